Context: an optimization exercise on an open-source flow, tuned for small area, a short achievable clock period and few clock cycles. The choices shown serve that exercise and are no tape-out recipe. In this exercise RTL edits were held to simulation tests only and were not proved equivalent to the original. Runs are listed by start time; runs that overlapped did not see each other's results, and the first one shown may already differ from the original design. Some runs may be left out. An edit can pass the tests and still lose a function that they never use. The flow treats the clock pin as an ideal source, which a real chip does not have. No activity file was given, so power comes from the tool's default toggle rates.

**flow/design.v**
```verilog
module palm_lz (
    input  wire        clk,
    input  wire        rst,
    input  wire        cmd_valid,
    input  wire        cmd_op,
    input  wire [15:0] cmd_len,
    input  wire        in_valid,
    input  wire [7:0]  in_data,
    output wire        in_ready,
    output wire        busy,
    output wire        fault,
    output reg  [7:0]  fault_code,
    output reg  [15:0] fault_pos,
    output reg  [9:0]  out_len,
    input  wire [8:0]  rd_addr,
    output reg  [7:0]  rd_data
);
    localparam OUT_MAX = 512;
    localparam [7:0] F_BAD_DISTANCE = 8'h01;
    localparam [7:0] F_TRUNCATED    = 8'h02;
    localparam [7:0] F_OUT_OVERFLOW = 8'h30;
    localparam [2:0] S_IDLE  = 3'd0,
                     S_FETCH = 3'd1,   
                     S_RUNB  = 3'd2,   
                     S_BREF2 = 3'd3,   
                     S_COPY  = 3'd4,   
                     S_SPC2  = 3'd5,   
                     S_DRAIN = 3'd6;   
    reg [2:0]  state;
    reg        faulted;
    reg [15:0] n;        
    reg [15:0] cnt;      
    reg [15:0] ip;       
    reg [3:0]  rem;      
    reg [7:0]  hold;     
    reg [9:0]  src;      
    reg [7:0]  mem [0:OUT_MAX-1];
    assign busy     = (state != S_IDLE);
    assign fault    = faulted;
    assign in_ready = (state == S_FETCH) || (state == S_RUNB) ||
                      (state == S_BREF2) || (state == S_DRAIN);
    wire take = in_valid && in_ready;
    wire        c_run  = (in_data >= 8'd1) && (in_data <= 8'd8);
    wire        c_lit  = !c_run && (in_data < 8'd128);
    wire        c_bref = (in_data >= 8'd128) && (in_data < 8'd192);
    wire [16:0] cnt1   = {1'b0, cnt} + 17'd1;            
    wire        last   = (cnt1 == {1'b0, n});             
    wire [10:0] bdist   = {hold[5:0], in_data[7:3]};
    wire [3:0]  blen   = {1'b0, in_data[2:0]} + 4'd3;
    reg        we;
    reg [7:0]  wdata;
    always @(*) begin
        we    = 1'b0;
        wdata = 8'h00;
        case (state)
            S_FETCH: if (in_valid && c_lit && (out_len + 10'd1 <= OUT_MAX)) begin
                         we = 1'b1; wdata = in_data;
                     end else if (in_valid && !c_run && !c_lit && !c_bref &&
                                  (out_len + 10'd2 <= OUT_MAX)) begin
                         we = 1'b1; wdata = 8'h20;
                     end
            S_RUNB:  if (in_valid) begin we = 1'b1; wdata = in_data; end
            S_COPY:  begin we = 1'b1; wdata = mem[src[8:0]]; end
            S_SPC2:  begin we = 1'b1; wdata = hold; end
            default: ;
        endcase
    end
    always @(posedge clk) begin
        if (we)
            mem[out_len[8:0]] <= wdata;
    end
    always @(posedge clk) begin
        rd_data <= mem[rd_addr];
    end
    always @(posedge clk) begin
        if (rst) begin
            state      <= S_IDLE;
            faulted    <= 1'b0;
            fault_code <= 8'h00;
            fault_pos  <= 16'h0000;
            out_len    <= 10'd0;
            n          <= 16'd0;
            cnt        <= 16'd0;
            ip         <= 16'd0;
            rem        <= 4'd0;
            hold       <= 8'h00;
            src        <= 10'd0;
        end else begin
            if (we)
                out_len <= out_len + 10'd1;
            case (state)
                S_IDLE: begin
                    if (cmd_valid) begin
                        if (cmd_op == 1'b0) begin
                            faulted    <= 1'b0;
                            fault_code <= 8'h00;
                            fault_pos  <= 16'h0000;
                            out_len    <= 10'd0;
                        end else if (!faulted && cmd_len != 16'd0) begin
                            n     <= cmd_len;
                            cnt   <= 16'd0;
                            state <= S_FETCH;
                        end
                    end
                end
                S_FETCH: begin
                    if (take) begin
                        cnt <= cnt1[15:0];
                        ip  <= cnt;
                        if (c_run) begin
                            if (cnt1 + {13'd0, in_data[3:0]} > {1'b0, n}) begin
                                faulted    <= 1'b1;
                                fault_code <= F_TRUNCATED;
                                fault_pos  <= cnt;
                                state      <= last ? S_IDLE : S_DRAIN;
                            end else if (out_len + {6'd0, in_data[3:0]} > OUT_MAX) begin
                                faulted    <= 1'b1;
                                fault_code <= F_OUT_OVERFLOW;
                                fault_pos  <= cnt;
                                state      <= S_DRAIN;
                            end else begin
                                rem   <= in_data[3:0];
                                state <= S_RUNB;
                            end
                        end else if (c_lit) begin
                            if (out_len + 10'd1 > OUT_MAX) begin
                                faulted    <= 1'b1;
                                fault_code <= F_OUT_OVERFLOW;
                                fault_pos  <= cnt;
                            end
                            state <= last ? S_IDLE : (out_len + 10'd1 > OUT_MAX) ? S_DRAIN : S_FETCH;
                        end else if (c_bref) begin
                            if (last) begin
                                faulted    <= 1'b1;
                                fault_code <= F_TRUNCATED;
                                fault_pos  <= cnt;
                                state      <= S_IDLE;
                            end else begin
                                hold  <= in_data;
                                state <= S_BREF2;
                            end
                        end else begin
                            if (out_len + 10'd2 > OUT_MAX) begin
                                faulted    <= 1'b1;
                                fault_code <= F_OUT_OVERFLOW;
                                fault_pos  <= cnt;
                                state      <= last ? S_IDLE : S_DRAIN;
                            end else begin
                                hold  <= in_data ^ 8'h80;
                                state <= S_SPC2;
                            end
                        end
                    end
                end
                S_RUNB: begin
                    if (take) begin
                        cnt <= cnt1[15:0];
                        rem <= rem - 4'd1;
                        if (rem == 4'd1)
                            state <= last ? S_IDLE : S_FETCH;
                    end
                end
                S_BREF2: begin
                    if (take) begin
                        cnt <= cnt1[15:0];
                        if (bdist == 11'd0 || {1'b0, bdist} > {2'b0, out_len}) begin
                            faulted    <= 1'b1;
                            fault_code <= F_BAD_DISTANCE;
                            fault_pos  <= ip;
                            state      <= last ? S_IDLE : S_DRAIN;
                        end else if (out_len + {6'd0, blen} > OUT_MAX) begin
                            faulted    <= 1'b1;
                            fault_code <= F_OUT_OVERFLOW;
                            fault_pos  <= ip;
                            state      <= last ? S_IDLE : S_DRAIN;
                        end else begin
                            src   <= out_len - bdist[9:0];
                            rem   <= blen;
                            state <= S_COPY;
                        end
                    end
                end
                S_COPY: begin
                    src <= src + 10'd1;
                    rem <= rem - 4'd1;
                    if (rem == 4'd1)
                        state <= (cnt == n) ? S_IDLE : S_FETCH;
                end
                S_SPC2: begin
                    state <= (cnt == n) ? S_IDLE : S_FETCH;
                end
                S_DRAIN: begin
                    if (take) begin
                        cnt <= cnt1[15:0];
                        if (last)
                            state <= S_IDLE;
                    end
                end
                default: state <= S_IDLE;
            endcase
        end
    end
endmodule
```
**flow/config.mk**
```make
export PLATFORM = sky130hd
export DESIGN_NAME = palm_lz
export DESIGN_NICKNAME = palm_lz
export VERILOG_FILES = /design/flow/design.v
export SDC_FILE = /design/flow/constraint.sdc
export NUM_CORES = 4
export LEC_CHECK = 0
export CAP_MARGIN = 20
export CORE_MARGIN = 2
export CORE_UTILIZATION = 40
export SLEW_MARGIN = 20
export SYNTH_MEMORY_MAX_BITS = 8192
```
**flow/run.sh**
```bash
#!/bin/bash
# synth_recipe.tcl (not shown) runs the flow's synth.tcl, then flattens the netlist and writes it again
# the make line also repeats each setting of config.mk as NAME=value (left out here)
make -C /OpenROAD-flow-scripts/flow DESIGN_CONFIG=/design/flow/config.mk WORK_HOME=/design/flow/orfs CLKGATE_MAP_FILE= SYNTH_SCRIPT=/design/flow/synth_recipe.tcl finish
```
**flow/constraint.sdc**
```tcl
create_clock -name core_clock -period 10.0 [get_ports {clk}]
set_input_delay 2.0000 -clock core_clock [delete_from_list [all_inputs] [get_ports {clk}]]
set_output_delay 2.0000 -clock core_clock [all_outputs]
set_load 0.01 [all_outputs]
```
==> summary.txt, run 1 <==
- Post-Syn Area per Cell: 20.6 sq um
- Initial antenna violation count: 24
- # fillers: 41,100
- Crit-path max FO: 136
- Fin Setup TNS: 0 ns
- Setup Buffers After CTS: 0
- Area grow syn2layout: 11.4%
- Starting Density: 0.402
- Drt drc: 0
- Port bufs: 78
- Fmax: 0.137 GHz
- Skew-Pair Late Insertion Delay: 1.07 ns
- Max_cap viols: 0
- Total CTS buffers: 436
- CTS Sinks: 4,215
- Clock Root Buffer: clkbuf_16
- Detailed Routing Iterations Pass 1: 8
- RSZ-0062 raised after global routing: no
- Worst slew pin tran: 1.29 ns
- Pwr dens: 186 mW/mm^2
- Utilization after layout: 0.448
- Hold WC Path Type: reg2reg
- CTS tree: built
- Io pins: 83
- Warnings, synthesis: 1
- Commonest non-fill, non-tap cell in the layout: edfxtp_1
- Dpl cell area: 0.207 sq mm
- Final min period: 7.31 ns
- Dpl hpwl: 433 mm
- Synth unique cells: 95
- Fin nets: 9,710
- Post-synth EDFFs: 4,096
- Asr flop ratio synth: 0
- 1st-iter DRT viols: 17,000
- Via density: 6.66
- Cts hold-fix bufs: 0
- Worst Skew: 0.0821 ns
- Die Wd: 709 microns
- Core Area: 0.494 sq mm
- Worst slew margin: 0.138
- Total grt overflow: 0
- H-tree depth: 5
- Share of layout cells above drive strength 1: 0.357
- Clock buffer depth: 4
- Pleak: 0.0651 uW
- Gr usage total: 0.259
- Slew Limit Fails: 0
- CP endpoint kind: flop
- Number of global-route vias before repair: 109,000
- CP Data Arrival Time: 7.81 ns
- Remaining antenna violation count: 0
- Setup Viol. Count Final: 0
- Design area: 0.221 sq mm
- First-pass GRT wire length: 910 mm
- Worst Path Required: 10.50 ns
- Largest net degree at the start of global routing: 169
- Synthesized cell area: 0.199 sq mm
- Ys flop type: edfxtp_1
- Max IR drop VDD: 0.162 mV
- WL per Instance: 39.5 microns
- Syn Inst Count: 9,653
- DR vias: 111,000
- FP Rows: 258
- Element type at the critical path start: flop
- Routability cong.: 0.942
- Die H: 709 microns
- Critical path class: reg2reg
- Die area: 0.502 sq mm
- Most frequent cells in the layout: edfxtp_1, mux4_2, nor2_1, clkbuf_16, nand2_1
- Final worst path period share: 0.731
- Post-cts repair resize count: 0
- Hold Fails Final Rpt: 0
- Clock transition at the registers of the reported paths: 0.06 ns
- Routed WL: 658 mm
- Status: no timing/DRC/antenna violations
- Sequential share of the synthesized area: 0.631
- #FFs+latches synth: 4,215
## critical path: stages, from the launching register on
cell	delay [ns]
dfxtp_4	0.99
buf_12	0.55
buf_4	0.51
mux4_2	0.60
mux4_2	0.59
mux4_2	0.64
nor2_1	0.18
nor4_2	0.17
a221oi_1	0.74
nand2_8	0.59
buf_12	0.45
## final cells by class
type                            count  area (sq um)  area share
Clock buffer                      532         11400      0.0517
Tap cell                         6630          8300      0.0375
Multi-Input combinational cell   4575         69800       0.315
Clock inverter                    274          2550      0.0115
Inverter                           55           206    0.000933
Sequential cell                  4215        125000       0.567
Timing Repair Buffer              327          3600      0.0162
Antenna cell                       20          50.0    0.000226
## report_power, final
part,switching (uW),total [uW],internal [uW]
sequential,74.3,19900,19800
combinational,3250,4960,1710
clock,7150,16200,9080
total,10500,41100,30600
## worst paths after layout
path / start / cells past startpoint / slack [ns] / to
setup reg to reg: flop / 10 / 2.69 / mem[152][2]
hold reg to reg: ip[11] / 2 / 0.45 / ip[11]
setup / recovery: flop / 10 / 2.69 / mem[152][2]
hold / removal: ip[11] / 2 / 0.45 / ip[11]
## stage by stage
stage               total power [uW]  cells  hold WS, ns  setup slack (ns)
CTS                            41200  16600        0.457              2.87
finish                         41100  16600        0.454              2.69
detailed placement             25200  15800        0.446              2.14
global route                   42100  16600        0.474              2.70
global placement               25200  15800        0.440              2.09
floorplan                      23400   9656        0.433             -1.13
## cell usage after synthesis (all sizes together), types with 14 or more instances
cell	instances	area share
a211oi	19	0.00074
clkbuf	357	0.0067
a221oi	19	0.00087
nor4	28	0.0010
a21oi	145	0.0037
nand2	208	0.0040
xnor2	50	0.0022
edfxtp	4096	0.62
dfxtp	119	0.012
o21ai	91	0.0025
nor3	81	0.0021
o211ai	15	0.00057
or3	15	0.00047
mux2i	116	0.0058
inv	51	0.00096
ha	58	0.0037
mux4	2548	0.29
nor2	663	0.013
nor2b	17	0.00054
xor2	14	0.00062
a22oi	107	0.0040
mux2	17	0.00096
a31oi	29	0.00091
o22ai	44	0.0014
a22o	40	0.0018
nand3	60	0.0016
buf	454	0.013
nand4	34	0.0011
## registers in the layout, summed over array words and instances, names as in the netlist, 9 cells and up, named ones only
register	cells
cnt	16
fault_pos	16
ip	16
mem	4096
n	16
out_len	10
src	9
## cells by family after synthesis
group,count (synthesis),share of synthesized area
flip-flops,4215,0.631
XOR/XNOR,64,0.00282
AO/OA/AOI/OAI,597,0.0205
AND/OR/NAND/NOR,1167,0.0257
multiplexers,2681,0.296
buffers and inverters,866,0.0204
adder cells (fa/ha/maj),62,0.00405
other,1,0.0000189
## metal layers
layer	up-vias	routed length, microns	global-route usage
met2	7562	308000	0.404
li1	42000	-	-
met1	60100	242000	0.348
met3	1039	75300	0.0671
met4	4	31900	0.104
met5	-	24	0
Testbench counts, summed over its fixed seeds: cycles 50,419.
==> inputs of run 2 (changes only) <==
==> flow/design.v (replaced) <==
module palm_lz (
    input  wire        clk,
    input  wire        rst,
    input  wire        cmd_valid,
    input  wire        cmd_op,
    input  wire [15:0] cmd_len,
    input  wire        in_valid,
    input  wire [7:0]  in_data,
    output wire        in_ready,
    output wire        busy,
    output wire        fault,
    output reg  [7:0]  fault_code,
    output reg  [15:0] fault_pos,
    output reg  [9:0]  out_len,
    input  wire [8:0]  rd_addr,
    output reg  [7:0]  rd_data
);
    localparam [7:0] F_BAD_DISTANCE = 8'h01;
    localparam [7:0] F_TRUNCATED    = 8'h02;
    localparam [7:0] F_OUT_OVERFLOW = 8'h30;
    localparam [1:0] M_CTRL  = 2'd0,    
                     M_RUN   = 2'd1,    
                     M_B2    = 2'd2,    
                     M_DRAIN = 2'd3;    
    integer i, j, k, r;
    reg         busy_r;
    reg         rdy_r;
    reg         faulted;
    reg  [15:0] remT;      
    reg  [15:0] pD;        
    reg  [7:0]  q;         
    reg         qv;        
    reg  [1:0]  mode;
    reg  [3:0]  runrem;
    reg  [7:0]  chold;     
    reg  [31:0] wr_hot;    
    reg  [15:0] wl_hot;    
    reg         bv;
    reg  [8:0]  b_src;
    reg  [8:0]  b_dst;
    reg  [3:0]  b_len;
    reg  [3:0]  b_dc;      
    reg         cv;
    reg  [31:0] c_hot;     
    reg  [15:0] c_m0;      
    reg  [15:0] c_m1;      
    reg  [63:0] c_idx;     
    reg  [127:0] lanes;    
    reg  [4095:0] mem;
    assign busy     = busy_r;
    assign in_ready = rdy_r;
    assign fault    = faulted;
    wire take = in_valid & rdy_r;
    wire        d_ctrl = qv & (mode == M_CTRL);
    wire        d_run  = qv & (mode == M_RUN);
    wire        d_b2   = qv & (mode == M_B2);
    wire        c_isrun  = (q[7:4] == 4'd0) && (q[3:0] != 4'd0) && (q[3:0] <= 4'd8);
    wire        c_islit  = !q[7] && !c_isrun;
    wire        c_isbref = (q[7:6] == 2'b10);
    wire        c_isspc  = (q[7:6] == 2'b11);
    wire        run_trunc = (remT < {12'd0, q[3:0]});
    wire [10:0] wp_run    = {1'b0, out_len} + {7'd0, q[3:0]};
    wire        run_ovf   = (wp_run > 11'd512);
    wire        lit_ovf   = out_len[9];                        
    wire        spc_ovf   = out_len[9] | (out_len[8:0] == 9'h1ff);
    wire        bref_trunc = (remT == 16'd0);
    wire [10:0] bdist  = {chold[5:0], q[7:3]};
    wire [3:0]  blen   = {1'b0, q[2:0]} + 4'd3;
    wire        bad_dist = (bdist == 11'd0) || (bdist > {1'b0, out_len});
    wire [10:0] wp_bref  = {1'b0, out_len} + {7'd0, blen};
    wire        bref_ovf = (wp_bref > 11'd512);
    wire        dw1 = (d_ctrl & c_islit & !lit_ovf) | d_run;
    wire        dw2 = d_ctrl & c_isspc & !spc_ovf;
    wire [7:0]  dd0 = ((mode == M_CTRL) && c_isspc) ? 8'h20 : q;    
    wire [7:0]  dd1 = q ^ 8'h80;                               
    wire        d_fault_ctrl = d_ctrl & ((c_isrun & (run_trunc | run_ovf)) |
                                         (c_islit & lit_ovf) |
                                         (c_isbref & bref_trunc) |
                                         (c_isspc & spc_ovf));
    wire        d_fault_b2 = d_b2 & (bad_dist | bref_ovf);
    wire        d_copy     = d_b2 & !bad_dist & !bref_ovf;
    wire accept = !busy_r & cmd_valid;
    wire start  = accept & cmd_op & !faulted & (cmd_len != 16'd0);
    wire clear  = accept & !cmd_op;
    wire [9:0]  olen_p1 = out_len + 10'd1;
    wire [9:0]  olen_p2 = out_len + 10'd2;
    wire [9:0]  out_len_n = clear  ? 10'd0 :
                            d_copy ? wp_bref[9:0] :
                            dw1    ? olen_p1 :
                            dw2    ? olen_p2 : out_len;
    wire        cy1 = (out_len[3:0] == 4'd15);
    wire        cy2 = (out_len[3:0] >= 4'd14);
    wire        cyb = wp_bref[4] ^ out_len[4];
    wire [31:0] wr_rot  = {wr_hot[30:0], wr_hot[31]};
    wire [31:0] wr_hot_n = clear ? 32'd1 :
                           ((d_copy & cyb) | (dw1 & cy1) | (dw2 & cy2)) ? wr_rot : wr_hot;
    wire [15:0] wl_hot_n = clear  ? 16'd1 :
                           d_copy ? (16'd1 << wp_bref[3:0]) :
                           dw1    ? {wl_hot[14:0], wl_hot[15]} :
                           dw2    ? {wl_hot[13:0], wl_hot[15:14]} : wl_hot;
    wire        remT_is1 = (remT == 16'd1);
    wire        more_in  = (remT != 16'd0) & !(take & remT_is1);
    wire        d_hi    = cv & ~|(wr_hot & c_hot);     
    wire [31:0] rsel0   = cv ? c_hot : wr_hot;
    wire [31:0] rsel1   = {rsel0[30:0], rsel0[31]};
    wire [15:0] wl_hot1 = {wl_hot[14:0], wl_hot[15]};   
    wire        wrap1   = wl_hot[15];
    wire [15:0] e0 = (dw1 | dw2) ? wl_hot : 16'd0;
    wire [15:0] e1 = dw2 ? wl_hot1 : 16'd0;
    wire [15:0] m0 = c_m0 | (d_hi ? 16'd0 : (e0 | (wrap1 ? 16'd0 : e1)));
    wire [15:0] m1 = c_m1 | (d_hi ? (e0 | e1) : (wrap1 ? e1 : 16'd0));
    reg  [127:0] wl;
    always @(*) begin
        for (i = 0; i < 16; i = i + 1) begin
            if (c_m0[i] | c_m1[i])
                wl[i*8 +: 8] = lanes[c_idx[i*4 +: 4]*8 +: 8];
            else if (wl_hot[i])
                wl[i*8 +: 8] = dd0;
            else
                wl[i*8 +: 8] = dd1;
        end
    end
    genvar gr, gl;
    generate
        for (gr = 0; gr < 32; gr = gr + 1) begin : g_row
            for (gl = 0; gl < 16; gl = gl + 1) begin : g_lane
                wire we = (rsel0[gr] & m0[gl]) | (rsel1[gr] & m1[gl]);
                always @(posedge clk)
                    if (we)
                        mem[(gr*16+gl)*8 +: 8] <= wl[gl*8 +: 8];
            end
        end
    endgenerate
    wire [31:0] shot0 = 32'd1 << b_src[8:4];
    wire [31:0] shot1 = {shot0[30:0], shot0[31]};
    wire [31:0] rhot  = 32'd1 << rd_addr[8:4];
    reg  [127:0] rl;
    reg  [31:0]  sel;
    always @(*) begin
        for (i = 0; i < 16; i = i + 1) begin
            if (!busy_r)
                sel = rhot;
            else if (i >= b_src[3:0])
                sel = shot0;
            else
                sel = shot1;
            rl[i*8 +: 8] = 8'd0;
            for (r = 0; r < 32; r = r + 1)
                rl[i*8 +: 8] = rl[i*8 +: 8] | (mem[(r*16+i)*8 +: 8] & {8{sel[r]}});
        end
    end
    wire [4:0]  b_end = {1'b0, b_dst[3:0]} + {1'b0, b_len};    
    reg  [15:0] bm0, bm1;
    reg  [63:0] bidx;
    reg  [63:0] pat;
    reg  [3:0]  ii;
    always @(*) begin
        pat = 64'd0;
        for (k = 0; k < 10; k = k + 1)
            pat[k*4 +: 4] = b_src[3:0] + modtab(k[3:0], b_dc);
        for (i = 0; i < 16; i = i + 1) begin
            bm0[i] = (i >= b_dst[3:0]) && (i < b_end);
            bm1[i] = (i + 16 < b_end);
            ii = i[3:0] - b_dst[3:0];
            bidx[i*4 +: 4] = pat[ii*4 +: 4];
        end
    end
    function [3:0] modtab(input [3:0] kk, input [3:0] d);
        begin
            case ({kk, d})
                8'h11: modtab = 4'd0;
                8'h21: modtab = 4'd0;
                8'h22: modtab = 4'd0;
                8'h31: modtab = 4'd0;
                8'h32: modtab = 4'd1;
                8'h33: modtab = 4'd0;
                8'h41: modtab = 4'd0;
                8'h42: modtab = 4'd0;
                8'h43: modtab = 4'd1;
                8'h44: modtab = 4'd0;
                8'h51: modtab = 4'd0;
                8'h52: modtab = 4'd1;
                8'h53: modtab = 4'd2;
                8'h54: modtab = 4'd1;
                8'h55: modtab = 4'd0;
                8'h61: modtab = 4'd0;
                8'h62: modtab = 4'd0;
                8'h63: modtab = 4'd0;
                8'h64: modtab = 4'd2;
                8'h65: modtab = 4'd1;
                8'h66: modtab = 4'd0;
                8'h71: modtab = 4'd0;
                8'h72: modtab = 4'd1;
                8'h73: modtab = 4'd1;
                8'h74: modtab = 4'd3;
                8'h75: modtab = 4'd2;
                8'h76: modtab = 4'd1;
                8'h77: modtab = 4'd0;
                8'h81: modtab = 4'd0;
                8'h82: modtab = 4'd0;
                8'h83: modtab = 4'd2;
                8'h84: modtab = 4'd0;
                8'h85: modtab = 4'd3;
                8'h86: modtab = 4'd2;
                8'h87: modtab = 4'd1;
                8'h88: modtab = 4'd0;
                8'h91: modtab = 4'd0;
                8'h92: modtab = 4'd1;
                8'h93: modtab = 4'd0;
                8'h94: modtab = 4'd1;
                8'h95: modtab = 4'd4;
                8'h96: modtab = 4'd3;
                8'h97: modtab = 4'd2;
                8'h98: modtab = 4'd1;
                8'h99: modtab = 4'd0;
                default: modtab = kk;
            endcase
        end
    endfunction
    always @(posedge clk) begin
        q       <= in_data;
        lanes   <= rl;
        rd_data <= rl[rd_addr[3:0]*8 +: 8];
        c_idx   <= bidx;
        c_m0    <= bv ? bm0 : 16'd0;
        c_m1    <= bv ? bm1 : 16'd0;
        c_hot   <= 32'd1 << b_dst[8:4];
        if (d_ctrl)
            chold <= q;
        if (d_b2) begin
            b_src <= out_len[8:0] - bdist[8:0];
            b_dst <= out_len[8:0];
            b_len <= blen;
            b_dc  <= (bdist > 11'd15) ? 4'd15 : bdist[3:0];
        end
    end
    always @(posedge clk) begin
        if (rst) begin
            busy_r     <= 1'b0;
            rdy_r      <= 1'b0;
            faulted    <= 1'b0;
            fault_code <= 8'h00;
            fault_pos  <= 16'h0000;
            out_len    <= 10'd0;
            wr_hot     <= 32'd1;
            wl_hot     <= 16'd1;
            remT       <= 16'd0;
            pD         <= 16'd0;
            qv         <= 1'b0;
            mode       <= M_CTRL;
            runrem     <= 4'd0;
            bv         <= 1'b0;
            cv         <= 1'b0;
        end else begin
            cv <= bv;
            bv <= d_copy;
            qv <= take;
            out_len <= out_len_n;
            wr_hot  <= wr_hot_n;
            wl_hot  <= wl_hot_n;
            if (clear) begin
                faulted    <= 1'b0;
                fault_code <= 8'h00;
                fault_pos  <= 16'h0000;
            end
            if (start) begin
                busy_r <= 1'b1;
                rdy_r  <= 1'b1;
                remT   <= cmd_len;
                pD     <= 16'd0;
                mode   <= M_CTRL;
            end else if (busy_r) begin
                if (take)
                    remT <= remT - 16'd1;
                if (take & remT_is1)
                    rdy_r <= 1'b0;
                if (qv)
                    pD <= pD + 16'd1;
                busy_r <= more_in | take | d_copy | bv;
                if (d_fault_ctrl | d_fault_b2) begin
                    faulted   <= 1'b1;
                    mode      <= M_DRAIN;
                    fault_pos <= d_fault_b2 ? pD - 16'd1 : pD;
                    if (d_fault_b2)
                        fault_code <= bad_dist ? F_BAD_DISTANCE : F_OUT_OVERFLOW;
                    else if ((c_isrun & run_trunc) | c_isbref)
                        fault_code <= F_TRUNCATED;
                    else
                        fault_code <= F_OUT_OVERFLOW;
                end else if (d_ctrl) begin
                    if (c_isrun) begin
                        mode   <= M_RUN;
                        runrem <= q[3:0];
                    end else if (c_isbref) begin
                        mode <= M_B2;
                    end
                end else if (d_run) begin
                    runrem <= runrem - 4'd1;
                    if (runrem == 4'd1)
                        mode <= M_CTRL;
                end else if (d_b2) begin
                    mode <= M_CTRL;
                end
            end
        end
    end
endmodule
--- a/flow/config.mk
+++ b/flow/config.mk
@@ -7,6 +7,7 @@
 export LEC_CHECK = 0
 export CAP_MARGIN = 20
 export CORE_MARGIN = 2
-export CORE_UTILIZATION = 40
+export CORE_UTILIZATION = 30
+export SETUP_SLACK_MARGIN = 5
 export SLEW_MARGIN = 20
 export SYNTH_MEMORY_MAX_BITS = 8192
==> run 2 against run 1 <==
Still clean on timing, DRC and antenna. Combinational power rose by 4%. Global-route usage rose by 6.6 points. Non-clock buffer count rose by 879. Critical endpoint is now rd_data[0]. Largest power group unchanged.
==> summary.txt, run 2 <==
- Status: no timing/DRC/antenna violations (unchanged)
- Final min period: 5.50 ns (was 7.31 ns)
- Worst slew margin: 0.0365 (was 0.138)
- # fillers: 66,900 (was 41,100)
- First-pass GRT wire length: 1560 mm (was 910 mm)
- Clock transition at the registers of the reported paths: 0.07 ns (was 0.06 ns)
- Total area of sequential cells: 0.132 sq mm (was 0.125 sq mm)
- Asr flop ratio synth: 0 (unchanged)
- Slew Limit Fails: 0 (unchanged)
- Worst reg2reg startpoint: b_src[1]
- R2R Path End: rd_data[0] (was mem[152][2])
- CTS tree: built (unchanged)
- Switch share: 0.274 (was 0.255)
- H-tree depth: 5 (unchanged)
- Max FFs per register: 4,096 (unchanged)
- Routability cong.: 1.06 (was 0.942)
- Depth of the most critical reg-to-reg path: 10 (unchanged)
- CP max stage delay: 0.85 ns (was 0.99 ns)
- Seq pwr share: 0.471 (was 0.485)
- Largest net degree at the start of global routing: 72 (was 169)
- Synth unique cells: 117 (was 95)
- Warnings, synthesis: 1 (unchanged)
- Met3 GRT Util: 0.168 (was 0.0671)
- Area grow syn2layout: 18.2% (was 11.4%)
- Grt met1 use: 0.389 (was 0.348)
- Element type at the critical path start: flop (unchanged)
- Synthesized cell area: 0.210 sq mm (was 0.199 sq mm)
- Fin nets: 15,800 (was 9,710)
- Commonest non-fill, non-tap cell in the layout: edfxtp_1 (unchanged)
- Worst Path Required: 11.02 ns (was 10.50 ns)
- Gr busiest metal: met2 (unchanged)
- Slowest-stage cell, CP: a21o_2 (was dfxtp_4)
- Dpl cell area: 0.228 sq mm (was 0.207 sq mm)
- Clock buffer depth: 4 (unchanged)
- GR Util met2: 0.438 (was 0.404)
- Combinational Power Share: 0.116 (was 0.121)
- 1st-iter DRT viols: 40,900 (was 17,000)
- Sequential share of the synthesized area: 0.628 (was 0.631)
- CP Data Arrival Time: 6.52 ns (was 7.81 ns)
- Synth top area share: 0.590 (was 0.619)
- Critical-path cell list: buf_12, a21o_2, o211ai_1, and4_1, a2111oi_1, nand3_1, nor4_4, a32o_1, o221a_1, o32ai_2 (was buf_12, buf_4, mux4_2, mux4_2, mux4_2, nor2_1, nor4_2, a221oi_1, nand2_8, buf_12)
- Clk pwr share: 0.413 (was 0.395)
- Total power: 44,500 uW (was 41,100 uW)
- Power Internal: 32,300 uW (was 30,600 uW)
- Worst slew pin tran: 1.42 ns (was 1.29 ns)
- Syn Inst Count: 15,400 (was 9,653)
- Final worst path period share: 0.550 (was 0.731)
- Pwr dens: 179 mW/mm^2 (was 186 mW/mm^2)
- Top post-synthesis cells by area: edfxtp_1, mux4_2, a22oi_1 (was edfxtp_1, mux4_2, nor2_1)
- Setup Viol. Count Final: 0 (unchanged)
- WL per Instance: 47.2 microns (was 39.5 microns)
- Post-synth EDFFs: 4,128 (was 4,096)
- Flop2flop setup slack: 4.50 ns (was 2.69 ns)
- Clock Root Buffer: clkbuf_16 (unchanged)
- Die area: 0.707 sq mm (was 0.502 sq mm)
- Die Wd: 841 microns (was 709 microns)
- Via density: 7.17 (was 6.66)
- Cts hold-fix bufs: 0 (unchanged)
- Initial antenna violation count: 150 (was 24)
- Post-Syn Area per Cell: 13.6 sq um (was 20.6 sq um)
- Starting Density: 0.301 (was 0.402)
- Crit. Startpoint: b_src[1]
- #FFs+latches synth: 4,525 (was 4,215)
- Fmax: 0.182 GHz (was 0.137 GHz)
- Skew-Pair Late Insertion Delay: 1.16 ns (was 1.07 ns)
- Drt drc: 0 (unchanged)
- CTS Sinks: 4,525 (was 4,215)
- Post-synth top cells: edfxtp_1, a22oi_1, clkbuf_1 (was edfxtp_1, mux4_2, nor2_1)
- Detailed Routing Iterations Pass 1: 14 (was 8)
- Biggest regs: mem: 4096 flops, lanes: 128 flops, c_idx: 64 flops
- Total grt overflow: 0 (unchanged)
- Most common cell in the netlist: edfxtp_1 (unchanged)
- Hold WC Path Type: reg2reg (unchanged)
- Max_cap viols: 0 (unchanged)
- Number of global-route vias before repair: 163,000 (was 109,000)
- DR vias: 183,000 (was 111,000)
- Io pins: 83 (unchanged)
- Die H: 841 microns (was 709 microns)
- Worst setup path end: rd_data[0] (was mem[152][2])
- Port bufs: 82 (was 78)
- Pleak: 0.0763 uW (was 0.0651 uW)
- Total CTS buffers: 459 (was 436)
- Fin Setup TNS: 0 ns (unchanged)
- Worst Skew: 0.141 ns (was 0.0821 ns)
- RSZ-0062 raised after global routing: yes (was no)
- Multi-input logic area: 0.0779 sq mm (was 0.0698 sq mm)
- Switching power total: 12,200 uW (was 10,500 uW)
- CP endpoint kind: flop (unchanged)
- Design area: 0.248 sq mm (was 0.221 sq mm)
- Crit-path max FO: 48 (was 136)
- Most frequent cells in the layout: edfxtp_1, a22oi_1, buf_4, nand4_1, nand2_1 (was edfxtp_1, mux4_2, nor2_1, clkbuf_16, nand2_1)
- Critical path class: reg2reg (unchanged)
- Dpl hpwl: 792 mm (was 433 mm)
- Share of layout cells above drive strength 1: 0.215 (was 0.357)
- Routed WL: 1210 mm (was 658 mm)
- Ys flop type: edfxtp_1 (unchanged)
- Gr usage total: 0.325 (was 0.259)
- Core Area: 0.698 sq mm (was 0.494 sq mm)
- FP Rows: 307 (was 258)
- Synth area leader: edfxtp_1 (unchanged)
- Remaining antenna violation count: 0 (unchanged)
- Max IR drop VDD: 0.180 mV (was 0.162 mV)
- Hold Fails Final Rpt: 0 (unchanged)
## run 2: cell types whose count changed after synthesis, sizes merged, moves of 257 or more
cell / previous run / this run
mux4: 2548 / 657
a22oi: 107 / 1214
nand4: 34 / 962
clkbuf: 357 / 967
nand3: 60 / 669
nand2: 208 / 785
o22ai: 44 / 550
o21ai: 91 / 575
and3: 10 / 412
and4: 8 / 369
dfxtp: 119 / 397
o211ai: 15 / 278
nor2: 663 / 406
## run 2: through the flow
step           utilization  std cells  worst slack, ns  hold WS, ns
2_1_floorplan            -      15400             5.21        0.432
3_3_place_gp         0.325      24400             1.65        0.443
3_5_place_dp         0.326      24400             2.15        0.451
4_1_cts              0.353      25300             4.68        0.466
5_1_grt              0.355      25400             4.77        0.480
6_report             0.356      25500             4.50        0.467
## run 2: worst min path at each step
stage                       start             to  slack (ns)  cells after the start
finish              fault_code[3]  fault_code[3]        0.47                      1
global route        fault_code[3]  fault_code[3]        0.48                      1
CTS                 fault_code[3]  fault_code[3]        0.47                      1
detailed placement   fault_pos[2]   fault_pos[2]        0.45                      1
global placement    fault_code[3]  fault_code[3]        0.44                      1
floorplan                    q[0]       chold[0]        0.43                      0
## run 2: what timing repair did
item / 4_1_cts / 5_1_grt
resized for setup: 386 / 239
cloned: 16 / 6
pin swaps: 34 / 31
endpoints found under the setup margin: 2842 / 3019
setup buffers: 60 / 41
## run 2: cells by family after synthesis
group,count (synthesis),synth area share
flops,4525,0.628
simple gates,4220,0.114
mux,819,0.0783
compound gates,4154,0.141
xor+xnor,80,0.00337
buf+inv,1512,0.0297
fa+ha+maj,89,0.00564
## run 2: cell type report
| cell class | count | share of cell area |
|---|---|---|
| clock buffer | 580 | 0.0495 |
| tap | 9270 | 0.0467 |
| sequential | 4525 | 0.531 |
| inverter | 120 | 0.00182 |
| clock inverter | 287 | 0.0137 |
| timing repair buffer | 1206 | 0.0418 |
| multi-input combinational | 9378 | 0.314 |
| antenna | 164 | 0.00165 |
## run 2: power by group through the flow
stage / sequential (uW) / combinational (uW) / clock (uW)
after global placement: 21300 / 4530 / 0
final: 21000 / 5150 / 18400
after detailed placement: 21300 / 4540 / 0
after floorplan: 21200 / 2110 / 0
after CTS: 20900 / 4660 / 18300
after global routing: 20900 / 4980 / 19000
## run 2: worst max-delay path, delay by kind of cell (launching register included)
family / cells / cell delay [ns]
buf+inv: 1 / 0.30
flops: 1 / 0.38
compound gates: 6 / 2.99
simple gates: 3 / 1.40
## run 2: routing by layer
metal | part of all wire | routed length, microns | vias to the layer above
met5 | 0.0017 | 2040 | -
met3 | 0.18 | 214000 | 5538
met4 | 0.096 | 116000 | 82
li1 | - | - | 65300
met1 | 0.33 | 401000 | 91300
met2 | 0.39 | 472000 | 20900
Testbench counts for the RTL of run 2, summed over its fixed seeds: cycles 22,841.
==> inputs of run 3 (changes only) <==
--- a/flow/design.v
+++ b/flow/design.v
@@ -6,14 +6,14 @@
     input  wire [15:0] cmd_len,
     input  wire        in_valid,
     input  wire [7:0]  in_data,
-    output wire        in_ready,
-    output wire        busy,
-    output wire        fault,
+    output reg         in_ready,
+    output reg         busy,
+    output reg         fault,
     output reg  [7:0]  fault_code,
     output reg  [15:0] fault_pos,
     output reg  [9:0]  out_len,
     input  wire [8:0]  rd_addr,
-    output reg  [7:0]  rd_data
+    output wire [7:0]  rd_data
 );
     localparam [7:0] F_BAD_DISTANCE = 8'h01;
     localparam [7:0] F_TRUNCATED    = 8'h02;
@@ -46,10 +46,9 @@
     reg  [15:0] c_m1;      
     reg  [63:0] c_idx;     
     reg  [127:0] lanes;    
+    reg  [9:0]  olen;      
+    reg  [15:0] rd_hot;    
     reg  [4095:0] mem;
-    assign busy     = busy_r;
-    assign in_ready = rdy_r;
-    assign fault    = faulted;
     wire take = in_valid & rdy_r;
     wire        d_ctrl = qv & (mode == M_CTRL);
     wire        d_run  = qv & (mode == M_RUN);
@@ -59,15 +58,15 @@
     wire        c_isbref = (q[7:6] == 2'b10);
     wire        c_isspc  = (q[7:6] == 2'b11);
     wire        run_trunc = (remT < {12'd0, q[3:0]});
-    wire [10:0] wp_run    = {1'b0, out_len} + {7'd0, q[3:0]};
+    wire [10:0] wp_run    = {1'b0, olen} + {7'd0, q[3:0]};
     wire        run_ovf   = (wp_run > 11'd512);
-    wire        lit_ovf   = out_len[9];                        
-    wire        spc_ovf   = out_len[9] | (out_len[8:0] == 9'h1ff);
+    wire        lit_ovf   = olen[9];                        
+    wire        spc_ovf   = olen[9] | (olen[8:0] == 9'h1ff);
     wire        bref_trunc = (remT == 16'd0);
     wire [10:0] bdist  = {chold[5:0], q[7:3]};
     wire [3:0]  blen   = {1'b0, q[2:0]} + 4'd3;
-    wire        bad_dist = (bdist == 11'd0) || (bdist > {1'b0, out_len});
-    wire [10:0] wp_bref  = {1'b0, out_len} + {7'd0, blen};
+    wire        bad_dist = (bdist == 11'd0) || (bdist > {1'b0, olen});
+    wire [10:0] wp_bref  = {1'b0, olen} + {7'd0, blen};
     wire        bref_ovf = (wp_bref > 11'd512);
     wire        dw1 = (d_ctrl & c_islit & !lit_ovf) | d_run;
     wire        dw2 = d_ctrl & c_isspc & !spc_ovf;
@@ -82,15 +81,15 @@
     wire accept = !busy_r & cmd_valid;
     wire start  = accept & cmd_op & !faulted & (cmd_len != 16'd0);
     wire clear  = accept & !cmd_op;
-    wire [9:0]  olen_p1 = out_len + 10'd1;
-    wire [9:0]  olen_p2 = out_len + 10'd2;
-    wire [9:0]  out_len_n = clear  ? 10'd0 :
+    wire [9:0]  olen_p1 = olen + 10'd1;
+    wire [9:0]  olen_p2 = olen + 10'd2;
+    wire [9:0]  olen_n = clear  ? 10'd0 :
                             d_copy ? wp_bref[9:0] :
                             dw1    ? olen_p1 :
-                            dw2    ? olen_p2 : out_len;
-    wire        cy1 = (out_len[3:0] == 4'd15);
-    wire        cy2 = (out_len[3:0] >= 4'd14);
-    wire        cyb = wp_bref[4] ^ out_len[4];
+                            dw2    ? olen_p2 : olen;
+    wire        cy1 = (olen[3:0] == 4'd15);
+    wire        cy2 = (olen[3:0] >= 4'd14);
+    wire        cyb = wp_bref[4] ^ olen[4];
     wire [31:0] wr_rot  = {wr_hot[30:0], wr_hot[31]};
     wire [31:0] wr_hot_n = clear ? 32'd1 :
                            ((d_copy & cyb) | (dw1 & cy1) | (dw2 & cy2)) ? wr_rot : wr_hot;
@@ -149,6 +148,13 @@
                 rl[i*8 +: 8] = rl[i*8 +: 8] | (mem[(r*16+i)*8 +: 8] & {8{sel[r]}});
         end
     end
+    reg  [7:0] rdv;
+    always @(*) begin
+        rdv = 8'd0;
+        for (i = 0; i < 16; i = i + 1)
+            rdv = rdv | (lanes[i*8 +: 8] & {8{rd_hot[i]}});
+    end
+    assign rd_data = rdv;
     wire [4:0]  b_end = {1'b0, b_dst[3:0]} + {1'b0, b_len};    
     reg  [15:0] bm0, bm1;
     reg  [63:0] bidx;
@@ -220,7 +226,7 @@
     always @(posedge clk) begin
         q       <= in_data;
         lanes   <= rl;
-        rd_data <= rl[rd_addr[3:0]*8 +: 8];
+        rd_hot  <= 16'd1 << rd_addr[3:0];
         c_idx   <= bidx;
         c_m0    <= bv ? bm0 : 16'd0;
         c_m1    <= bv ? bm1 : 16'd0;
@@ -228,8 +234,8 @@
         if (d_ctrl)
             chold <= q;
         if (d_b2) begin
-            b_src <= out_len[8:0] - bdist[8:0];
-            b_dst <= out_len[8:0];
+            b_src <= olen[8:0] - bdist[8:0];
+            b_dst <= olen[8:0];
             b_len <= blen;
             b_dc  <= (bdist > 11'd15) ? 4'd15 : bdist[3:0];
         end
@@ -241,7 +247,11 @@
             faulted    <= 1'b0;
             fault_code <= 8'h00;
             fault_pos  <= 16'h0000;
+            olen       <= 10'd0;
             out_len    <= 10'd0;
+            busy       <= 1'b0;
+            in_ready   <= 1'b0;
+            fault      <= 1'b0;
             wr_hot     <= 32'd1;
             wl_hot     <= 16'd1;
             remT       <= 16'd0;
@@ -255,30 +265,38 @@
             cv <= bv;
             bv <= d_copy;
             qv <= take;
-            out_len <= out_len_n;
+            olen    <= olen_n;
+            out_len <= olen_n;
             wr_hot  <= wr_hot_n;
             wl_hot  <= wl_hot_n;
             if (clear) begin
                 faulted    <= 1'b0;
+                fault      <= 1'b0;
                 fault_code <= 8'h00;
                 fault_pos  <= 16'h0000;
             end
             if (start) begin
-                busy_r <= 1'b1;
-                rdy_r  <= 1'b1;
+                busy_r   <= 1'b1;
+                rdy_r    <= 1'b1;
+                busy     <= 1'b1;
+                in_ready <= 1'b1;
                 remT   <= cmd_len;
                 pD     <= 16'd0;
                 mode   <= M_CTRL;
             end else if (busy_r) begin
                 if (take)
                     remT <= remT - 16'd1;
-                if (take & remT_is1)
-                    rdy_r <= 1'b0;
+                if (take & remT_is1) begin
+                    rdy_r    <= 1'b0;
+                    in_ready <= 1'b0;
+                end
                 if (qv)
                     pD <= pD + 16'd1;
                 busy_r <= more_in | take | d_copy | bv;
+                busy   <= more_in | take | d_copy | bv;
                 if (d_fault_ctrl | d_fault_b2) begin
                     faulted   <= 1'b1;
+                    fault     <= 1'b1;
                     mode      <= M_DRAIN;
                     fault_pos <= d_fault_b2 ? pD - 16'd1 : pD;
                     if (d_fault_b2)
==> flow/flow/run.sh (new file) <==
#!/bin/bash
set -uo pipefail
bash standard.sh SETUP_SLACK_MARGIN=6.0 finish > standard_make.log 2>&1
==> flow/standard.sh (new file) <==
#!/bin/bash
# synth_recipe.tcl (not shown) runs the flow's synth.tcl, then flattens the netlist and writes it again
# the make line also repeats each setting of config.mk as NAME=value (left out here)
make -C /OpenROAD-flow-scripts/flow DESIGN_CONFIG=/design/flow/config.mk WORK_HOME=/design/flow/orfs CLKGATE_MAP_FILE= SYNTH_SCRIPT=/design/flow/synth_recipe.tcl "${@:-finish}"
--- a/flow/config.mk
+++ b/flow/config.mk
@@ -6,8 +6,11 @@
 export NUM_CORES = 4
 export LEC_CHECK = 0
 export CAP_MARGIN = 20
+export CELL_PAD_IN_SITES_DETAIL_PLACEMENT = 1
 export CORE_MARGIN = 2
-export CORE_UTILIZATION = 30
-export SETUP_SLACK_MARGIN = 5
+export CORE_UTILIZATION = 35
+export CTS_CLUSTER_DIAMETER = 100
+export CTS_CLUSTER_SIZE = 22
+export PLACE_DENSITY = 0.5
 export SLEW_MARGIN = 20
 export SYNTH_MEMORY_MAX_BITS = 8192
removed: flow/run.sh
==> run 3 against run 2 <==
Sequential share of layout area grew 5.3 points. Area after synthesis decreased by 8.4%. First-iteration DRC count decreased by 35%. Setup slack better by 0.36 ns. Still clean on timing, DRC and antenna. Via count is 18% lower. Critical endpoint is now rd_data[1].
==> summary.txt, run 3 <==
- R2R Path End: mem[4059] (was rd_data[0])
- Post-synth EDFFs: 4,128 (unchanged)
- Final cell count without fillers: 21,100 (was 25,500)
- Starting Density: 0.351 (was 0.301)
- Setup WS post-layout: 4.86 ns (was 4.50 ns)
- Fin Setup TNS: 0 ns (unchanged)
- Status: no timing/DRC/antenna violations (unchanged)
- Drt drc: 0 (unchanged)
- Max IR drop VDD: 0.178 mV (was 0.180 mV)
- CP Data Arrival Time: 3.14 ns (was 6.52 ns)
- CP endpoint kind: primary output (was flop)
- First-pass GRT wire length: 1310 mm (was 1560 mm)
- Skew-Pair Late Insertion Delay: 1.11 ns (was 1.16 ns)
- Biggest regs: mem: 4096 flops, lanes: 128 flops, c_idx: 64 flops (unchanged)
- Syn Inst Count: 12,800 (was 15,400)
- Routability cong.: 1.06 (about the same)
- Dpl hpwl: 633 mm (was 792 mm)
- Most common cell in the netlist: edfxtp_1 (unchanged)
- Clock transition at the registers of the reported paths: 0.09 ns (was 0.07 ns)
- Warnings, synthesis: 1 (unchanged)
- Number of global-route vias before repair: 140,000 (was 163,000)
- Depth of the most critical reg-to-reg path: 8 (was 10)
- Gr usage total: 0.345 (was 0.325)
- Largest net degree at the start of global routing: 124 (was 72)
- Core Area: 0.548 sq mm (was 0.698 sq mm)
- CTS Sinks: 4,535 (was 4,525)
- Synth unique cells: 83 (was 117)
- Total grt overflow: 0 (unchanged)
- Flop2flop setup slack: 5.87 ns (was 4.50 ns)
- Via density: 7.12 (was 7.17)
- Initial antenna violation count: 98 (was 150)
- Crit-path max FO: 17 (was 48)
- Setup Viol. Count Final: 0 (unchanged)
- Die Wd: 746 microns (was 841 microns)
- Worst Path Required: 8.00 ns (was 11.02 ns)
- Critical path class: reg2out (was reg2reg)
- 1st-iter DRT viols: 26,600 (was 40,900)
- Hold Slack: 0.451 ns (was 0.467 ns)
- Crit. Startpoint: lanes[33] (was b_src[1])
- WL per Instance: 47.1 microns (was 47.2 microns)
- Share of layout cells above drive strength 1: 0.244 (was 0.215)
- Synth area leader: edfxtp_1 (unchanged)
- # fillers: 54,400 (was 66,900)
- Post-synth top cells: edfxtp_1, a22oi_1, nand2_1 (was edfxtp_1, a22oi_1, clkbuf_1)
- #FFs+latches synth: 4,535 (was 4,525)
- Worst slew margin: 0.121 (was 0.0365)
- Worst setup path end: rd_data[1] (was rd_data[0])
- Commonest non-fill, non-tap cell in the layout: edfxtp_1 (unchanged)
- Element type at the critical path start: flop (unchanged)
- Port bufs: 82 (unchanged)
- Cells after DPL: 20,300 (was 24,400)
- Detailed Routing Iterations Pass 1: 9 (was 14)
- Routed WL: 994 mm (was 1210 mm)
- Sequential share of the synthesized area: 0.686 (was 0.628)
- CTS tree: built (unchanged)
- Worst reg2reg startpoint: q[7] (was b_src[1])
- Post-Syn Area per Cell: 15.0 sq um (was 13.6 sq um)
- Io pins: 83 (unchanged)
- Asr flop ratio synth: 0 (unchanged)
- Synthesized cell area: 0.193 sq mm (was 0.210 sq mm)
- FP Rows: 272 (was 307)
- Utilization after layout: 0.414 (was 0.356)
- Final min period: 5.14 ns (was 5.50 ns)
- Pwr dens: 166 mW/mm^2 (was 179 mW/mm^2)
- Ys flop type: edfxtp_1 (unchanged)
- Worst Skew: 0.121 ns (was 0.141 ns)
- Die H: 746 microns (was 841 microns)
- Clock Root Buffer: clkbuf_16 (unchanged)
- Fin nets: 13,700 (was 15,800)
- Pre-CTS setup slack: 3.31 ns (was 2.15 ns)
- Hold WC Path Type: reg2reg (unchanged)
- Hold Fails Final Rpt: 0 (unchanged)
- Total CTS buffers: 243 (was 459)
- Most frequent cells in the layout: edfxtp_1, a22oi_1, buf_4, nand2_1, mux4_2 (was edfxtp_1, a22oi_1, buf_4, nand4_1, nand2_1)
- Final worst path period share: 0.514 (was 0.550)
- Clock buffer depth: 4 (unchanged)
- Synth top area share: 0.644 (was 0.590)
- DR vias: 150,000 (was 183,000)
- Top post-synthesis cells by area: edfxtp_1, mux4_2, a22oi_1 (unchanged)
- Die area: 0.556 sq mm (was 0.707 sq mm)
- RSZ-0062 raised after global routing: yes (unchanged)
- Area grow syn2layout: 17.7% (was 18.2%)
- H-tree depth: 4 (was 5)
- Fmax: 0.195 GHz (was 0.182 GHz)
- Remaining antenna violation count: 0 (unchanged)
- Pleak: 0.0689 uW (was 0.0763 uW)
- Worst slew pin tran: 1.32 ns (was 1.42 ns)
- Max_cap viols: 0 (unchanged)
- Max FFs per register: 4,096 (unchanged)
- Slew Limit Fails: 0 (unchanged)
[run 3: cells by family after synthesis]
family,count (synthesis),synth area share
DFF,4535,0.686
and+or+nand+nor,2245,0.0551
xor gates and xnor gates,82,0.00373
muxes,796,0.0839
buffers and inverters,1003,0.0199
adders and majority gates,89,0.00616
AOI/OAI and AO/OA,4051,0.145
[run 3: worst min-delay path by stage]
stage | depth (start not counted) | startpoint | endpoint | slack (ns)
2_1_floorplan | 2 | faulted | faulted | 0.43
3_3_place_gp | 1 | fault_code[5] | fault_code[5] | 0.44
3_5_place_dp | 2 | faulted | faulted | 0.45
4_1_cts | 2 | fault | fault | 0.46
5_1_grt | 2 | fault | fault | 0.48
6_report | 2 | fault | fault | 0.45
[run 3: timing repair]
item | 4_1_cts | 5_1_grt
hold buffers | 0 | 0
gates cloned | 19 | 6
resized for setup | 1050 | 155
setup endpoints to repair | 4417 | 2528
setup buffers | 211 | 60
pin swaps | 129 | 30
endpoints found under the hold margin | 0 | 0
[run 3: per-stage QoR]
stage	total power, uW	area (sq um)
after floorplan	23200	193000
after global placement	26100	210000
after detailed placement	26100	210000
after CTS	37300	225000
after global routing	38200	227000
final	37700	227000
[run 3: final cells by class]
| cell class | instances | area (sq um) | share of cell area |
|---|---|---|---|
| diodes | 101 | 253 | 0.00111 |
| clock buffers | 397 | 6670 | 0.0294 |
| clock inverters | 41 | 693 | 0.00306 |
| inverters | 77 | 308 | 0.00136 |
| multi-input cells | 7278 | 63900 | 0.282 |
| flip-flops and latches | 4535 | 132000 | 0.584 |
| well taps | 7261 | 9080 | 0.0401 |
| repair buffers | 1419 | 13400 | 0.0591 |
[run 3: report_power, final]
group	leakage [uW]	internal, uW	total [uW]	switching (uW)
sequential	0.0404	20700	20900	185
combinational	0.0250	1570	5460	3880
clock	0.00350	4750	11400	6630
[run 3: worst max-delay path, stage by stage (launching register included)]
cell      delay, ns
dfxtp_1        0.44
buf_6          0.27
a221oi_1       0.30
nand4_1        0.67
buf_2          0.39
[run 3: per-layer routing]
metal	share of wire	up-vias	global-route usage
li1	-	54600	-
met1	0.36	78500	0.439
met2	0.41	13500	0.480
met3	0.15	3455	0.148
met4	0.080	66	0.215
met5	0.0015	-	0.0131
Testbench counts for the RTL of run 3, summed over its fixed seeds: cycles 22,841.
==> inputs of run 4 (changes only) <==
--- a/flow/design.v
+++ b/flow/design.v
@@ -47,7 +47,8 @@
     reg  [63:0] c_idx;     
     reg  [127:0] lanes;    
     reg  [9:0]  olen;      
-    reg  [15:0] rd_hot;    
+    reg  [7:0]  rd_hot;    
+    reg  [63:0] rdl;       
     reg  [4095:0] mem;
     wire take = in_valid & rdy_r;
     wire        d_ctrl = qv & (mode == M_CTRL);
@@ -151,8 +152,8 @@
     reg  [7:0] rdv;
     always @(*) begin
         rdv = 8'd0;
-        for (i = 0; i < 16; i = i + 1)
-            rdv = rdv | (lanes[i*8 +: 8] & {8{rd_hot[i]}});
+        for (i = 0; i < 8; i = i + 1)
+            rdv = rdv | (rdl[i*8 +: 8] & {8{rd_hot[i]}});
     end
     assign rd_data = rdv;
     wire [4:0]  b_end = {1'b0, b_dst[3:0]} + {1'b0, b_len};    
@@ -226,7 +227,8 @@
     always @(posedge clk) begin
         q       <= in_data;
         lanes   <= rl;
-        rd_hot  <= 16'd1 << rd_addr[3:0];
+        rd_hot  <= 8'd1 << rd_addr[2:0];
+        rdl     <= rd_addr[3] ? rl[127:64] : rl[63:0];
         c_idx   <= bidx;
         c_m0    <= bv ? bm0 : 16'd0;
         c_m1    <= bv ? bm1 : 16'd0;
==> flow/flow/run.sh (replaced) <==
#!/bin/bash
set -uo pipefail
export RDIR=orfs/results/${FLOW_PLATFORM}/palm_lz/base
bash standard.sh SETUP_SLACK_MARGIN=6.0 cts > make_to_cts.log 2>&1 || exit 1
if openroad -exit flow/fix.tcl > fix_cts.log 2>&1 && [[ -f $RDIR/4_cts_fixed.odb ]]; then
  mv -f $RDIR/4_cts_fixed.odb $RDIR/4_cts.odb
  touch $RDIR/4_cts.sdc
fi
bash standard.sh SETUP_SLACK_MARGIN=6.0 finish > make_finish.log 2>&1
==> flow/flow/fix.tcl (new file) <==
# Post-CTS sizing pass: on the worst paths, drivers whose output slew is large
# (weak gates on long wires, e.g. to the output ports) get a stronger version
# of the same cell; then the placement is legalised again.
set R $::env(RDIR)
set P $::env(FLOW_HOME)/platforms/sky130hd
read_lef $P/lef/sky130_fd_sc_hd.tlef
read_lef $P/lef/sky130_fd_sc_hd_merged.lef
read_liberty $P/lib/sky130_fd_sc_hd__tt_025C_1v80.lib
read_db $R/4_cts.odb
read_sdc $R/4_cts.sdc
source $P/setRC.tcl
estimate_parasitics -placement
report_worst_slack
set total 0
for {set it 0} {$it < 20} {incr it} {
  set changed 0
  foreach path [find_timing_paths -sort_by_slack -group_path_count 40 -endpoint_path_count 1] {
    foreach ref [get_property $path points] {
      set pin [get_property $ref pin]
      if {[get_property $pin direction] != "output"} continue
      set inst [get_cells -of_objects $pin]
      set cell [get_property $inst ref_name]
      if {![regexp {^(sky130_fd_sc_hd__[a-z0-9]+)_([0-9]+)$} $cell -> base drv]} continue
      if {$drv >= 4} continue
      if {[string match "*df*" $base] || [string match "*clk*" $base] || [string match "*dly*" $base]} continue
      set sl [get_property $pin slew_max]
      if {$sl < 0.3} continue
      foreach nd {4 2} {
        if {$nd <= $drv} continue
        set nc "${base}_$nd"
        if {[llength [get_lib_cells -quiet */$nc]]} {
          replace_cell $inst $nc
          puts "upsized [get_property $inst full_name] $cell -> $nc (slew $sl)"
          incr changed
          break
        }
      }
    }
  }
  incr total $changed
  if {$changed == 0} break
  estimate_parasitics -placement
}
puts "upsized $total cells"
report_worst_slack
set_placement_padding -global -left 1 -right 1
detailed_placement
check_placement -verbose
estimate_parasitics -placement
report_worst_slack
write_db $R/4_cts_fixed.odb
==> run 4 against run 3 <==
Still clean on timing, DRC and antenna. Critical path depth decreased by 1. Sequential share of layout area decreased by 3.0 points. Cell count up 5.8%. Global-route usage is essentially flat. Non-clock buffer count up 378. Critical path type unchanged.
==> summary.txt, run 4 <==
- Hold WC Path Type: reg2reg (unchanged)
- Die area: 0.576 sq mm (was 0.556 sq mm)
- Clock buffer depth: 4 (unchanged)
- Sequential share of the synthesized area: 0.668 (was 0.686)
- Switch share: 0.280 (was 0.284)
- FP Rows: 277 (was 272)
- Fin Setup TNS: 0 ns (unchanged)
- Drt drc: 0 (unchanged)
- Design area: 0.241 sq mm (was 0.227 sq mm)
- Dpl hpwl: 676 mm (was 633 mm)
- First-pass GRT wire length: 1360 mm (was 1310 mm)
- Max IR drop VDD: 0.171 mV (was 0.178 mV)
- Starting Density: 0.351 (about the same)
- RSZ-0062 raised after global routing: yes (unchanged)
- H-tree depth: 4 (unchanged)
- Synth area leader: edfxtp_1 (unchanged)
- Routed WL: 1040 mm (was 994 mm)
- 1st-iter DRT viols: 30,100 (was 26,600)
- Gr usage total: 0.345 (about the same)
- Die Wd: 759 microns (was 746 microns)
- Final min period: 4.69 ns (was 5.14 ns)
- Top post-synthesis cells by area: edfxtp_1, mux4_2, a22oi_1 (unchanged)
- Dpl cell area: 0.218 sq mm (was 0.210 sq mm)
- Post-synth top cells: edfxtp_1, a22oi_1, nand3_1 (was edfxtp_1, a22oi_1, nand2_1)
- CP Data Arrival Time: 2.69 ns (was 3.14 ns)
- Synth top area share: 0.622 (was 0.644)
- Slowest-stage cell, CP: a22oi_2 (was nand4_1)
- DR vias: 159,000 (was 150,000)
- Synthesized cell area: 0.199 sq mm (was 0.193 sq mm)
- Worst Path Required: 8.00 ns (about the same)
- Asr flop ratio synth: 0 (unchanged)
- Element type at the critical path start: flop (unchanged)
- Total CTS buffers: 243 (unchanged)
- Hold Fails Final Rpt: 0 (unchanged)
- Fmax: 0.213 GHz (was 0.195 GHz)
- CTS Sinks: 4,591 (was 4,535)
- Initial antenna violation count: 93 (was 98)
- Port bufs: 82 (unchanged)
- Post-Syn Area per Cell: 14.8 sq um (was 15.0 sq um)
- Clock transition at the registers of the reported paths: 0.09 ns (about the same)
- Synth unique cells: 100 (was 83)
- Largest net degree at the start of global routing: 140 (was 124)
- Share of layout cells above drive strength 1: 0.288 (was 0.244)
- Power Internal: 27,700 uW (was 27,000 uW)
- Io pins: 83 (unchanged)
- Utilization after layout: 0.424 (was 0.414)
- Remaining antenna violation count: 0 (unchanged)
- # fillers: 56,000 (was 54,400)
- Pleak: 0.0740 uW (was 0.0689 uW)
- Cts hold-fix bufs: 0 (unchanged)
- Number of global-route vias before repair: 146,000 (was 140,000)
- WL per Instance: 46.5 microns (was 47.1 microns)
- CP max stage delay: 0.50 ns (was 0.67 ns)
- Most common cell in the netlist: edfxtp_1 (unchanged)
- Final worst path period share: 0.469 (was 0.514)
- Worst slew pin tran: 1.40 ns (was 1.32 ns)
- CP endpoint kind: primary output (unchanged)
- Worst slew margin: 0.0666 (was 0.121)
- Crit path max-delay family: compound AO/OA/AOI/OAI gates (was simple AND/OR/NAND/NOR gates)
- Die H: 759 microns (was 746 microns)
- Biggest regs: mem: 4096 flops, lanes: 128 flops (was mem: 4096 flops, lanes: 128 flops, c_idx: 64 flops)
- Via density: 7.12 (about the same)
- Combinational Power Share: 0.149 (was 0.145)
- Critical-path cell list: a22oi_2, nand4_4, buf_6 (was buf_6, a221oi_1, nand4_1, buf_2)
- Seq pwr share: 0.556 (was 0.554)
- Core Area: 0.568 sq mm (was 0.548 sq mm)
- Detailed Routing Iterations Pass 1: 9 (unchanged)
- Most frequent cells in the layout: edfxtp_1, a22oi_1, buf_4, nand3_1, nand2_1 (was edfxtp_1, a22oi_1, buf_4, nand2_1, mux4_2)
- #FFs+latches synth: 4,591 (was 4,535)
- Clock Root Buffer: clkbuf_16 (unchanged)
- Post-synth EDFFs: 4,128 (unchanged)
- Ys flop type: edfxtp_1 (unchanged)
- Switching power total: 10,700 uW (about the same)
- Slew Limit Fails: 0 (unchanged)
- Clk pwr share: 0.295 (was 0.302)
- Setup Viol. Count Final: 0 (unchanged)
- Critical path class: reg2out (unchanged)
- Pwr dens: 160 mW/mm^2 (was 166 mW/mm^2)
- Status: no timing/DRC/antenna violations (unchanged)
- Buffers and inverters on the worst path: 1 (was 2)
- Skew-Pair Late Insertion Delay: 1.12 ns (was 1.11 ns)
- Warnings, synthesis: 1 (unchanged)
- Max FFs per register: 4,096 (unchanged)
- Routability cong.: 1.07 (was 1.06)
- Total grt overflow: 0 (unchanged)
- Worst Skew: 0.144 ns (was 0.121 ns)
- CTS tree: built (unchanged)
- Area grow syn2layout: 20.8% (was 17.7%)
- Syn Inst Count: 13,500 (was 12,800)
- Max_cap viols: 0 (unchanged)
- Crit-path max FO: 8 (was 17)
- Fin nets: 14,600 (was 13,700)
- Commonest non-fill, non-tap cell in the layout: edfxtp_1 (unchanged)
[run 4: cell types whose count changed in the layout (fill, tap and decap cells not counted), sizes merged, moves of 65 or more]
cell / previous run / this run
nand3: 307 / 1002
a21oi: 707 / 214
buf: 1338 / 1712
a31oi: 113 / 378
o22ai: 515 / 274
a22oi: 1312 / 1494
nand2: 920 / 739
mux2: 11 / 101
a221oi: 426 / 337
nand4: 325 / 239
a222oi: 4 / 76
a22o: 419 / 353
nor4: 14 / 79
[run 4: final timing paths]
check,start,to,slack (ns),cells after the start
max,rd_hot[4],rd_data[5],5.31,3
min,fault,fault,0.46,2
max reg2reg,b_src[8],rdl[4],5.59,11
min reg2reg,fault,fault,0.46,2
[run 4: layout make-up]
class | instances | area, sq um | area share
Tap cell | 7533 | 9430 | 0.0392
Inverter | 78 | 312 | 0.00129
Clock inverter | 38 | 569 | 0.00236
Timing Repair Buffer | 1797 | 17600 | 0.0731
Clock buffer | 391 | 6690 | 0.0278
Multi-Input combinational cell | 7792 | 72500 | 0.301
Antenna cell | 110 | 275 | 0.00114
Sequential cell | 4591 | 133000 | 0.554
[run 4: logic make-up after synthesis]
logic type	count (synthesis)	share of synthesized area
AND/OR/NAND/NOR	2861	0.0718
AO/OA/AOI/OAI	3895	0.143
buffers and inverters	1124	0.0228
flip-flops	4591	0.668
multiplexers	859	0.0848
adder cells (fa/ha/maj)	89	0.00595
XOR/XNOR	76	0.00338
[run 4: worst register-to-register path: cells and delay by family (launching register included)]
kind                   cells  cell delay (ns)
flip-flops                 1             0.36
AND/OR/NAND/NOR            5             2.20
AO/OA/AOI/OAI              2             0.53
buffers and inverters      3             0.85
multiplexers               1             0.30
[run 4: what timing repair did]
item                                    in CTS  in global routing
cloned                                      23                  8
resized for setup                         1183                513
endpoints found under the setup margin    4449               2910
pin swaps                                  236                264
setup buffers                              307                268
[run 4: power groups by stage]
stage	sequential (uW)	clock [uW]	combinational (uW)
floorplan	21500	0	2100
global placement	21800	0	4470
detailed placement	21800	0	4520
CTS	21300	11400	4990
global route	21300	12000	5600
finish	21400	11400	5710
[run 4: routing by layer]
layer / vias to the layer above / GRT usage / routed length [microns]
met2: 13900 / 0.479 / 425000
li1: 58400 / - / -
met5: - / 0.0293 / 3070
met4: 78 / 0.221 / 84000
met3: 3459 / 0.147 / 155000
met1: 83200 / 0.437 / 372000
[run 4: metrics by stage]
stage	hold WS, ns	instances	power, uW	worst slack (ns)
2_1_floorplan	0.432	13500	23600	5.77
3_3_place_gp	0.451	21200	26200	1.96
3_5_place_dp	0.457	21200	26300	2.90
5_1_grt	0.500	22300	38900	5.50
6_report	0.462	22300	38400	5.31
4_1_cts	0.468	21900	37700	4.95
Testbench counts for the RTL of run 4, summed over its fixed seeds: cycles 22,841.
==> inputs of run 5 (changes only) <==
--- a/flow/config.mk
+++ b/flow/config.mk
@@ -5,12 +5,12 @@
 export SDC_FILE = /design/flow/constraint.sdc
 export NUM_CORES = 4
 export LEC_CHECK = 0
-export CAP_MARGIN = 20
+export CAP_MARGIN = 10
 export CELL_PAD_IN_SITES_DETAIL_PLACEMENT = 1
 export CORE_MARGIN = 2
 export CORE_UTILIZATION = 35
 export CTS_CLUSTER_DIAMETER = 100
 export CTS_CLUSTER_SIZE = 22
 export PLACE_DENSITY = 0.5
-export SLEW_MARGIN = 20
+export SLEW_MARGIN = 10
 export SYNTH_MEMORY_MAX_BITS = 8192
==> run 5 against run 4 <==
Now fails the layout checks on capacitance limit, slew limit. Core utilization is essentially flat. Maximum frequency grew 0.14%. Clock-buffer cell count shrank 13. Largest cell class unchanged.
==> summary.txt, run 5 <==
- Status: complete, but fails checks (was no timing/DRC/antenna violations)
- Layout check failures: capacitance limit, slew limit
- Worst slew pin tran: 1.59 ns (was 1.40 ns)
- Synth unique cells: 100 (unchanged)
- Die H: 759 microns (unchanged)
- Synth area leader: edfxtp_1 (unchanged)
- Port bufs: 82 (unchanged)
- Share of layout cells above drive strength 1: 0.287 (was 0.288)
- Dpl cell area: 0.217 sq mm (was 0.218 sq mm)
- Pre-CTS setup slack: 2.19 ns (was 2.90 ns)
- Starting Density: 0.351 (unchanged)
- Critical-path cell list: buf_6, buf_6, nor2_4, buf_16, nand3_1, a31oi_2, buf_4, buf_12, buf_4, a22o_1, a221oi_1, nand4_1, mux2_4 (was a22oi_2, nand4_4, buf_6)
- Final worst path period share: 0.468 (was 0.469)
- Top post-synthesis cells by area: edfxtp_1, mux4_2, a22oi_1 (unchanged)
- Routed WL: 1050 mm (was 1040 mm)
- Syn Inst Count: 13,500 (unchanged)
- Post-Syn Area per Cell: 14.8 sq um (unchanged)
- Worst slew margin: -0.0582 (was 0.0666)
- Via density: 7.15 (was 7.12)
- Buffers and inverters on the worst path: 6 (was 1)
- Sequential share of the synthesized area: 0.668 (unchanged)
- Slowest-stage cell, CP: a221oi_1 (was a22oi_2)
- Initial antenna violation count: 94 (was 93)
- Synth top area share: 0.622 (unchanged)
- Number of global-route vias before repair: 147,000 (was 146,000)
- Pleak: 0.0740 uW (about the same)
- Post-synth top cells: edfxtp_1, a22oi_1, nand3_1 (unchanged)
- CTS Sinks: 4,591 (unchanged)
- Hold WC Path Type: reg2reg (unchanged)
- Crit-path max FO: 139 (was 8)
- Skew-Pair Late Insertion Delay: 1.13 ns (was 1.12 ns)
- 1st-iter DRT viols: 29,900 (was 30,100)
- CP Data Arrival Time: 5.60 ns (was 2.69 ns)
- Core Area: 0.568 sq mm (unchanged)
- Die area: 0.576 sq mm (unchanged)
- CP endpoint kind: flop (was primary output)
- Dpl hpwl: 675 mm (was 676 mm)
- Fmax: 0.214 GHz (was 0.213 GHz)
- Commonest non-fill, non-tap cell in the layout: edfxtp_1 (unchanged)
- H-tree depth: 4 (unchanged)
- Final min period: 4.68 ns (was 4.69 ns)
- Total CTS buffers: 243 (unchanged)
- Warnings, synthesis: 1 (unchanged)
- Largest net degree at the start of global routing: 140 (unchanged)
- Element type at the critical path start: flop (unchanged)
- Clock Root Buffer: clkbuf_16 (unchanged)
- Pwr dens: 160 mW/mm^2 (about the same)
- Io pins: 83 (unchanged)
- Hold Fails Final Rpt: 0 (unchanged)
- Crit path max-delay family: buffers and inverters (was compound AO/OA/AOI/OAI gates)
- Asr flop ratio synth: 0 (unchanged)
- Ys flop type: edfxtp_1 (unchanged)
- Max IR drop VDD: 0.185 mV (was 0.171 mV)
- Max_cap viols: 1 (was 0)
- Fin nets: 14,600 (about the same)
- Utilization after layout: 0.424 (about the same)
- Drt drc: 0 (unchanged)
- Synthesized cell area: 0.199 sq mm (unchanged)
- Setup Viol. Count Final: 0 (unchanged)
- FP Rows: 277 (unchanged)
- Area grow syn2layout: 20.8% (about the same)
- Die Wd: 759 microns (unchanged)
- CP max stage delay: 0.56 ns (was 0.50 ns)
- Most frequent cells in the layout: edfxtp_1, a22oi_1, buf_4, nand3_1, nand2_1 (unchanged)
- Critical path class: reg2reg (was reg2out)
- DR vias: 160,000 (was 159,000)
- Max FFs per register: 4,096 (unchanged)
- Clock buffer depth: 4 (unchanged)
- RSZ-0062 raised after global routing: yes (unchanged)
- Remaining antenna violation count: 0 (unchanged)
- Clock transition at the registers of the reported paths: 0.10 ns (was 0.09 ns)
- First-pass GRT wire length: 1360 mm (about the same)
- Setup WS post-layout: 5.32 ns (was 5.31 ns)
- Post-synth EDFFs: 4,128 (unchanged)
- Total grt overflow: 0 (unchanged)
- Fin Setup TNS: 0 ns (unchanged)
- Routability cong.: 1.07 (unchanged)
- Design area: 0.241 sq mm (about the same)
- Worst Path Required: 10.92 ns (was 8.00 ns)
- Worst Skew: 0.152 ns (was 0.144 ns)
- Detailed Routing Iterations Pass 1: 10 (was 9)
- #FFs+latches synth: 4,591 (unchanged)
- CTS tree: built (unchanged)
- Most common cell in the netlist: edfxtp_1 (unchanged)
- Gr usage total: 0.347 (was 0.345)
- WL per Instance: 46.8 microns (was 46.5 microns)
- Biggest regs: mem: 4096 flops, lanes: 128 flops (unchanged)
- Slew Limit Fails: 17 (was 0)
-- run 5: changes by cell type in the layout (fill, tap and decap cells not counted), sizes merged, moves of 2 or more --
cell    change
buf        +14
diode      -12
bufbuf      +2
clkbuf     -11
bufinv      -2
clkinv      +4
-- run 5: path summary, 6_finish.rpt --
| kind | from | end | slack, ns | cells after the start |
|---|---|---|---|---|
| max | b_src[7] | rdl[29] | 5.32 | 13 |
| min | fault | fault | 0.47 | 2 |
| max reg2reg | b_src[7] | rdl[29] | 5.32 | 13 |
| min reg2reg | fault | fault | 0.47 | 2 |
-- run 5: layout make-up --
class	instances	area, sq um
inverters	78	315
clock inverters	41	632
well taps	7533	9430
diodes	98	245
repair buffers	1814	17800
multi-input cells	7793	72400
clock buffers	378	6610
fillers	56100	327000
flip-flops and latches	4591	133000
-- run 5: cells by family after synthesis --
family / count (synthesis) / share of synthesized area
adders and majority gates: 89 / 0.00595
AOI/OAI and AO/OA: 3895 / 0.143
and+or+nand+nor: 2861 / 0.0718
buffers and inverters: 1124 / 0.0228
DFF: 4591 / 0.668
muxes: 859 / 0.0848
xor gates and xnor gates: 76 / 0.00338
-- run 5: power breakdown --
part           total [uW]  internal [uW]  switching, uW
Clock               11400           4670           6700
Combinational        5700           1950           3740
Sequential          21400          21000            387
-- run 5: per-stage QoR --
stage          hold WS, ns  total power, uW  cells
6_report             0.467            38500  22300
5_1_grt              0.504            38900  22300
4_1_cts              0.468            37700  22000
3_5_place_dp         0.457            26300  21200
3_3_place_gp         0.451            26200  21200
2_1_floorplan        0.432            23600  13500
-- run 5: worst register-to-register path, stage by stage, from the launching register on --
cell	delay, ns
edfxtp_1	0.37
buf_6	0.32
buf_6	0.34
nor2_4	0.13
buf_16	0.22
nand3_1	0.88
a31oi_2	0.13
buf_4	0.19
buf_12	0.14
buf_4	0.13
a22o_1	0.17
a221oi_1	0.56
nand4_1	0.48
mux2_4	0.40
-- run 5: timing repair --
action / CTS / global route
gates resized for setup: 1286 / 482
setup buffers: 339 / 259
endpoints found under the setup margin: 4650 / 1638
pin swaps: 222 / 253
hold buffers: 0 / 0
cloned: 30 / 10
-- run 5: routing by layer --
| layer | track usage | part of all wire | wire, microns | vias up |
|---|---|---|---|---|
| met1 | 0.437 | 0.36 | 375000 | 83500 |
| met2 | 0.483 | 0.41 | 424000 | 14000 |
| met4 | 0.222 | 0.084 | 87500 | 75 |
| met3 | 0.154 | 0.15 | 156000 | 3583 |
| li1 | - | - | - | 58500 |
| met5 | 0.0138 | 0.0024 | 2500 | - |
==> inputs of run 6 (changes only) <==
==> flow/flow/run.sh (replaced) <==
#!/bin/bash
set -uo pipefail
export RDIR=orfs/results/${FLOW_PLATFORM}/palm_lz/base
bash standard.sh MATCH_CELL_FOOTPRINT=0 SETUP_SLACK_MARGIN=6.0 cts > make_to_cts.log 2>&1 || exit 1
if openroad -exit flow/fix.tcl > fix_cts.log 2>&1 && [[ -f $RDIR/4_cts_fixed.odb ]]; then
  mv -f $RDIR/4_cts_fixed.odb $RDIR/4_cts.odb
  touch $RDIR/4_cts.sdc
fi
bash standard.sh MATCH_CELL_FOOTPRINT=0 SETUP_SLACK_MARGIN=6.0 finish > make_finish.log 2>&1
--- a/flow/config.mk
+++ b/flow/config.mk
@@ -5,12 +5,12 @@
 export SDC_FILE = /design/flow/constraint.sdc
 export NUM_CORES = 4
 export LEC_CHECK = 0
-export CAP_MARGIN = 10
+export CAP_MARGIN = 20
 export CELL_PAD_IN_SITES_DETAIL_PLACEMENT = 1
 export CORE_MARGIN = 2
 export CORE_UTILIZATION = 35
 export CTS_CLUSTER_DIAMETER = 100
 export CTS_CLUSTER_SIZE = 22
 export PLACE_DENSITY = 0.5
-export SLEW_MARGIN = 10
+export SLEW_MARGIN = 20
 export SYNTH_MEMORY_MAX_BITS = 8192
==> run 6 against run 5 <==
Now clean on timing, DRC and antenna. First-iteration DRC count down 5.0%. Routed wire length shrank 4.2%. Via count is 2.6% lower. Sequential share of layout area up 0.38 points. Critical path depth decreased by 9. Global-route usage down 1.2 points. Design area fell by 0.69%. Clock-buffer cell count fell by 8. Maximum frequency up 3.8%. Synthesized cell count unchanged. Critical endpoint is now rd_data[3].
==> summary.txt, run 6 <==
- Met2 wire len: 416 mm (was 424 mm)
- Commonest non-fill, non-tap cell in the layout: edfxtp_1 (unchanged)
- Final worst path period share: 0.451 (was 0.468)
- Post-synth top cells: edfxtp_1, a22oi_1, nand3_1 (unchanged)
- Status: no timing/DRC/antenna violations (was complete, but fails checks)
- Setup Viol. Count Final: 0 (unchanged)
- Share of layout cells above drive strength 1: 0.280 (was 0.287)
- Total grt overflow: 0 (unchanged)
- Synth area leader: edfxtp_1 (unchanged)
- Worst Path Required: 8.00 ns (was 10.92 ns)
- Routability cong.: 1.02 (was 1.07)
- Max IR drop VDD: 0.179 mV (was 0.185 mV)
- CTS Sinks: 4,591 (unchanged)
- Fmax: 0.222 GHz (was 0.214 GHz)
- Synth unique cells: 100 (unchanged)
- Final min period: 4.51 ns (was 4.68 ns)
- Area grow syn2layout: 19.9% (was 20.8%)
- Pleak: 0.0738 uW (was 0.0740 uW)
- Synth top area share: 0.622 (unchanged)
- Dpl hpwl: 659 mm (was 675 mm)
- Clock transition at the registers of the reported paths: 0.10 ns (about the same)
- Worst slew pin tran: 1.36 ns (was 1.59 ns)
- Post-Syn Area per Cell: 14.8 sq um (unchanged)
- Top post-synthesis cells by area: edfxtp_1, mux4_2, a22oi_1 (unchanged)
- Sequential share of the synthesized area: 0.668 (unchanged)
- Io pins: 83 (unchanged)
- Drt drc: 0 (unchanged)
- Slew Limit Fails: 0 (was 17)
- Gr usage total: 0.336 (was 0.347)
- CP Data Arrival Time: 2.51 ns (was 5.60 ns)
- Fin nets: 14,500 (was 14,600)
- Max_cap viols: 0 (was 1)
- Crit. Startpoint: rd_hot[2] (was b_src[7])
- Initial antenna violation count: 78 (was 94)
- Hold Fails Final Rpt: 0 (unchanged)
- FP Rows: 277 (unchanged)
- Warnings, synthesis: 1 (unchanged)
- CP endpoint kind: primary output (was flop)
- Critical path class: reg2out (was reg2reg)
- Number of global-route vias before repair: 146,000 (was 147,000)
- Port bufs: 82 (unchanged)
- Critical-path cell list: buf_12, a22oi_4, nand4_4, clkbuf_2 (was buf_6, buf_6, nor2_4, buf_16, nand3_1, a31oi_2, buf_4, buf_12, buf_4, a22o_1, a221oi_1, nand4_1, mux2_4)
- Clock Root Buffer: clkbuf_16 (unchanged)
- Post-Route M1 WL: 356 mm (was 375 mm)
- Pwr dens: 161 mW/mm^2 (was 160 mW/mm^2)
- Max FFs per register: 4,096 (unchanged)
- H-tree depth: 4 (unchanged)
- Worst Skew: 0.145 ns (was 0.152 ns)
- Total power: 38,400 uW (was 38,500 uW)
- Core Area: 0.568 sq mm (unchanged)
- Via density: 7.02 (was 7.15)
- Total CTS buffers: 244 (was 243)
- Detailed Routing Iterations Pass 1: 9 (was 10)
- Buffers and inverters on the worst path: 2 (was 6)
- Hold Slack: 0.466 ns (was 0.467 ns)
- Starting Density: 0.351 (unchanged)
- Most frequent cells in the layout: edfxtp_1, a22oi_1, buf_4, nand3_1, nand2_1 (unchanged)
- Top layer in use: met5 (unchanged)
- Remaining antenna violation count: 0 (unchanged)
- Worst reg2reg startpoint: b_src[1] (was b_src[7])
- Post-synth EDFFs: 4,128 (unchanged)
- 1st-iter DRT viols: 28,400 (was 29,900)
- Syn Inst Count: 13,500 (unchanged)
- DR vias: 156,000 (was 160,000)
- Biggest regs: mem: 4096 flops, lanes: 128 flops (unchanged)
- Ys flop type: edfxtp_1 (unchanged)
- Most common cell in the netlist: edfxtp_1 (unchanged)
- Die H: 759 microns (unchanged)
- Asr flop ratio synth: 0 (unchanged)
- Element type at the critical path start: flop (unchanged)
- CTS tree: built (unchanged)
- Crit-path max FO: 5 (was 139)
- Crit path max-delay family: flip-flops (was buffers and inverters)
- Hold WC Path Type: reg2reg (unchanged)
- Slowest-stage cell, CP: dfxtp_4 (was a221oi_1)
- #FFs+latches synth: 4,591 (unchanged)
- Die Wd: 759 microns (unchanged)
- Synthesized cell area: 0.199 sq mm (unchanged)
- WL per Instance: 45.2 microns (was 46.8 microns)
- Clock buffer depth: 4 (unchanged)
- Skew-Pair Late Insertion Delay: 1.12 ns (was 1.13 ns)
- Die area: 0.576 sq mm (unchanged)
- RSZ-0062 raised after global routing: yes (unchanged)
- Met3 WL: 137 mm (was 156 mm)
- Fin Setup TNS: 0 ns (unchanged)
- Worst Min Path Start: fault (unchanged)
- First-pass GRT wire length: 1330 mm (was 1360 mm)
- CP max stage delay: 0.41 ns (was 0.56 ns)
- Worst slew margin: 0.0918 (was -0.0582)
- Routed WL: 1000 mm (was 1050 mm)
- Largest net degree at the start of global routing: 87 (was 140)
run 6: cells by family (layout without fill, tap and decap cells):
logic type	after synthesis	after routing	synth area share
compound gates	3895	3899	0.143
xor+xnor	76	76	0.00338
fa+ha+maj	89	89	0.00595
buf+inv	1124	2193	0.0228
flops	4591	4591	0.668
mux	859	859	0.0848
other cells	0	56	0
simple gates	2861	2869	0.0718
run 6: worst reg2reg max path, delay by kind of cell, from the launching register on:
kind	cells	cell delay, ns
buf+inv	3	1.17
compound gates	3	0.72
flops	1	0.44
mux	1	0.34
simple gates	4	1.47
run 6: what timing repair did:
| item | 4_1_cts | 5_1_grt |
|---|---|---|
| setup endpoints to repair | 4435 | 1237 |
| hold buffers | 0 | 0 |
| gates resized for setup | 1272 | 409 |
| cloned | 15 | 1 |
| pin swaps | 250 | 262 |
| setup buffers | 321 | 191 |
run 6: final timing paths:
path | end | slack [ns] | cells past startpoint
max | rd_data[3] | 5.49 | 4
min | fault | 0.47 | 2
max reg2reg | rdl[21] | 5.70 | 11
min reg2reg | fault | 0.47 | 2
run 6: area by class of cell:
class | count | area [sq um]
diodes | 56 | 140
clock buffers | 370 | 6630
clock inverters | 45 | 651
fillers | 56000 | 329000
inverters | 78 | 303
multi-input cells | 7792 | 72500
flip-flops and latches | 4591 | 133000
well taps | 7533 | 9430
repair buffers | 1700 | 16200
run 6: per-stage QoR:
stage | utilization | instances | setup WS (ns) | instance area, sq um
after floorplan | - | 13500 | 5.78 | 201000
after global placement | 0.382 | 21100 | 2.22 | 217000
after detailed placement | 0.383 | 21200 | 2.46 | 217000
after CTS | 0.413 | 21900 | 5.05 | 234000
after global routing | 0.421 | 22100 | 5.54 | 239000
final | 0.421 | 22200 | 5.49 | 239000
run 6: power by group:
part           switching (uW)  leakage [uW]  internal (uW)  total, uW
Sequential                325        0.0409          21000      21300
Combinational            3780        0.0294           1930       5710
Clock                    6670       0.00349           4740      11400
Total                   10800        0.0738          27700      38400
run 6: routing by layer:
| metal | vias up | track usage |
|---|---|---|
| met4 | 56 | 0.240 |
| met5 | - | 0.00158 |
| met1 | 81200 | 0.420 |
| met3 | 3301 | 0.126 |
| met2 | 12900 | 0.477 |
| li1 | 58100 | - |
==> inputs of run 7 (changes only) <==
--- a/flow/config.mk
+++ b/flow/config.mk
@@ -8,9 +8,9 @@
 export CAP_MARGIN = 20
 export CELL_PAD_IN_SITES_DETAIL_PLACEMENT = 1
 export CORE_MARGIN = 2
-export CORE_UTILIZATION = 35
+export CORE_UTILIZATION = 45
 export CTS_CLUSTER_DIAMETER = 100
 export CTS_CLUSTER_SIZE = 22
-export PLACE_DENSITY = 0.5
+export PLACE_DENSITY = 0.6
 export SLEW_MARGIN = 20
 export SYNTH_MEMORY_MAX_BITS = 8192
==> run 7 against run 6 <==
Now fails the layout checks on capacitance limit, slew limit. Setup slack got worse by 0.014 ns. Non-clock buffer count is 42 higher. Global-route usage increased by 10 points. Routed wire length rose by 1.9%. Area after synthesis unchanged. Register-to-register slack got worse by 0.12 ns. Synthesized cell count is the same. Cell count fell by 6.9%. Critical path depth fell by 1. Total power grew 0.22%. Largest power group unchanged.
==> summary.txt, run 7 <==
- DR vias: 162,000 (was 156,000)
- Top layer in use: met5 (unchanged)
- Ys flop type: edfxtp_1 (unchanged)
- Post-synth EDFFs: 4,128 (unchanged)
- Crit-path max FO: 8 (was 5)
- Drt drc: 0 (unchanged)
- Switch share: 0.280 (about the same)
- Routed WL: 1020 mm (was 1000 mm)
- RSZ-0062 raised after global routing: yes (unchanged)
- Largest net degree at the start of global routing: 127 (was 87)
- Simple-Gate Fraction of Synth Area: 0.0718 (unchanged)
- Clk pwr share: 0.294 (was 0.297)
- Gr usage total: 0.436 (was 0.336)
- Total grt overflow: 0 (unchanged)
- Clock Root Buffer: clkbuf_16 (unchanged)
- Biggest regs: mem: 4096 flops, lanes: 128 flops (unchanged)
- Starting Density: 0.452 (was 0.351)
- Worst slew margin: -0.000754 (was 0.0918)
- Sequential share of the synthesized area: 0.668 (unchanged)
- Worst Skew: 0.130 ns (was 0.145 ns)
- Dpl hpwl: 654 mm (was 659 mm)
- Slew Limit Fails: 1 (was 0)
- 1st-iter DRT viols: 32,300 (was 28,400)
- Synth area leader: edfxtp_1 (unchanged)
- Area fraction in compound gates after synthesis: 0.143 (unchanged)
- Detailed Routing Iterations Pass 1: 16 (was 9)
- Fin Setup TNS: 0 ns (unchanged)
- Pre-CTS setup slack: 2.65 ns (was 2.46 ns)
- Element type at the critical path start: flop (unchanged)
- Worst Path Required: 8.00 ns (about the same)
- CP endpoint kind: primary output (unchanged)
- FP Rows: 244 (was 277)
- Asr flop ratio synth: 0 (unchanged)
- Max IR drop VDD: 0.174 mV (was 0.179 mV)
- First-pass GRT wire length: 1340 mm (was 1330 mm)
- # fillers: 41,200 (was 56,000)
- Post-Syn Area per Cell: 14.8 sq um (unchanged)
- Hold WC Path Type: reg2reg (unchanged)
- #FFs+latches synth: 4,591 (unchanged)
- Commonest non-fill, non-tap cell in the layout: edfxtp_1 (unchanged)
- Share of layout cells above drive strength 1: 0.288 (was 0.280)
- Most frequent cells in the layout: edfxtp_1, a22oi_1, buf_4, nand3_1, nand2_1 (unchanged)
- Switching power total: 10,800 uW (about the same)
- Final cell count without fillers: 20,600 (was 22,200)
- Clock transition at the registers of the reported paths: 0.11 ns (was 0.10 ns)
- Most common cell in the netlist: edfxtp_1 (unchanged)
- Max_cap viols: 2 (was 0)
- Final min period: 4.52 ns (was 4.51 ns)
- Syn Inst Count: 13,500 (unchanged)
- Via density: 7.84 (was 7.02)
- Adder-Cell Fraction of Synth Area: 0.00595 (unchanged)
- Post-synth top cells: edfxtp_1, a22oi_1, nand3_1 (unchanged)
- Die area: 0.448 sq mm (was 0.576 sq mm)
- Warnings, synthesis: 1 (unchanged)
- Flop2flop setup slack: 5.58 ns (was 5.70 ns)
- Worst reg2reg startpoint: b_src[5] (was b_src[1])
- Combinational Power Share: 0.152 (was 0.149)
- Post-Route M1 WL: 340 mm (was 356 mm)
- Worst Min Path Start: fault_code[6] (was fault)
- Multiplexer share of the synthesized area: 0.0848 (unchanged)
- Synthesized cell area: 0.199 sq mm (unchanged)
- Total CTS buffers: 242 (was 244)
- R2R Path End: rdl[31] (was rdl[21])
- Status: complete, but fails checks (was no timing/DRC/antenna violations)
- Hold Path Sink: fault_code[6] (was fault)
- Initial antenna violation count: 107 (was 78)
- Remaining antenna violation count: 0 (unchanged)
- Max FFs per register: 4,096 (unchanged)
- Hold path cells: 1 (was 2)
- Worst slew pin tran: 1.47 ns (was 1.36 ns)
- CTS tree: built (unchanged)
- WL per Instance: 49.5 microns (was 45.2 microns)
- Die Wd: 670 microns (was 759 microns)
- Synth unique cells: 100 (unchanged)
- Port bufs: 82 (unchanged)
- Seq pwr share: 0.554 (was 0.555)
- Met2 wire len: 411 mm (was 416 mm)
- Routability cong.: 1.07 (was 1.02)
- Power Internal: 27,700 uW (about the same)
- Clock buffer depth: 4 (unchanged)
- Largest family of logic cells by synthesized area: compound AO/OA/AOI/OAI gates (unchanged)
- Fin nets: 14,600 (was 14,500)
- Setup Viol. Count Final: 0 (unchanged)
- Io pins: 83 (unchanged)
- Xor and xnor fraction of the mapped netlist area: 0.00338 (unchanged)
- Top post-synthesis cells by area: edfxtp_1, mux4_2, a22oi_1 (unchanged)
- Number of global-route vias before repair: 152,000 (was 146,000)
- Pwr dens: 160 mW/mm^2 (was 161 mW/mm^2)
- Layout check failures: capacitance limit, slew limit
- Met3 WL: 173 mm (was 137 mm)
- CTS Sinks: 4,591 (unchanged)
- Critical path class: reg2out (unchanged)
- Setup WS post-layout: 5.48 ns (was 5.49 ns)
- Synth top area share: 0.622 (unchanged)
- Skew-Pair Late Insertion Delay: 1.12 ns (about the same)
- H-tree depth: 4 (unchanged)
- Core Area: 0.441 sq mm (was 0.568 sq mm)
- Hold Fails Final Rpt: 0 (unchanged)
- Depth of the most critical reg-to-reg path: 12 (was 11)
- Die H: 670 microns (was 759 microns)
- Cells after DPL: 19,400 (was 21,200)
- Area grow syn2layout: 20.6% (was 19.9%)
- Final worst path period share: 0.452 (was 0.451)
- Fmax: 0.221 GHz (was 0.222 GHz)
- Utilization after layout: 0.544 (was 0.421)
- CP Data Arrival Time: 2.52 ns (was 2.51 ns)
- Pleak: 0.0749 uW (was 0.0738 uW)
run 7: worst max-delay path: stages (launching register included):
cell	delay, ns
dfxtp_4	0.47
a22oi_4	0.43
nand4_4	0.29
clkbuf_2	0.21
run 7: power groups by stage:
stage | logic, uW | clock network [uW] | registers, uW
6_report | 5860 | 11300 | 21300
5_1_grt | 5700 | 11800 | 21300
4_1_cts | 5020 | 11300 | 21300
3_5_place_dp | 4450 | 0 | 21700
3_3_place_gp | 4350 | 0 | 21700
2_1_floorplan | 2090 | 0 | 21500
run 7: how the worst max path moves through the flow:
stage	from	end	slack, ns
finish	rd_hot[7]	rd_data[2]	5.48
global route	rd_hot[7]	rd_data[2]	5.59
global placement	rd_addr[6]	rdl[23]	2.37
detailed placement	rd_addr[6]	rdl[61]	2.65
floorplan	rd_addr[6]	rdl[12]	5.78
CTS	rd_hot[0]	rd_data[4]	5.12
run 7: cell families after synthesis:
family / Yosys count
AOI/OAI and AO/OA: 3895
xor gates and xnor gates: 76
adders and majority gates: 89
buffers and inverters: 1124
DFF: 4591
muxes: 859
and+or+nand+nor: 2861
run 7: routing by layer:
| layer | up-vias | global-route usage |
|---|---|---|
| li1 | 58300 | - |
| met1 | 82600 | 0.535 |
| met2 | 16300 | 0.594 |
| met3 | 4460 | 0.212 |
| met4 | 72 | 0.315 |
| met5 | - | 0.0294 |
run 7: per-stage QoR:
step                      power [uW]  hold slack [ns]  instance area (sq um)
after floorplan                23600            0.432                 201000
after global placement         26000            0.441                 213000
after detailed placement       26200            0.474                 215000
after CTS                      37500            0.488                 233000
after global routing           38900            0.498                 240000
final                          38500            0.486                 240000
run 7: repair_timing:
action | 4_1_cts | 5_1_grt
pin swaps | 316 | 299
gates resized for setup | 1418 | 571
setup endpoints to repair | 4457 | 3409
cloned | 26 | 8
setup buffers | 359 | 251
hold buffers | 0 | 0
run 7: layout make-up:
| class | count | area, sq um | share of cell area |
|---|---|---|---|
| Antenna cell | 99 | 248 | 0.00103 |
| Tap cell | 5904 | 7390 | 0.0307 |
| Timing Repair Buffer | 1742 | 18100 | 0.0754 |
| Multi-Input combinational cell | 7789 | 73700 | 0.307 |
| Sequential cell | 4591 | 133000 | 0.555 |
| Clock buffer | 387 | 6640 | 0.0276 |
| Inverter | 78 | 297 | 0.00123 |
| Clock inverter | 40 | 629 | 0.00262 |
==> inputs of run 8 (changes only) <==
==> flow/flow/run.sh (replaced) <==
#!/bin/bash
set -uo pipefail
export RDIR=orfs/results/${FLOW_PLATFORM}/palm_lz/base
bash standard.sh MATCH_CELL_FOOTPRINT=0 SETUP_SLACK_MARGIN=5.8 cts > make_to_cts.log 2>&1 || exit 1
if openroad -exit flow/fix.tcl > fix_cts.log 2>&1 && [[ -f $RDIR/4_cts_fixed.odb ]]; then
  mv -f $RDIR/4_cts_fixed.odb $RDIR/4_cts.odb
  touch $RDIR/4_cts.sdc
fi
bash standard.sh MATCH_CELL_FOOTPRINT=0 SETUP_SLACK_MARGIN=5.8 finish > make_finish.log 2>&1
--- a/flow/config.mk
+++ b/flow/config.mk
@@ -8,9 +8,9 @@
 export CAP_MARGIN = 20
 export CELL_PAD_IN_SITES_DETAIL_PLACEMENT = 1
 export CORE_MARGIN = 2
-export CORE_UTILIZATION = 45
+export CORE_UTILIZATION = 40
 export CTS_CLUSTER_DIAMETER = 100
 export CTS_CLUSTER_SIZE = 22
-export PLACE_DENSITY = 0.6
+export PLACE_DENSITY = 0.55
 export SLEW_MARGIN = 20
 export SYNTH_MEMORY_MAX_BITS = 8192
==> run 8 against run 7 <==
Fails layout checks on antenna rules, capacitance limit, slew limit. Sequential cell count is the same. Core utilization shrank 7.6 points. Setup slack lost 0.064 ns. Global-route usage shrank 4.9 points. Hold slack lost 0.018 ns. Sequential power is essentially flat. Clock-buffer cell count grew 19. Maximum frequency shrank 1.4%. Synthesized cell count is the same. Area after synthesis is the same. Largest cell class unchanged.
==> summary.txt, run 8 <==
- Status: complete, but fails checks (unchanged)
- Layout check failures: antenna rules, capacitance limit, slew limit (was capacitance limit, slew limit)
- Post-synth EDFFs: 4,128 (unchanged)
- GR Util met2: 0.531 (was 0.594)
- DR vias: 160,000 (was 162,000)
- Most common cell in the netlist: edfxtp_1 (unchanged)
- CP Data Arrival Time: 2.59 ns (was 2.52 ns)
- Gr busiest metal: met2 (unchanged)
- Total grt overflow: 0 (unchanged)
- Synth unique cells: 100 (unchanged)
- Fmax: 0.218 GHz (was 0.221 GHz)
- R2R Path End: rdl[38] (was rdl[31])
- CTS Sinks: 4,591 (unchanged)
- Largest net degree at the start of global routing: 170 (was 127)
- Clock buffer depth: 4 (unchanged)
- Detailed Routing Iterations Pass 1: 22 (was 16)
- Commonest non-fill, non-tap cell in the layout: edfxtp_1 (unchanged)
- Hold path cells: 2 (was 1)
- Hold WC Path Type: reg2reg (unchanged)
- Worst slew margin: -0.0230 (was -0.000754)
- Fin Setup TNS: 0 ns (unchanged)
- Synth top area share: 0.622 (unchanged)
- RSZ-0062 raised after global routing: yes (unchanged)
- Flop2flop setup slack: 5.57 ns (was 5.58 ns)
- Utilization after layout: 0.468 (was 0.544)
- Routability cong.: 1.06 (was 1.07)
- Post-Syn Area per Cell: 14.8 sq um (unchanged)
- Dpl hpwl: 665 mm (was 654 mm)
- Skew-Pair Late Insertion Delay: 1.10 ns (was 1.12 ns)
- 1st-iter DRT viols: 31,200 (was 32,300)
- Slew Limit Fails: 17 (was 1)
- Via density: 7.55 (was 7.84)
- Post-synth top cells: edfxtp_1, a22oi_1, nand3_1 (unchanged)
- H-tree depth: 4 (unchanged)
- Gr usage total: 0.387 (was 0.436)
- Max_cap viols: 1 (was 2)
- Depth of the most critical reg-to-reg path: 13 (was 12)
- # fillers: 48,500 (was 41,200)
- Asr flop ratio synth: 0 (unchanged)
- FP Rows: 259 (was 244)
- Warnings, synthesis: 1 (unchanged)
- Pleak: 0.0710 uW (was 0.0749 uW)
- First-pass GRT wire length: 1330 mm (was 1340 mm)
- Routed WL: 1010 mm (was 1020 mm)
- Synthesized cell area: 0.199 sq mm (unchanged)
- Ys flop type: edfxtp_1 (unchanged)
- Final worst path period share: 0.459 (was 0.452)
- Die H: 710 microns (was 670 microns)
- Hold Path Sink: fault (was fault_code[6])
- Worst Min Path Start: fault (was fault_code[6])
- Share of layout cells above drive strength 1: 0.251 (was 0.288)
- Met3 GRT Util: 0.189 (was 0.212)
- Critical-path cell list: a22oi_2, nand4_4, buf_6 (was a22oi_4, nand4_4, clkbuf_2)
- Worst Skew: 0.118 ns (was 0.130 ns)
- Synth area leader: edfxtp_1 (unchanged)
- Total CTS buffers: 241 (was 242)
- Sequential share of the synthesized area: 0.668 (unchanged)
- Die area: 0.504 sq mm (was 0.448 sq mm)
- Syn Inst Count: 13,500 (unchanged)
- Max FFs per register: 4,096 (unchanged)
- Remaining antenna violation count: 1 (was 0)
- Clock transition at the registers of the reported paths: 0.10 ns (was 0.11 ns)
- Grt met1 use: 0.467 (was 0.535)
- #FFs+latches synth: 4,591 (unchanged)
- CTS tree: built (unchanged)
- Element type at the critical path start: flop (unchanged)
- Biggest regs: mem: 4096 flops, lanes: 128 flops (unchanged)
- Starting Density: 0.401 (was 0.452)
- Final min period: 4.59 ns (was 4.52 ns)
- CP endpoint kind: primary output (unchanged)
- Area grow syn2layout: 16.8% (was 20.6%)
- CP max stage delay: 0.57 ns (was 0.47 ns)
- Hold Fails Final Rpt: 0 (unchanged)
- Cts hold-fix bufs: 0 (unchanged)
- Number of global-route vias before repair: 147,000 (was 152,000)
- Crit-path max FO: 2 (was 8)
- Fin nets: 14,300 (was 14,600)
- Slowest-stage cell, CP: dfxtp_1 (was dfxtp_4)
- Die Wd: 710 microns (was 670 microns)
- Max IR drop VDD: 0.173 mV (was 0.174 mV)
- Pwr dens: 165 mW/mm^2 (was 160 mW/mm^2)
- Io pins: 83 (unchanged)
- Setup Viol. Count Final: 0 (unchanged)
- Core Area: 0.497 sq mm (was 0.441 sq mm)
- Critical path class: reg2out (unchanged)
- WL per Instance: 47.7 microns (was 49.5 microns)
- Clock Root Buffer: clkbuf_16 (unchanged)
- Port bufs: 82 (unchanged)
- Worst slew pin tran: 1.53 ns (was 1.47 ns)
- Top post-synthesis cells by area: edfxtp_1, mux4_2, a22oi_1 (unchanged)
- Worst Path Required: 8.00 ns (about the same)
- Drt drc: 0 (unchanged)
- Initial antenna violation count: 145 (was 107)
- Most frequent cells in the layout: edfxtp_1, a22oi_1, buf_4, nand3_1, nand2_1 (unchanged)
- Worst reg2reg startpoint: b_src[6] (was b_src[5])
==> run 8: what timing repair did <==
action	4_1_cts	5_1_grt
pin swaps	107	114
endpoints found under the setup margin	4395	1023
gates cloned	14	3
setup buffers	168	95
gates resized for setup	730	282
==> run 8: worst max-delay path, delay by kind of cell (launching register included) <==
| family | cells | cell delay [ns] |
|---|---|---|
| buffers and inverters | 1 | 0.25 |
| flip-flops | 1 | 0.57 |
| AO/OA/AOI/OAI | 1 | 0.38 |
| AND/OR/NAND/NOR | 1 | 0.33 |
==> run 8: cells by family after synthesis <==
| family | after synthesis | synth area share |
|---|---|---|
| xor+xnor | 76 | 0.00338 |
| simple gates | 2861 | 0.0718 |
| buf+inv | 1124 | 0.0228 |
| flops | 4591 | 0.668 |
| mux | 859 | 0.0848 |
| fa+ha+maj | 89 | 0.00595 |
| compound gates | 3895 | 0.143 |
==> run 8: how the worst max path moves through the flow <==
stage / startpoint / end / slack [ns] / cells after the start
6_report: rdl[35] / rd_data[3] / 5.41 / 3
5_1_grt: rd_hot[0] / rd_data[3] / 5.50 / 3
4_1_cts: rd_hot[2] / rd_data[7] / 5.20 / 3
3_5_place_dp: rd_addr[6] / rdl[29] / 2.43 / 10
3_3_place_gp: rd_addr[5] / rdl[24] / 1.74 / 10
2_1_floorplan: rd_addr[7] / rdl[11] / 5.77 / 11
==> run 8: where the power goes <==
group / total (uW) / switching, uW / internal, uW
combinational: 5500 / 3740 / 1760
sequential: 21500 / 457 / 21000
clock: 11400 / 6620 / 4750
==> run 8: per-layer routing <==
metal,up-vias,share of wire
li1,57700,-
met1,82200,0.34
met2,15300,0.40
met3,4488,0.16
met4,86,0.093
met5,-,0.0033
==> run 8: cell type report <==
cell class                      count  area [sq um]  share of cell area
Clock buffer                      406          6700              0.0288
Multi-Input combinational cell   7789         70000               0.301
Antenna cell                      177           443             0.00190
Timing Repair Buffer             1433         13000              0.0558
Inverter                           78           299             0.00128
Sequential cell                  4591        133000               0.573
Tap cell                         6655          8330              0.0358
Clock inverter                     38           594             0.00255
==> run 8: stage by stage <==
step / cell area (sq um) / hold slack (ns) / power [uW] / setup slack [ns] / cells
global placement: 215000 / 0.447 / 26200 / 1.74 / 20200
floorplan: 200000 / 0.432 / 23600 / 5.77 / 13500
CTS: 229000 / 0.467 / 37500 / 5.20 / 20900
global route: 232000 / 0.504 / 38600 / 5.50 / 21100
detailed placement: 216000 / 0.453 / 26300 / 2.43 / 20300
finish: 233000 / 0.467 / 38300 / 5.41 / 21200

separate check: timing with driven ports:
In the flow no input, the clock included, has a driving cell. The finished layouts below were timed again as built, in two steps. Step 1 assumes that a clkbuf_16 drives the clock port and a buf_2 every other input. Step 2 adds t to the input delays and takes it off the output delays; t is the mean of the earliest and latest rising clock arrival at the registers after step 1. Input paths then give back, and output paths get back, about the clock's delay inside the block. Slacks: ideal ports / drivers / drivers and shift; pairs: ideal ports / drivers.
run	t (ns)	setup slack, ns	latest minus earliest clock arrival (ns)	pins driven straight from the clock port
run 1	1.143	2.686 / 2.686 / 1.930	0.083 / 0.083	1
run 2	1.207	4.502 / 4.502 / 3.465	0.141 / 0.142	1
run 3	1.185	4.862 / 4.724 / 4.705	0.121 / 0.121	1
run 4	1.174	5.314 / 5.190 / 4.509	0.145 / 0.144	1
run 5	1.183	5.320 / 5.238 / 4.471	0.152 / 0.152	1
run 6	1.175	5.491 / 5.364 / 4.504	0.145 / 0.145	1
run 7	1.185	5.477 / 5.349 / 4.474	0.129 / 0.130	1
run 8	1.171	5.413 / 5.286 / 4.346	0.119 / 0.119	1
For run 8, which loses most, drivers alone change the setup slack by -0.127 ns; drivers and shift together by -1.067 ns.
